From an optimization exercise on the open Yosys and OpenROAD flow, aimed at small area; shortcuts taken in it are not production practice. Where RTL was checked, it was by simulation tests only, not by an equivalence proof against the original. Runs are listed by start time; runs that overlapped did not see each other's results, and the first one shown may already differ from the original design. Not every run is shown, and edits may drop behaviour that the tests do not exercise. Function not checked in runs 4 and 5: the RTL went through the layout flow alone. Power and IR drop assume default switching activity.

==> flow/design.v <==
module l1ado_oai22 (
    input  wire a1, a2, b1, b2,
    output wire y
);
    assign y = ~((a1 | a2) & (b1 | b2));
endmodule
module l1ado_aoi222 (
    input  wire a1, a2, b1, b2, c1, c2,
    output wire y
);
    assign y = ~((a1 & a2) | (b1 & b2) | (c1 & c2));
endmodule
module l1ado_core (
    input  wire        clk,
    input  wire        rst,         
    input  wire        ld_we,
    input  wire [7:0]  ld_addr,
    input  wire [7:0]  ld_data,
    input  wire [7:0]  mem_raddr,
    output wire [7:0]  mem_rdata,
    input  wire        start,
    input  wire [7:0]  start_pc,
    input  wire        cap_en,
    input  wire [15:0] cap,
    output reg         busy,
    output reg         done,
    output reg  [1:0]  reason,      
    output wire [7:0]  pc,
    output wire [7:0]  acc,
    output wire [15:0] icount,
    output wire        in_req,
    input  wire        in_valid,
    input  wire [7:0]  in_data,
    output wire        out_valid,
    output wire [7:0]  out_data
);
    localparam [2:0] S_FETCH = 3'd0, S_OPER = 3'd1, S_MEM1 = 3'd2,
                     S_MEM2 = 3'd3, S_POST = 3'd4;
    reg [2047:0] mem;               
    reg        ph;                  
    reg [7:0]  pc_r, a_r, ad_r, op_r;
    reg [2:0]  st;
    reg [15:0] cnt_r, cap_r;
    reg        cap_en_r;
    genvar gi, gb;
    wire [7:0] raddr = !busy ? mem_raddr :
                       (st == S_FETCH || st == S_OPER) ? pc_r : ad_r;
    wire [15:0] r_hi, r_lo;
    wire [257:0] rsel;
    generate
        for (gi = 0; gi < 16; gi = gi + 1) begin : g_rdec
            assign r_hi[gi] = (raddr[7:4] == gi);
            assign r_lo[gi] = (raddr[3:0] == gi);
        end
        for (gi = 0; gi < 256; gi = gi + 1) begin : g_rsel
            assign rsel[gi] = r_hi[gi / 16] & r_lo[gi % 16];
        end
    endgenerate
    assign rsel[257:256] = 2'b00;
    wire [2063:0] mem_x = {16'd0, mem};    
    wire [7:0] rd;
    generate
        for (gb = 0; gb < 8; gb = gb + 1) begin : g_rbit
            wire [85:0] t;
            for (gi = 0; gi < 86; gi = gi + 1) begin : g_grp
                l1ado_aoi222 u_sel (
                    .a1(rsel[3*gi]),     .a2(mem_x[8*(3*gi) + gb]),
                    .b1(rsel[3*gi + 1]), .b2(mem_x[8*(3*gi + 1) + gb]),
                    .c1(rsel[3*gi + 2]), .c2(mem_x[8*(3*gi + 2) + gb]),
                    .y(t[gi]));
            end
            assign rd[gb] = ~(&t) ^ ph;
        end
    endgenerate
    wire valid_op =
        (rd == 8'h00) || (rd == 8'h10) || (rd == 8'h11) || (rd == 8'h12) ||
        (rd == 8'h20) || (rd == 8'h21) || (rd == 8'h22) ||
        (rd == 8'h40) || (rd == 8'h41) || (rd == 8'h48) || (rd == 8'h49) ||
        (rd == 8'h60) || (rd == 8'h61) || (rd == 8'h62) ||
        (rd == 8'hC0) || (rd == 8'hC1) || (rd == 8'hC8) || (rd == 8'hC9) ||
        (rd == 8'hE0) || (rd == 8'hE1) || (rd == 8'hE2);
    wire is_mem  = op_r[6];           
    wire is_ind  = op_r[7];           
    wire is_jmp  = op_r[4];           
    wire is_alu  = op_r[5];           
    wire is_st   = op_r[3];           
    wire is_io   = op_r[0];           
    reg [7:0] alu_y;
    always @(*) begin
        case (op_r[1:0])
            2'd0:    alu_y = a_r + rd;
            2'd1:    alu_y = a_r - rd;
            default: alu_y = ~(a_r & rd);
        endcase
    end
    wire take = (op_r[1:0] == 2'd0) ? 1'b1 :
                (op_r[1:0] == 2'd1) ? a_r[7] : (a_r == 8'd0);
    wire final_mem = (st == S_MEM2) || (st == S_MEM1 && !is_ind);
    wire in_wait   = final_mem && is_st && is_io;
    wire wr_core   = final_mem && is_st && (!is_io || in_valid);
    wire [7:0] pc_inc = pc_r + 8'd1;
    wire       we    = busy ? wr_core : ld_we;
    wire [7:0] waddr = busy ? ad_r : ld_addr;
    wire [7:0] wdata = !busy ? ld_data : (is_io ? in_data : a_r);
    wire [7:0] wx = wdata ^ {8{ph}};
    always @(posedge clk)
        ph <= ~ph;
    wire [15:0] w_hi, w_lo;
    generate
        for (gi = 0; gi < 16; gi = gi + 1) begin : g_wdec
            assign w_hi[gi] = we && (waddr[7:4] == gi);
            assign w_lo[gi] = (waddr[3:0] == gi);
        end
        for (gi = 0; gi < 256; gi = gi + 1) begin : g_word
            wire sel = w_hi[gi / 16] & w_lo[gi % 16];
            for (gb = 0; gb < 8; gb = gb + 1) begin : g_bit
                wire d;
                l1ado_oai22 u_bit (
                    .a1(mem[8*gi + gb]), .a2(sel),
                    .b1(~sel),           .b2(wx[gb]),
                    .y(d));
                always @(posedge clk)
                    mem[8*gi + gb] <= d;
            end
        end
    endgenerate
    always @(posedge clk) begin
        if (rst) begin
            busy <= 1'b0;
            done <= 1'b0;
        end else if (!busy) begin
            if (start) begin
                busy     <= 1'b1;
                done     <= 1'b0;
                st       <= S_FETCH;
                cnt_r    <= 16'd0;
                cap_r    <= cap;
                cap_en_r <= cap_en;
                pc_r     <= start_pc;
                a_r      <= 8'd0;
            end
        end else begin
            case (st)
                S_FETCH: begin
                    if (cap_en_r && cnt_r == cap_r) begin
                        busy   <= 1'b0;
                        done   <= 1'b1;
                        reason <= 2'd2;
                    end else begin
                        pc_r <= pc_inc;
                        op_r <= rd;
                        if (!valid_op) begin
                            busy   <= 1'b0;
                            done   <= 1'b1;
                            reason <= 2'd3;
                        end else begin
                            st <= S_OPER;
                        end
                    end
                end
                S_OPER: begin
                    ad_r <= rd;
                    if (is_mem) begin
                        pc_r <= pc_inc;
                        st   <= S_MEM1;
                    end else begin
                        if (is_jmp && take)
                            pc_r <= rd;
                        else
                            pc_r <= pc_inc;
                        if (is_alu)
                            a_r <= alu_y;
                        else if (!is_jmp)
                            a_r <= rd;
                        st <= S_POST;
                    end
                end
                S_MEM1, S_MEM2: begin
                    if (!final_mem) begin
                        ad_r <= rd;
                        st   <= S_MEM2;
                    end else if (!in_wait || in_valid) begin
                        if (!is_st) begin
                            if (is_alu)
                                a_r <= alu_y;
                            else if (!is_io)
                                a_r <= rd;
                        end
                        st <= S_POST;
                    end
                end
                default: begin  
                    cnt_r <= cnt_r + 16'd1;
                    st    <= S_FETCH;
                    if (pc_r == 8'd0) begin
                        busy   <= 1'b0;
                        done   <= 1'b1;
                        reason <= 2'd1;
                    end
                end
            endcase
        end
    end
    assign mem_rdata = rd;
    assign pc        = pc_r;
    assign acc       = a_r;
    assign icount    = cnt_r;
    assign in_req    = busy && in_wait;
    assign out_valid = busy && final_mem && !is_st && !is_alu && is_io;
    assign out_data  = rd;
endmodule
==> flow/run.sh <==
#!/bin/bash
# synth_recipe.tcl (not shown) runs the flow's synth.tcl, then flattens the netlist and writes it again
# the make line also repeats each setting of config.mk as NAME=value (left out here)
make -C /OpenROAD-flow-scripts/flow DESIGN_CONFIG=/design/flow/config.mk WORK_HOME=/design/flow/orfs CLKGATE_MAP_FILE= SYNTH_SCRIPT=/design/flow/synth_recipe.tcl finish
==> flow/config.mk <==
export PLATFORM = sky130hd
export DESIGN_NAME = l1ado_core
export DESIGN_NICKNAME = l1ado_core
export VERILOG_FILES = /design/flow/design.v
export SDC_FILE = /design/flow/constraint.sdc
export NUM_CORES = 4
export LEC_CHECK = 0
export CAP_MARGIN = 20
export CORE_MARGIN = 2
export CORE_UTILIZATION = 50
export CTS_BUF_LIST = sky130_fd_sc_hd__clkbuf_4 sky130_fd_sc_hd__clkbuf_8
export CTS_CLUSTER_DIAMETER = 50
export CTS_CLUSTER_SIZE = 16
export PLACE_DENSITY = 0.6
export SETUP_SLACK_MARGIN = 0.3
export SLEW_MARGIN = 20
export SYNTH_HIERARCHICAL = 1
export SYNTH_MINIMUM_KEEP_SIZE = 0
export TNS_END_PERCENT = 100
==> flow/constraint.sdc <==
create_clock -name core_clock -period 10.0 [get_ports {clk}]
set_input_delay 2.0000 -clock core_clock [delete_from_list [all_inputs] [get_ports {clk}]]
set_output_delay 2.0000 -clock core_clock [all_outputs]
set_load 0.01 [all_outputs]
==> results of run 1 <==
[flip-flops by register name, indices dropped and copies added, names as in the netlist]
register and flops:
cap_r 16, cnt_r 16, reason 2, a_r 8, st 3, pc_r 8, done 1, ph 1
op_r 7, mem 2048, cap_en_r 1, busy 1, ad_r 8
[path summary, 6_finish.rpt]
kind	from	end	slack, ps	cells past startpoint
hold reg to reg	mem[1499]$_DFF_P_	mem[1499]$_DFF_P_	450	1
setup / recovery	mem_raddr[1]	mem_rdata[1]	270	15
hold / removal	mem[1499]$_DFF_P_	mem[1499]$_DFF_P_	450	1
setup reg to reg	st[1]$_SDFFCE_PN0P_	a_r[7]$_SDFFCE_PN0P_	1440	27
[per-stage QoR]
step,power (µW),instances
after CTS,17400,8846
after floorplan,11200,6455
after global placement,12000,8548
after detailed placement,12100,8550
after global routing,18000,8848
final,17400,8854
[kinds of logic (layout without fill, tap and decap cells)]
logic type / Yosys count / count (layout) / synth area share
AOI/OAI and AO/OA: 2834 / 2834 / 0.288
adders and majority gates: 15 / 15 / 0.00277
xor gates and xnor gates: 64 / 64 / 0.00816
and+or+nand+nor: 995 / 995 / 0.0652
buffers and inverters: 372 / 887 / 0.0207
muxes: 23 / 23 / 0.00337
DFF: 2120 / 2120 / 0.611
other: 1 / 40 / 0.0000532
[cell usage after synthesis, types with 8 or more instances]
cell type / count
a222oi_1: 688
nand3_1: 17
nor4_1: 37
nor2b_1: 19
and2_1: 25
o22ai_1: 2050
edfxtp_1: 69
xnor2_1: 55
buf_4: 8
o21ai_0: 19
nand2_1: 334
nand2b_1: 12
a21oi_1: 32
inv_1: 260
clkbuf_1: 81
inv_2: 16
ha_1: 14
dfxtp_1: 2051
mux2i_1: 17
nor2_1: 335
nand4_1: 181
[cell usage in the layout, fill, tap and decap left out, drive strengths merged, types with 69 or more instances in the layout]
cell type	instances
dfxtp	2051
nor2	336
edfxtp	69
buf	199
o22ai	2050
nand4	181
nand2	334
inv	304
clkbuf	204
clkdlybuf4s50	115
a222oi	688
[final cells by class]
type	count	area, µm²
clock inverters	92	1200
flip-flops and latches	2120	43100
inverters	277	1040
diodes	8	20.0
repair buffers	314	2880
clock buffers	204	2750
multi-input cells	3963	26400
well taps	1876	2350
fillers	12000	59900
[repair_timing]
| action | in CTS | in global routing |
|---|---|---|
| gates resized for setup | 6 | 6 |
| pin swaps | 0 | 2 |
| setup endpoints to repair | 6 | 4 |
[layer usage]
| metal | global-route usage | wire (µm) | up-vias | share of wire |
|---|---|---|---|---|
| met3 | 0.0748 | 26800 | 663 | 0.10 |
| met2 | 0.528 | 117000 | 3606 | 0.44 |
| met1 | 0.482 | 110000 | 31200 | 0.41 |
| met5 | 0 | 0 | - | 0 |
| met4 | 0.182 | 14800 | 0 | 0.055 |
| li1 | - | - | 27900 | - |
[per-module statistics from Yosys (local to each module, per instance)]
module,flops+latches,times used,area (µm²),cells
l1ado_core,2120,1,50800,3688
l1ado_oai22,0,2048,6.26,1
l1ado_aoi222,0,688,10.0,1
[power groups by stage]
stage               Clock (µW)  Sequential (µW)  Combinational [µW]
detailed placement           0            10100                1940
floorplan                    0             9970                1210
finish                    5470             9970                1990
global placement             0            10100                1890
global route              5850            10100                2070
CTS                       5530             9950                1940
[worst max-delay path, stage by stage]
cell and delay, ps:
clkdlybuf4s50_1 410, nor2_1 220, a21oi_1 170, nor2b_1 270, nand2_1 410, buf_4 270
nor2_1 170, a222oi_1 620, nand4_1 340, nor4_4 540, buf_4 200, nand4_1 460
nor4_2 550, xnor2_1 410, clkdlybuf4s50_1 680
==> reports/metrics.yaml, run 1 <==
synthesis:
  ys_types: 65
  synth_area_leader_cell: "dfxtp_1"
  synth-seq-cells: 2120
  ys_top_cells_by_area: "dfxtp_1 58%, o22ai_1 18%, a222oi_1 9.8%, edfxtp_1 2.9%, nor2_1 1.8%"
  synth_ff_type: "dfxtp_1"
  synth_area_mm2: 0.0705
  yosys_warnings: 7
  synth.top_cell.area_share: 0.582
  synth_edf_count: 69
  syn_area_per_cell_um2: 11.0
  seq_area_frac_synth: 0.611
  async_flop_share: 0
  synthCells: 6424
sta:
  final_max_slew_viol_count: 0
  finalSetupTns_ps: 0
  finalSetupViolations: 0
  skew_ps: 50.2
  setup_ws_ps: 273
  fin_crit_sh: 0.973
  hold_ws_ps: 448
  clock.fmax_ghz: 0.103
  rsz0062_at_grt: "no"
  final_hold_viol_count: 0
  layout_min_cycle_time_ps: 9730
  tightest_slew_ps: 1360
  max_slew_margin: 0.0954
critical_path:
  crit_path_end_kind: "primary output"
  crit_required_ps: 8000
  crit_path_start_kind: "input pin"
  critical_path_class: "input pin to primary output"
  worstPathMaxFanout: 8
  cp.arrival_ps: 7730
place:
  io_buffers: 115
  routabilityCongestion: 0.950
  placed_area_mm2: 0.0758
  hpwl_um: 175000
  dp_slack_ps: -189
clocking:
  ctsHoldBuffers: 0
  cts.sinks: 2120
  worst_skew_pair.late_latency_ps: 960
  cts_tree: "built"
  post_cts_buffers: 0
  clk_pin_slew_ps: 90
  cts_buffers: 179
  ctsLongestPathBuffers: 3
  root_buffer: "clkbuf_8"
  h-tree-depth: 4
routing:
  vias: 63300
  avgViaCountPerCell: 7.15
  routed_wl_um: 268000
  wire_per_inst_um: 30.3
  firstDrtPassIters: 11
  drc_errors: 0
  drt_iter0_markers: 9853
  final_antenna_net_count: 0
finish:
  post-route-cell-area_mm2: 0.0798
  fin_util: 0.571
  areaGrowthSynthToFinish_pct: 13.1
  drive_gt1_frac: 0.0825
  nNetsFinal: 6932
grt:
  grt_pass1_wl_um: 391000
  track_usage: 0.353
  grt_max_degree: 166
  antenna_found_initial: 12
  overflow: 0
  grt_pass1_vias: 58500
floorplanning:
  core-area_mm2: 0.140
  fp.dieH_um: 380
  rows: 137
  die-area_mm2: 0.144
  die_w_um: 380
  start_util: 0.505
  ios: 116
run:
  cap_violations: 0
pwr:
  power_density_mw_per_mm2: 218
  peakVddDrop_mv: 0.139
  power.switching_uw: 4840
  internal-power_uw: 12600
  clkPwrFrac: 0.314
  p_seq_frac: 0.572
  switching_share: 0.278
  p_leak_uw: 0.0296
  comb_power_share: 0.114
worst_hold_path:
  hold_path.class: "register to register"
status:
  status: "timing/DRC/antenna clean"
==> run 2, diff against run 1 <==
--- a/flow/design.v
+++ b/flow/design.v
@@ -48,3 +48,3 @@
     wire [15:0] r_hi, r_lo;
-    wire [257:0] rsel;
+    wire [255:0] rsel;
     generate
@@ -58,4 +58,2 @@
     endgenerate
-    assign rsel[257:256] = 2'b00;
-    wire [2063:0] mem_x = {16'd0, mem};    
     wire [7:0] rd;
@@ -64,9 +62,10 @@
             wire [85:0] t;
-            for (gi = 0; gi < 86; gi = gi + 1) begin : g_grp
+            for (gi = 0; gi < 85; gi = gi + 1) begin : g_grp
                 l1ado_aoi222 u_sel (
-                    .a1(rsel[3*gi]),     .a2(mem_x[8*(3*gi) + gb]),
-                    .b1(rsel[3*gi + 1]), .b2(mem_x[8*(3*gi + 1) + gb]),
-                    .c1(rsel[3*gi + 2]), .c2(mem_x[8*(3*gi + 2) + gb]),
+                    .a1(rsel[3*gi]),     .a2(mem[8*(3*gi) + gb]),
+                    .b1(rsel[3*gi + 1]), .b2(mem[8*(3*gi + 1) + gb]),
+                    .c1(rsel[3*gi + 2]), .c2(mem[8*(3*gi + 2) + gb]),
                     .y(t[gi]));
             end
+            assign t[85] = ~(rsel[255] & mem[8*255 + gb]);
             assign rd[gb] = ~(&t) ^ ph;
==> flow/flow/run.sh (new file) <==
#!/bin/bash
# Layout flow: the standard flow (standard.sh) with three changes:
#  - clock tree synthesis without dummy loads, with small clock buffers
#    and sink clusters sized for them;
#  - port buffers of the smallest buffer cell instead of the default
#    delay cell.
# Every tool's output goes to flow.log in the work folder (ORFS also keeps
# its per-step logs under orfs/logs/).
set -euo pipefail
export CTS_ARGS="-sink_clustering_enable -repair_clock_nets -dont_use_dummy_load -sink_clustering_size 16 -sink_clustering_max_diameter 50 -buf_list {sky130_fd_sc_hd__clkbuf_4 sky130_fd_sc_hd__clkbuf_8}"
export BUFFER_PORTS_ARGS="-buffer_cell sky130_fd_sc_hd__buf_2"
bash standard.sh > flow.log 2>&1
==> flow/standard.sh (new file) <==
#!/bin/bash
# synth_recipe.tcl (not shown) runs the flow's synth.tcl, then flattens the netlist and writes it again
# the make line also repeats each setting of config.mk as NAME=value (left out here)
make -C /OpenROAD-flow-scripts/flow DESIGN_CONFIG=/design/flow/config.mk WORK_HOME=/design/flow/orfs CLKGATE_MAP_FILE= SYNTH_SCRIPT=/design/flow/synth_recipe.tcl "${@:-finish}"
--- a/flow/config.mk
+++ b/flow/config.mk
@@ -7,11 +7,8 @@
 export LEC_CHECK = 0
-export CAP_MARGIN = 20
+export CAP_MARGIN = 0
 export CORE_MARGIN = 2
 export CORE_UTILIZATION = 50
-export CTS_BUF_LIST = sky130_fd_sc_hd__clkbuf_4 sky130_fd_sc_hd__clkbuf_8
-export CTS_CLUSTER_DIAMETER = 50
-export CTS_CLUSTER_SIZE = 16
 export PLACE_DENSITY = 0.6
 export SETUP_SLACK_MARGIN = 0.3
-export SLEW_MARGIN = 20
+export SLEW_MARGIN = 0
 export SYNTH_HIERARCHICAL = 1
removed: flow/run.sh
==> reports/metrics.yaml, run 2 <==
grt:
  grt_pass1_wl_um: 388000  # -0.68%
  grt_pass1_vias: 57300  # -1.9%
  grt_max_degree: 154  # -7.2%
  track_usage: 0.350  # -0.00374
  overflow: 0  # unchanged
  antenna_found_initial: 25  # +13
sta:
  fin_crit_sh: 0.951  # -0.0216
  max_slew_margin: 0.110  # +0.0148
  setup_ws_ps: 489  # +216 ps
  tightest_slew_ps: 1330  # -27.0 ps
  final_max_slew_viol_count: 0  # unchanged
  final_hold_viol_count: 0  # unchanged
  finalSetupTns_ps: 0  # unchanged
  layout_min_cycle_time_ps: 9510  # -216 ps
  rsz0062_at_grt: "no"
  skew_ps: 111  # +61.1 ps
  clock.fmax_ghz: 0.105  # +2.3%
  finalSetupViolations: 0  # unchanged
synthesis:
  async_flop_share: 0  # unchanged
  ys_types: 59  # -9.2%
  syn_area_per_cell_um2: 11.0  # -0.15%
  synth_area_mm2: 0.0706  # about the same
  synth_edf_count: 69  # unchanged
  synth-seq-cells: 2120  # unchanged
  ys_top_cells_by_area: "dfxtp_1 58%, o22ai_1 18%, a222oi_1 9.6%, edfxtp_1 2.9%, nor2_1 1.9%"
  yosys_warnings: 7  # unchanged
  synthTopCellsByCount: "2051 x dfxtp_1, 2049 x o22ai_1, 680 x a222oi_1, 353 x nor2_1, 327 x nand2_1"
  synth_area_leader_cell: "dfxtp_1"
  synth_ff_type: "dfxtp_1"
  yosysMostFrequentCell: "dfxtp_1"
  synthCells: 6440  # +0.25%
  seq_area_frac_synth: 0.611  # about the same
  synth.top_cell.area_share: 0.582  # about the same
clocking:
  clk_pin_slew_ps: 100  # about the same
  ctsLongestPathBuffers: 3  # unchanged
  worst_skew_pair.late_latency_ps: 970  # about the same
  h-tree-depth: 4  # unchanged
  cts.sinks: 2120  # unchanged
  cts_tree: "built"
  ctsHoldBuffers: 0  # unchanged
  cts_buffers: 178  # -0.56%
  root_buffer: "clkbuf_8"
worst_hold_path:
  hold_path.class: "register to register"
routing:
  drt_iter0_markers: 10400  # +5.9%
  final_antenna_net_count: 0  # unchanged
  drc_errors: 0  # unchanged
  avgViaCountPerCell: 7.29  # +1.9%
  firstDrtPassIters: 10  # -1
  routed_wl_um: 264000  # -1.4%
  wire_per_inst_um: 30.6  # +1.1%
  vias: 63000  # -0.53%
pwr:
  p_leak_uw: 0.0285  # -3.8%
  peakVddDrop_mv: 0.244  # +75%
  power_density_mw_per_mm2: 216  # -1.0%
floorplanning:
  start_util: 0.505  # about the same
  rows: 137  # unchanged
  die-area_mm2: 0.144  # about the same
  ios: 116  # unchanged
  fp.dieH_um: 380  # about the same
  core-area_mm2: 0.140  # +0.12%
  die_w_um: 380  # about the same
critical_path:
  crit_required_ps: 8000  # about the same
  r2r-start: "st[1]$_SDFFCE_PN0P_"
  critical_path_class: "register to primary output"
  crit_path_end_kind: "primary output"
  crit_end: "out_data[2]"
  cp.arrival_ps: 7510  # -220 ps
  crit_path_start_kind: "register"
  worstPathMaxFanout: 27  # +19
  rr_endpoint: "a_r[7]$_SDFFCE_PN0P_"
  worstSetupStartpoint: "st[1]$_SDFFCE_PN0P_"
  worst-r2r-cell-count: 24  # -11%
  r2r_setup_slack_ps: 1220  # -220 ps
status:
  status: "timing/DRC/antenna clean"
finish:
  largest_reg_flops: 2048  # unchanged
  areaGrowthSynthToFinish_pct: 9.01
  top_regs: "mem (2048), cap_r (16), cnt_r (16)"
  drive_gt1_frac: 0.0724  # -0.0101
  final_cell_mix: "2050 x dfxtp_1, 2049 x o22ai_1, 680 x a222oi_1"
  layout_commonest_cell: "dfxtp_1"
  nNetsFinal: 6832  # -1.4%
  regMostFlops: "mem"
run:
  cap_violations: 0  # unchanged
place:
  io_buffers: 115  # unchanged
  hpwl_um: 171000  # -2.1%
  dp_slack_ps: 462  # +651 ps
  routabilityCongestion: 0.931  # -2.1%
-- run 2: cell types whose count changed after synthesis, moves of 8 or more --
cell      change
nand4_1       -8
nor4_1        +9
mux2i_1       -8
xor2_1        +8
inv_2        -13
nor2_1       +18
xnor2_1      -12
a31o_2        +8
inv_1        +11
a222oi_1      -8
nand3_1       +8
-- run 2: cell families (layout without fill, tap and decap cells) --
group                    count (synthesis)  in the layout  synth area share
AO/OA/AOI/OAI                         2850           2850             0.290
XOR/XNOR                                65             65           0.00881
adder cells (fa/ha/maj)                 14             14           0.00259
buffers and inverters                  375            689            0.0204
flip-flops                            2120           2120             0.611
multiplexers                            15             15           0.00223
other                                    0              9                 0
AND/OR/NAND/NOR                       1001           1001            0.0651
-- run 2: cell type report --
| class | instances | area (µm²) |
|---|---|---|
| Fill cell | 12400 | 62900 |
| Sequential cell | 2120 | 43100 |
| Multi-Input combinational cell | 3945 | 26300 |
| Clock buffer | 178 | 2450 |
| Tap cell | 1876 | 2350 |
| Timing Repair Buffer | 236 | 1630 |
| Inverter | 275 | 1030 |
| Antenna cell | 9 | 22.5 |
-- run 2: critical path, cell delays in order (launching register included) --
cell and delay, ps:
edfxtp_1 710, or3b_2 620, a31oi_1 260, nor2_1 140
nand2_1 770, nor2_1 420, a222oi_1 940, nand4_1 440
nor4_1 740, nand4_1 300, a311oi_1 430, buf_4 220
xnor2_2 190, inv_1 190, buf_2 180
-- run 2: what timing repair did --
action	4_1_cts	5_1_grt
endpoints found under the hold margin	0	0
gates resized for setup	0	5
endpoints found under the setup margin	0	6
setup buffers	0	0
-- run 2: worst min path at each step --
stage                                  from                end  cells past startpoint
after floorplan              mem[0]$_DFF_P_     mem[0]$_DFF_P_                      1
after global placement     mem[912]$_DFF_P_   mem[912]$_DFF_P_                      1
after detailed placement  mem[1204]$_DFF_P_  mem[1204]$_DFF_P_                      1
after CTS                 mem[1064]$_DFF_P_  mem[1064]$_DFF_P_                      1
after global routing      mem[1661]$_DFF_P_  mem[1661]$_DFF_P_                      1
final                     mem[1069]$_DFF_P_  mem[1069]$_DFF_P_                      1
-- run 2: metal layers --
metal,GRT usage,wire length (µm)
met1,0.513,113000
met3,0.0727,29400
met5,0,143
met4,0.141,11900
met2,0.499,110000
-- run 2: modules after synthesis, one instance, submodules excluded --
module / flip-flops and latches / area (µm²) / cells
l1ado_aoi222: 0 / 10.0 / 1
l1ado_oai22: 0 / 6.26 / 1
l1ado_core: 2120 / 51000 / 3712
-- run 2: power breakdown --
group          switching, µW  total (µW)  internal [µW]
Combinational           1440        2250            810
Clock                   2710        4300           1590
Sequential               600       10100           9490
Total                   4750       16600          11900
-- run 2: through the flow --
| stage | cell area (µm²) | std cells | hold slack (ps) | power (µW) | util |
|---|---|---|---|---|---|
| final | 77000 | 8639 | 442 | 16600 | 0.550 |
| after global routing | 77000 | 8635 | 454 | 17200 | 0.550 |
| after CTS | 76900 | 8630 | 445 | 16600 | 0.550 |
| after detailed placement | 74500 | 8452 | 436 | 12400 | 0.532 |
| after global placement | 74500 | 8452 | 428 | 12400 | 0.532 |
| after floorplan | 70700 | 6440 | 421 | 11500 | - |
==> run 3, diff against run 2 <==
--- a/flow/design.v
+++ b/flow/design.v
@@ -36,4 +36,4 @@
 );
-    localparam [2:0] S_FETCH = 3'd0, S_OPER = 3'd1, S_MEM1 = 3'd2,
-                     S_MEM2 = 3'd3, S_POST = 3'd4;
+    localparam [1:0] S_FETCH = 2'd0, S_OPER = 2'd1, S_MEM1 = 2'd2,
+                     S_MEM2 = 2'd3;
     reg [2047:0] mem;               
@@ -41,3 +41,3 @@
     reg [7:0]  pc_r, a_r, ad_r, op_r;
-    reg [2:0]  st;
+    reg [1:0]  st;
     reg [15:0] cnt_r, cap_r;
@@ -99,3 +99,12 @@
     wire wr_core   = final_mem && is_st && (!is_io || in_valid);
+    wire fetch   = (st == S_FETCH);
+    wire oper    = (st == S_OPER);
+    wire capped  = cap_en_r && (cnt_r == cap_r);
+    wire fin_imm = oper && !is_mem;
+    wire fin     = fin_imm || (final_mem && !(in_wait && !in_valid));
     wire [7:0] pc_inc = pc_r + 8'd1;
+    wire [7:0] pc_d   = (fin_imm && is_jmp && take) ? rd : pc_inc;
+    wire [7:0] pc_end = fin_imm ? pc_d : pc_r;      
+    wire       halt   = (pc_end == 8'd0);
+    wire       a_we   = fin && !is_st && !is_jmp && (is_alu || !is_io);
     wire       we    = busy ? wr_core : ld_we;
@@ -106,10 +115,13 @@
         ph <= ~ph;
-    wire [15:0] w_hi, w_lo;
+    wire [31:0] w_row;
+    wire [7:0]  w_col;
     generate
-        for (gi = 0; gi < 16; gi = gi + 1) begin : g_wdec
-            assign w_hi[gi] = we && (waddr[7:4] == gi);
-            assign w_lo[gi] = (waddr[3:0] == gi);
+        for (gi = 0; gi < 32; gi = gi + 1) begin : g_wrow
+            assign w_row[gi] = we && (waddr[7:3] == gi);
+        end
+        for (gi = 0; gi < 8; gi = gi + 1) begin : g_wcol
+            assign w_col[gi] = (waddr[2:0] == gi);
         end
         for (gi = 0; gi < 256; gi = gi + 1) begin : g_word
-            wire sel = w_hi[gi / 16] & w_lo[gi % 16];
+            wire sel = w_row[gi / 8] & w_col[gi % 8];
             for (gb = 0; gb < 8; gb = gb + 1) begin : g_bit
@@ -118,3 +130,3 @@
                     .a1(mem[8*gi + gb]), .a2(sel),
-                    .b1(~sel),           .b2(wx[gb]),
+                    .b1(~w_row[gi / 8]), .b2(~w_col[gi % 8] | wx[gb]),
                     .y(d));
@@ -141,61 +153,36 @@
         end else begin
-            case (st)
-                S_FETCH: begin
-                    if (cap_en_r && cnt_r == cap_r) begin
-                        busy   <= 1'b0;
-                        done   <= 1'b1;
-                        reason <= 2'd2;
-                    end else begin
-                        pc_r <= pc_inc;
-                        op_r <= rd;
-                        if (!valid_op) begin
-                            busy   <= 1'b0;
-                            done   <= 1'b1;
-                            reason <= 2'd3;
-                        end else begin
-                            st <= S_OPER;
-                        end
-                    end
+            if ((fetch && !capped) || oper)
+                pc_r <= pc_d;
+            if (fetch)
+                op_r <= rd;
+            if (oper || (st == S_MEM1 && is_ind))
+                ad_r <= rd;
+            if (a_we)
+                a_r <= is_alu ? alu_y : rd;
+            if (fin)
+                cnt_r <= cnt_r + 16'd1;
+            if (fetch) begin
+                if (capped) begin
+                    busy   <= 1'b0;
+                    done   <= 1'b1;
+                    reason <= 2'd2;
+                end else if (!valid_op) begin
+                    busy   <= 1'b0;
+                    done   <= 1'b1;
+                    reason <= 2'd3;
+                end else begin
+                    st <= S_OPER;
                 end
-                S_OPER: begin
-                    ad_r <= rd;
-                    if (is_mem) begin
-                        pc_r <= pc_inc;
-                        st   <= S_MEM1;
-                    end else begin
-                        if (is_jmp && take)
-                            pc_r <= rd;
-                        else
-                            pc_r <= pc_inc;
-                        if (is_alu)
-                            a_r <= alu_y;
-                        else if (!is_jmp)
-                            a_r <= rd;
-                        st <= S_POST;
-                    end
+            end else if (fin) begin
+                if (halt) begin
+                    busy   <= 1'b0;
+                    done   <= 1'b1;
+                    reason <= 2'd1;
                 end
-                S_MEM1, S_MEM2: begin
-                    if (!final_mem) begin
-                        ad_r <= rd;
-                        st   <= S_MEM2;
-                    end else if (!in_wait || in_valid) begin
-                        if (!is_st) begin
-                            if (is_alu)
-                                a_r <= alu_y;
-                            else if (!is_io)
-                                a_r <= rd;
-                        end
-                        st <= S_POST;
-                    end
-                end
-                default: begin  
-                    cnt_r <= cnt_r + 16'd1;
-                    st    <= S_FETCH;
-                    if (pc_r == 8'd0) begin
-                        busy   <= 1'b0;
-                        done   <= 1'b1;
-                        reason <= 2'd1;
-                    end
-                end
-            endcase
+                st <= S_FETCH;
+            end else if (oper) begin
+                st <= S_MEM1;
+            end else begin
+                st <= S_MEM2;     
+            end
         end
==> flow/flow/run.sh (replaced) <==
#!/bin/bash
# Layout flow: the standard flow (standard.sh) with two changes:
#  - clock tree synthesis without dummy loads, with clkbuf_4 clock buffers
#    and sink clusters sized for them;
#  - port buffers of a small buffer cell (buf_2) instead of the default
#    delay cell.
# Every tool's output goes to flow.log in the work folder (ORFS also keeps
# its per-step logs under orfs/logs/).
set -euo pipefail
export CTS_ARGS="-sink_clustering_enable -repair_clock_nets -dont_use_dummy_load -sink_clustering_size 10 -sink_clustering_max_diameter 30 -buf_list {sky130_fd_sc_hd__clkbuf_4}"
export BUFFER_PORTS_ARGS="-buffer_cell sky130_fd_sc_hd__buf_2"
bash standard.sh > flow.log 2>&1
==> reports/metrics.yaml, run 3 <==
status:
  status: "failed layout checks"
  violations: "max-slew violations"
finish:
  top_regs: "mem (2048), cap_r (16), cnt_r (16)"
  drive_gt1_frac: 0.131  # +0.0587
  largest_reg_flops: 2048  # unchanged
  post-route-cell-area_mm2: 0.0777  # +0.92%
  nFillCells: 12400  # -0.48%
  seq_area_mm2: 0.0431  # about the same
  final_cell_mix: "2050 x o22ai_1, 2050 x dfxtp_1, 680 x a222oi_1"
  multi_input_area_mm2: 0.0265  # +0.54%
  nNetsFinal: 7003  # +2.5%
  areaGrowthSynthToFinish_pct: 11.4
  regMostFlops: "mem"
routing:
  firstDrtPassIters: 13  # +3
  vias: 69800  # +11%
  drt_iter0_markers: 15300  # +46%
  avgViaCountPerCell: 7.91  # +8.5%
  final_antenna_net_count: 0  # unchanged
  routed_wl_um: 347000  # +32%
  wire_per_inst_um: 39.4  # +29%
  drc_errors: 0  # unchanged
sta:
  finalSetupViolations: 0  # unchanged
  layout_min_cycle_time_ps: 9770  # +263 ps
  clock.fmax_ghz: 0.102  # -2.7%
  max_slew_margin: -0.147  # -0.257
  skew_ps: 143  # +31.7 ps
  rsz0062_at_grt: "no"
  final_max_slew_viol_count: 4  # +4
  fin_crit_sh: 0.977  # +0.0263
  tightest_slew_ps: 1720  # +391 ps
  final_hold_viol_count: 0  # unchanged
  finalSetupTns_ps: 0  # unchanged
synthesis:
  synthTopCellsByCount: "2051 x dfxtp_1, 2050 x o22ai_1, 680 x a222oi_1, 606 x nor2_1, 176 x nand2_1"
  synth_comb_area_leader: "compound AO/OA/AOI/OAI gates"
  synth_area_mm2: 0.0697  # -1.2%
  synth.top_cell.area_share: 0.589  # +0.00734
  synth_edf_count: 68  # -1.4%
  synth_area_leader_cell: "dfxtp_1"
  synth-seq-cells: 2119  # -0.047%
  ys_top_cells_by_area: "dfxtp_1 59%, o22ai_1 18%, a222oi_1 9.8%, nor2_1 3.3%, edfxtp_1 2.9%"
  yosysMostFrequentCell: "dfxtp_1"
  synth_ff_type: "dfxtp_1"
  ys_types: 58  # -1.7%
  yosys.area_share.xor_xnor: 0.00820  # -0.000607
  synth_compound_area_frac: 0.291  # +0.00118
  syn_area_per_cell_um2: 11.2  # +1.9%
  async_flop_share: 0  # unchanged
  seq_area_frac_synth: 0.618  # +0.00728
  synthSimpleGateAreaFrac: 0.0682  # +0.00312
  synthAdderAreaFrac: 0.00262  # +0.0000326
  synthCells: 6239  # -3.1%
  yosys_warnings: 7  # unchanged
  synthMuxAreaShare: 0.00522  # +0.00299
clocking:
  h-tree-depth: 5  # +1
  ctsLongestPathBuffers: 4  # +1
  clk_pin_slew_ps: 40  # -60 ps
  cts_tree: "built"
  root_buffer: "clkbuf_4"
  worst_skew_pair.late_latency_ps: 1440  # +470 ps
  cts.sinks: 2119  # -0.047%
  cts_buffers: 416  # +130%
floorplanning:
  ios: 116  # unchanged
  die-area_mm2: 0.142  # -1.2%
  fp.dieH_um: 377  # -0.62%
  start_util: 0.502  # -0.00322
  core-area_mm2: 0.139  # -0.61%
  die_w_um: 377  # -0.62%
  rows: 137  # unchanged
grt:
  grt_pass1_vias: 63000  # +9.9%
  overflow: 0  # unchanged
  antenna_found_initial: 25  # unchanged
  grt_pass1_wl_um: 476000  # +23%
  grt_max_degree: 73  # -53%
  track_usage: 0.469  # +0.119
critical_path:
  cp.arrival_ps: 7770  # +260 ps
  worstPathMaxFanout: 16  # -41%
  crit_path_end_kind: "primary output"
  crit_required_ps: 8000  # about the same
  crit_path_start_kind: "input pin"
  critical_path_class: "input pin to primary output"
place:
  routabilityCongestion: 0.976  # +4.9%
  io_buffers: 115  # unchanged
  hpwl_um: 203000  # +18%
  placed_area_mm2: 0.0744  # about the same
pwr:
  peakVddDrop_mv: 0.116  # -52%
  power_density_mw_per_mm2: 209  # -3.4%
  p_leak_uw: 0.0272  # -4.7%
worst_hold_path:
  hold_path.class: "register to register"
run:
  cap_violations: 0  # unchanged
run 3: kinds of logic (layout without fill, tap and decap cells):
logic type / after synthesis / after routing
AOI/OAI and AO/OA: 2834 / 2834
xor gates and xnor gates: 61 / 61
buffers and inverters: 108 / 794
other: 0 / 26
muxes: 35 / 35
and+or+nand+nor: 1068 / 1068
DFF: 2119 / 2119
adders and majority gates: 14 / 14
run 3: power by group:
group,switching (µW),internal (µW)
sequential,437,9240
combinational,1120,544
clock,2990,1890
run 3: final timing paths:
check                                         start  cells past startpoint  slack [ps]                    to
worst max-delay path                   mem_raddr[4]                     16         230           out_data[5]
worst min register to register     mem[728]$_DFF_P_                      1         440      mem[728]$_DFF_P_
worst min-delay path               mem[728]$_DFF_P_                      1         440      mem[728]$_DFF_P_
worst max register to register  st[1]$_SDFFCE_PP0P_                     29        1610  a_r[7]$_SDFFCE_PN0P_
run 3: repair_timing:
| item | CTS | global route |
|---|---|---|
| resized for setup | 4 | 4 |
| setup endpoints to repair | 3 | 8 |
| hold buffers | 0 | 0 |
| endpoints found under the hold margin | 0 | 0 |
| setup buffers | 0 | 3 |
| pin swaps | 2 | 1 |
run 3: modules after synthesis, one instance, submodules excluded:
module / times used / area [µm²] / flops+latches / cells inside
l1ado_oai22: 2048 / 6.26 / 0 / 1
l1ado_core: 1 / 50100 / 2119 / 3511
l1ado_aoi222: 680 / 10.0 / 0 / 1
run 3: routing by layer:
layer  track usage  wire length [µm]
met4         0.352             30600
met3         0.169             56200
met1         0.606            123000
met2         0.636            137000
met5             0               123
run 3: area by class of cell:
type	count	area share
Multi-Input combinational cell	4012	0.341
Inverter	18	0.000870
Sequential cell	2119	0.555
Clock buffer	416	0.0402
Antenna cell	26	0.000838
Timing Repair Buffer	360	0.0319
Tap cell	1876	0.0302
run 3: metrics by stage:
stage	hold slack (ps)	setup slack (ps)	std cells	utilization	total power (µW)
after floorplan	421	3110	6239	-	10600
after detailed placement	436	-89.7	8382	0.535	11400
after CTS	443	407	8798	0.558	16100
after global placement	428	-156	8380	0.535	11300
final	441	226	8827	0.559	16200
after global routing	452	550	8805	0.558	16600
run 3: worst max-delay path, cell delays in order:
cell and delay [ps]:
buf_2 100, nor2_1 420, a21o_1 230, nor2_1 160
nand2_1 190, buf_4 300, nor2_1 190, a222oi_1 870
nand4_1 500, nor4_1 890, nand4_1 520, a311oi_1 700
buf_4 240, xnor2_2 150, inv_1 140, buf_2 160
==> run 4, diff against run 3 <==
--- a/flow/design.v
+++ b/flow/design.v
@@ -115,13 +115,18 @@
         ph <= ~ph;
-    wire [31:0] w_row;
-    wire [7:0]  w_col;
+    wire [63:0] w_grp;
+    wire [3:0]  w_pos;
+    wire [31:0] w_x;                  
     generate
-        for (gi = 0; gi < 32; gi = gi + 1) begin : g_wrow
-            assign w_row[gi] = we && (waddr[7:3] == gi);
-        end
-        for (gi = 0; gi < 8; gi = gi + 1) begin : g_wcol
-            assign w_col[gi] = (waddr[2:0] == gi);
+        for (gi = 0; gi < 64; gi = gi + 1) begin : g_wgrp
+            assign w_grp[gi] = we && (waddr[7:2] == gi);
+        end
+        for (gi = 0; gi < 4; gi = gi + 1) begin : g_wpos
+            assign w_pos[gi] = (waddr[1:0] == gi);
+            for (gb = 0; gb < 8; gb = gb + 1) begin : g_x
+                assign w_x[8*gi + gb] = ~w_pos[gi] | wx[gb];
+            end
         end
         for (gi = 0; gi < 256; gi = gi + 1) begin : g_word
-            wire sel = w_row[gi / 8] & w_col[gi % 8];
+            wire sel  = w_grp[gi / 4] & w_pos[gi % 4];
+            wire keep = ~w_grp[gi / 4];
             for (gb = 0; gb < 8; gb = gb + 1) begin : g_bit
@@ -130,3 +135,3 @@
                     .a1(mem[8*gi + gb]), .a2(sel),
-                    .b1(~w_row[gi / 8]), .b2(~w_col[gi % 8] | wx[gb]),
+                    .b1(keep),           .b2(w_x[8*(gi % 4) + gb]),
                     .y(d));
==> flow/flow/run.sh (replaced) <==
#!/bin/bash
# Layout flow: the standard flow (standard.sh) with two changes:
#  - clock tree synthesis without dummy loads, with clkbuf_8 clock buffers
#    and sink clusters sized for them;
#  - port buffers of a small buffer cell (buf_2) instead of the default
#    delay cell.
# Every tool's output goes to flow.log in the work folder (ORFS also keeps
# its per-step logs under orfs/logs/).
set -euo pipefail
export CTS_ARGS="-sink_clustering_enable -repair_clock_nets -dont_use_dummy_load -sink_clustering_size 16 -sink_clustering_max_diameter 50 -buf_list {sky130_fd_sc_hd__clkbuf_8}"
export BUFFER_PORTS_ARGS="-buffer_cell sky130_fd_sc_hd__buf_2"
bash standard.sh > flow.log 2>&1
==> reports/metrics.yaml, run 4 <==
grt:
  grt_pass1_wl_um: 449000  # -5.7%
  overflow: 0  # unchanged
  grt_max_degree: 51  # -30%
  grt_pass1_vias: 60500  # -3.9%
  antenna_found_initial: 33  # +32%
  track_usage: 0.434  # -0.0343
synthesis:
  synthCells: 6249  # +0.16%
  ys_top_cells_by_area: "dfxtp_1 59%, o22ai_1 18%, a222oi_1 9.8%, nor2_1 3.3%, edfxtp_1 2.9%"
  synth.top_cell.area_share: 0.589  # about the same
  seq_area_frac_synth: 0.618  # about the same
  yosysMostFrequentCell: "dfxtp_1"
  yosys_warnings: 7  # unchanged
  synth-seq-cells: 2119  # unchanged
  syn_area_per_cell_um2: 11.2  # about the same
  async_flop_share: 0  # unchanged
  synth_ff_type: "dfxtp_1"
  synth_area_mm2: 0.0698  # about the same
  synth_edf_count: 68  # unchanged
  synthTopCellsByCount: "2051 x dfxtp_1, 2050 x o22ai_1, 680 x a222oi_1, 608 x nor2_1, 173 x nand4_1"
  synth_area_leader_cell: "dfxtp_1"
  ys_types: 59  # +1.7%
critical_path:
  worst-path-buf-inv: 4  # -1
  critical_path_class: "input pin to primary output"
  crit_family: "simple AND/OR/NAND/NOR gates"
  worstPathMaxFanout: 12  # -4
  r2r_setup_slack_ps: 880  # -730 ps
  crit_required_ps: 8000  # about the same
  crit_end: "out_data[4]"
  cp.arrival_ps: 8060  # +290 ps
  path_common_cell: "nor2_1"
  cp_num_cells: 15  # -1
  crit_chain: "buf_2 -> nor2_1 -> a21o_1 -> nor2_1 -> nand2_1 -> buf_4 -> nor2_1 -> a222oi_1 -> nand4_1 -> nor4_1 -> nand4_1 -> a311oi_1 -> xnor2_2 -> inv_1 -> buf_2"
  rr_endpoint: "a_r[7]$_SDFFCE_PN0P_"
  crit_path_start_kind: "input pin"
  worstSetupStartpoint: "mem_raddr[3]"
  max_stage_delay_ps: 1020  # +130 ps
  r2r-start: "st[1]$_SDFFCE_PP0P_"
  crit_path_end_kind: "primary output"
  crit_slowest_cell: "nor4_1"
  worst-r2r-cell-count: 27  # -6.9%
sta:
  setup_ws_ps: -55.9  # -281 ps
  final_hold_viol_count: 0  # unchanged
  clock.fmax_ghz: 0.0994  # -2.8%
  fin_crit_sh: 1.01  # +0.0281
  final_max_slew_viol_count: 0  # -4
  skew_ps: 88.4  # -54.7 ps
  rsz0062_at_grt: "no"
  finalSetupViolations: 2  # +2
  tightest_slew_ps: 1350  # -369 ps
  max_slew_margin: 0.0989  # +0.246
  layout_min_cycle_time_ps: 10060  # +281 ps
routing:
  firstDrtPassIters: 13  # unchanged
  wire_per_inst_um: 37.7  # -4.3%
  drc_errors: 0  # unchanged
  routed_wl_um: 322000  # -7.3%
  final_antenna_net_count: 0  # unchanged
  drt_iter0_markers: 12900  # -16%
  vias: 67200  # -3.7%
  avgViaCountPerCell: 7.86  # -0.55%
clocking:
  post_cts_buffers: 0  # unchanged
  h-tree-depth: 4  # -1
  ctsLongestPathBuffers: 3  # -1
  cts.sinks: 2119  # unchanged
  cts_tree: "built"
  ctsHoldBuffers: 0  # unchanged
  root_buffer: "clkbuf_8"
  clk_pin_slew_ps: 60  # +20 ps
  cts_buffers: 179  # -57%
  worst_skew_pair.late_latency_ps: 1000  # -440 ps
finish:
  post-route-cell-area_mm2: 0.0767  # -1.3%
  final_cell_mix: "2050 x o22ai_1, 2050 x dfxtp_1, 680 x a222oi_1"
  multi_input_area_mm2: 0.0265  # about the same
  top_regs: "mem (2048), cap_r (16), cnt_r (16)"
  fin_util: 0.552  # -0.00705
  areaGrowthSynthToFinish_pct: 9.92
  drive_gt1_frac: 0.0871  # -0.0441
  regMostFlops: "mem"
  largest_reg_flops: 2048  # unchanged
  seq_area_mm2: 0.0431  # unchanged
  nFillCells: 12300  # -0.41%
  nNetsFinal: 6729  # -3.9%
  instances_no_fill: 8549  # -3.1%
floorplanning:
  rows: 137  # unchanged
  start_util: 0.502  # about the same
  die-area_mm2: 0.143  # about the same
  core-area_mm2: 0.139  # unchanged
  die_w_um: 378  # about the same
  ios: 116  # unchanged
  fp.dieH_um: 378  # about the same
place:
  hpwl_um: 193000  # -4.5%
  io_buffers: 115  # unchanged
  routabilityCongestion: 1.04  # +6.5%
  placed_area_mm2: 0.0742  # -0.35%
  placed_cells: 8348  # -0.41%
pwr:
  peakVddDrop_mv: 0.134  # +15%
  p_leak_uw: 0.0266  # -2.2%
  total_power_uw: 15600  # -3.8%
  power_density_mw_per_mm2: 203  # -2.6%
status:
  violations: "negative setup slack"
  status: "failed layout checks"
run:
  cap_violations: 0  # unchanged
worst_hold_path:
  hold_path.class: "register to register"
  min-delay-start: "mem[1980]$_DFF_P_"
-- run 4: cell count changes in the layout (fill, tap and decap cells not counted), sizes merged, moves of 5 or more --
cell	before	now
a21oi	41	49
nand2	176	165
clkbuf	416	179
buf	360	320
mux2i	24	18
or3	1	6
-- run 4: how the worst min path moves through the flow --
stage / end / slack (ps) / cells after the start
floorplan: mem[0]$_DFF_P_ / 420 / 1
global placement: mem[1609]$_DFF_P_ / 430 / 1
detailed placement: mem[1302]$_DFF_P_ / 440 / 1
CTS: mem[1980]$_DFF_P_ / 440 / 1
global route: mem[1892]$_DFF_P_ / 450 / 1
finish: mem[1980]$_DFF_P_ / 440 / 1
-- run 4: layout make-up --
| cell class | count | share of cell area |
|---|---|---|
| diodes | 22 | 0.000718 |
| well taps | 1876 | 0.0306 |
| inverters | 22 | 0.00108 |
| clock buffers | 179 | 0.0321 |
| repair buffers | 320 | 0.0277 |
| flip-flops and latches | 2119 | 0.562 |
| multi-input cells | 4011 | 0.346 |
-- run 4: per-module statistics from Yosys, one instance, submodules excluded --
module	flops+latches	times used	cell area [µm²]	cells
l1ado_core	2119	1	50100	3521
l1ado_oai22	0	2048	6.26	1
l1ado_aoi222	0	680	10.0	1
-- run 4: kinds of logic after synthesis --
logic type | count (synthesis) | synth area share
compound gates | 2851 | 0.293
xor+xnor | 59 | 0.00805
fa+ha+maj | 14 | 0.00262
buf+inv | 119 | 0.00714
flops | 2119 | 0.618
mux | 26 | 0.00387
simple gates | 1061 | 0.0677
-- run 4: through the flow --
step	hold slack (ps)	setup slack, ps	setup TNS (ps)
floorplan	421	3080	0
global placement	428	209	0
detailed placement	436	289	0
CTS	444	513	0
global route	453	319	0
finish	444	-55.9	-111
-- run 4: power by group --
part	internal (µW)	total [µW]	switching, µW
combinational	509	1690	1180
sequential	9170	9560	392
clock	1590	4350	2750
-- run 4: layer usage --
layer	up-vias	track usage	wire [µm]
li1	27500	-	-
met1	32900	0.568	119000
met2	5417	0.610	131000
met3	1383	0.136	45100
met4	32	0.296	26300
met5	-	0.00240	473
-- run 4: what timing repair did --
item | CTS | global route
setup endpoints to repair | 0 | 2
gates resized for setup | 0 | 2
endpoints found under the hold margin | 0 | 0
==> run 5, diff against run 4 <==
--- a/flow/config.mk
+++ b/flow/config.mk
@@ -11,3 +11,3 @@
 export PLACE_DENSITY = 0.6
-export SETUP_SLACK_MARGIN = 0.3
+export SETUP_SLACK_MARGIN = 0.6
 export SLEW_MARGIN = 0
==> reports/metrics.yaml, run 5 <==
sta:
  layout_min_cycle_time_ps: 9740  # -314 ps
  rsz0062_at_grt: "no"
  tightest_slew_ps: 1350  # +2.61 ps
  final_max_slew_viol_count: 0  # unchanged
  setup_ws_ps: 258  # +314 ps
  final_hold_viol_count: 0  # unchanged
  finalSetupTns_ps: 0  # +111 ps
  clock.fmax_ghz: 0.103  # +3.2%
  skew_ps: 87.5  # -0.905 ps
  fin_crit_sh: 0.974  # -0.0314
  finalSetupViolations: 0  # -2
  max_slew_margin: 0.0962  # -0.00271
floorplanning:
  ios: 116  # unchanged
  die-area_mm2: 0.143  # unchanged
  core-area_mm2: 0.139  # unchanged
  rows: 137  # unchanged
  start_util: 0.502  # unchanged
  die_w_um: 378  # unchanged
  fp.dieH_um: 378  # unchanged
synthesis:
  synth_ff_type: "dfxtp_1"
  synthCells: 6249  # unchanged
  yosys_warnings: 7  # unchanged
  synth.top_cell.area_share: 0.589  # unchanged
  ys_types: 59  # unchanged
  synth_area_mm2: 0.0698  # unchanged
  synth-seq-cells: 2119  # unchanged
  synthTopCellsByCount: "2051 x dfxtp_1, 2050 x o22ai_1, 680 x a222oi_1, 608 x nor2_1, 173 x nand4_1"
  synth_area_leader_cell: "dfxtp_1"
  async_flop_share: 0  # unchanged
  ys_top_cells_by_area: "dfxtp_1 59%, o22ai_1 18%, a222oi_1 9.8%, nor2_1 3.3%, edfxtp_1 2.9%"
  seq_area_frac_synth: 0.618  # unchanged
  syn_area_per_cell_um2: 11.2  # unchanged
  synth_edf_count: 68  # unchanged
  yosysMostFrequentCell: "dfxtp_1"
worst_hold_path:
  hold_path.class: "register to register"
clocking:
  h-tree-depth: 4  # unchanged
  post_cts_buffers: 0  # unchanged
  worst_skew_pair.late_latency_ps: 970  # -30 ps
  cts_tree: "built"
  ctsLongestPathBuffers: 3  # unchanged
  clk_pin_slew_ps: 50  # about the same
  cts_buffers: 179  # unchanged
  root_buffer: "clkbuf_8"
  cts.sinks: 2119  # unchanged
finish:
  final_cell_mix: "2050 x o22ai_1, 2050 x dfxtp_1, 680 x a222oi_1"
  fin_util: 0.552  # about the same
  top_regs: "mem (2048), cap_r (16), cnt_r (16)"
  post-route-cell-area_mm2: 0.0767  # about the same
  largest_reg_flops: 2048  # unchanged
  seq_area_mm2: 0.0431  # unchanged
  drive_gt1_frac: 0.0877  # +0.000601
  regMostFlops: "mem"
  multi_input_area_mm2: 0.0265  # +0.11%
  nFillCells: 12300  # +0.032%
  nNetsFinal: 6729  # unchanged
  areaGrowthSynthToFinish_pct: 9.95  # about the same
  instances_no_fill: 8547  # -0.023%
place:
  hpwl_um: 193000  # unchanged
  dp_slack_ps: 289  # unchanged
  routabilityCongestion: 1.04  # unchanged
  io_buffers: 115  # unchanged
  placed_area_mm2: 0.0742  # unchanged
  placed_cells: 8348  # unchanged
pwr:
  power_density_mw_per_mm2: 203  # about the same
  peakVddDrop_mv: 0.134  # about the same
  p_leak_uw: 0.0266  # about the same
routing:
  drt_iter0_markers: 13000  # +1.0%
  vias: 67300  # +0.091%
  firstDrtPassIters: 12  # -1
  final_antenna_net_count: 0  # unchanged
  routed_wl_um: 322000  # about the same
  avgViaCountPerCell: 7.87  # +0.11%
  drc_errors: 0  # unchanged
  wire_per_inst_um: 37.7  # about the same
grt:
  antenna_found_initial: 35  # +6.1%
  grt_pass1_vias: 60500  # -0.088%
  track_usage: 0.434  # about the same
  grt_max_degree: 51  # unchanged
  overflow: 0  # unchanged
  grt_pass1_wl_um: 449000  # about the same
run:
  cap_violations: 0  # unchanged
critical_path:
  worstPathMaxFanout: 12  # unchanged
  max_stage_delay_ps: 1060  # +40 ps
  cp.arrival_ps: 7740  # -320 ps
  critical_path_class: "input pin to primary output"
  crit_chain: "buf_2 -> nor2_1 -> a21o_1 -> nor2_1 -> nand2_1 -> buf_4 -> nor2_1 -> a222oi_1 -> nand4_1 -> nor4_1 -> nand4_1 -> a311oi_1 -> xnor2_2 -> inv_1 -> buf_2"
  path_common_cell: "nor2_1"
  crit_path_end_kind: "primary output"
  crit_required_ps: 8000  # about the same
  crit_slowest_cell: "a222oi_1"
  crit_path_start_kind: "input pin"
status:
  status: "timing/DRC/antenna clean"
==> run 5: critical path: cells and delay by family <==
family	cells	cell delay (ps)
AND/OR/NAND/NOR	7	2500
AO/OA/AOI/OAI	3	1850
buffers and inverters	4	1100
XOR/XNOR	1	250
==> run 5: cells by family (layout without fill, tap and decap cells) <==
family	Yosys count	in the layout	synth area share
compound gates	2851	2851	0.293
flops	2119	2119	0.618
simple gates	1061	1061	0.0677
buf+inv	119	521	0.00714
xor+xnor	59	59	0.00805
mux	26	26	0.00387
fa+ha+maj	14	14	0.00262
other cells	0	20	0
==> run 5: per-layer routing <==
metal / vias up / global-route usage / wire length (µm)
met5: - / 0.00240 / 297
met4: 36 / 0.289 / 25500
met3: 1354 / 0.132 / 45100
met2: 5373 / 0.614 / 132000
met1: 33100 / 0.570 / 119000
li1: 27400 / - / -
==> run 5: what timing repair did <==
action | 4_1_cts | 5_1_grt
endpoints found under the hold margin | 0 | 0
resized for setup | 2 | 5
gates cloned | 0 | 0
endpoints found under the setup margin | 2 | 4
pin swaps | 1 | 1
hold buffers | 0 | 0
==> run 5: path summary, 6_finish.rpt <==
path / startpoint / endpoint / cells after the start / slack, ps
setup / recovery: mem_raddr[3] / mem_rdata[2] / 15 / 260
hold / removal: mem[1551]$_DFF_P_ / mem[1551]$_DFF_P_ / 1 / 440
setup reg to reg: st[1]$_SDFFCE_PP0P_ / a_r[7]$_SDFFCE_PN0P_ / 27 / 1260
hold reg to reg: mem[1551]$_DFF_P_ / mem[1551]$_DFF_P_ / 1 / 440
==> run 5: per-stage QoR <==
stage	power [µW]	hold WS, ps
after floorplan	10500	421
after global placement	11300	428
after detailed placement	11300	436
after CTS	15500	444
after global routing	16000	453
final	15600	444
==> run 5: power breakdown <==
group          switching, µW  internal, µW  total (µW)
Combinational           1190           509        1690
Clock                   2750          1590        4350
Sequential               393          9170        9560
==> run 5: cell type report <==
cell class | instances | area share
sequential | 2119 | 0.562
tap | 1876 | 0.0306
inverter | 22 | 0.00108
antenna | 20 | 0.000652
timing repair buffer | 320 | 0.0277
clock buffer | 179 | 0.0321
multi-input combinational | 4011 | 0.346
==> run 5: per-module statistics from Yosys (local to each module, per instance) <==
module | cell area, µm² | copies in the design
l1ado_core | 50100 | 1
l1ado_aoi222 | 10.0 | 680
l1ado_oai22 | 6.26 | 2048
==> run 6, diff against run 5 <==
--- a/flow/design.v
+++ b/flow/design.v
@@ -11,2 +11,26 @@
     assign y = ~((a1 & a2) | (b1 & b2) | (c1 & c2));
+endmodule
+module l1ado_nand4 (
+    input  wire a, b, c, d,
+    output wire y
+);
+    assign y = ~(a & b & c & d);
+endmodule
+module l1ado_nand3 (
+    input  wire a, b, c,
+    output wire y
+);
+    assign y = ~(a & b & c);
+endmodule
+module l1ado_nor2 (
+    input  wire a, b,
+    output wire y
+);
+    assign y = ~(a | b);
+endmodule
+module l1ado_nor3 (
+    input  wire a, b, c,
+    output wire y
+);
+    assign y = ~(a | b | c);
 endmodule
@@ -70,3 +94,19 @@
             assign t[85] = ~(rsel[255] & mem[8*255 + gb]);
-            assign rd[gb] = ~(&t) ^ ph;
+            wire [21:0] u;            
+            wire [10:0] v;            
+            wire [2:0]  w;            
+            wire        z;            
+            for (gi = 0; gi < 21; gi = gi + 1) begin : g_l1
+                l1ado_nand4 u_l1 (.a(t[4*gi]), .b(t[4*gi + 1]), .c(t[4*gi + 2]),
+                                  .d(t[4*gi + 3]), .y(u[gi]));
+            end
+            assign u[21] = ~(t[84] & t[85]);
+            for (gi = 0; gi < 11; gi = gi + 1) begin : g_l2
+                l1ado_nor2 u_l2 (.a(u[2*gi]), .b(u[2*gi + 1]), .y(v[gi]));
+            end
+            l1ado_nand4 u_l3a (.a(v[0]), .b(v[1]), .c(v[2]), .d(v[3]), .y(w[0]));
+            l1ado_nand4 u_l3b (.a(v[4]), .b(v[5]), .c(v[6]), .d(v[7]), .y(w[1]));
+            l1ado_nand3 u_l3c (.a(v[8]), .b(v[9]), .c(v[10]), .y(w[2]));
+            l1ado_nor3  u_l4  (.a(w[0]), .b(w[1]), .c(w[2]), .y(z));
+            assign rd[gb] = ~(z ^ ph);
         end
--- a/flow/config.mk
+++ b/flow/config.mk
@@ -11,3 +11,3 @@
 export PLACE_DENSITY = 0.6
-export SETUP_SLACK_MARGIN = 0.6
+export SETUP_SLACK_MARGIN = 0.3
 export SLEW_MARGIN = 0
==> reports/metrics.yaml, run 6 <==
routing:
  avgViaCountPerCell: 7.82  # -0.62%
  vias: 67100  # -0.20%
  firstDrtPassIters: 14  # +2
  routed_wl_um: 327000  # +1.5%
  final_antenna_net_count: 0  # unchanged
  wire_per_inst_um: 38.1  # +1.1%
  drc_errors: 0  # unchanged
  drt_iter0_markers: 13000  # -0.52%
clocking:
  ctsLongestPathBuffers: 3  # unchanged
  cts_tree: "built"
  ctsHoldBuffers: 0  # unchanged
  clk_pin_slew_ps: 60  # about the same
  cts.sinks: 2119  # unchanged
  root_buffer: "clkbuf_8"
  cts_buffers: 179  # unchanged
  h-tree-depth: 4  # unchanged
  post_cts_buffers: 0  # unchanged
  post_cts_resize_count: 0  # -2
  worst_skew_pair.late_latency_ps: 950  # -20 ps
floorplanning:
  core-area_mm2: 0.140  # +0.49%
  fp.dieH_um: 380  # +0.52%
  rows: 137  # unchanged
  die-area_mm2: 0.144  # +1.0%
  start_util: 0.505  # +0.00281
  ios: 116  # unchanged
  die_w_um: 380  # +0.52%
finish:
  drive_gt1_frac: 0.0709  # -0.0168
  top_regs: "mem (2048), cap_r (16), cnt_r (16)"
  areaGrowthSynthToFinish_pct: 8.32
  largest_reg_flops: 2048  # unchanged
  fin_util: 0.547  # -0.00517
  regMostFlops: "mem"
  final_cell_mix: "2050 x o22ai_1, 2050 x dfxtp_1, 680 x a222oi_1"
  nNetsFinal: 6767  # +0.56%
critical_path:
  crit_chain: "buf_2 -> nor2_1 -> a21oi_1 -> and2b_1 -> nand2_2 -> nor2_1 -> a222oi_1 -> nand4_1 -> nor2_1 -> nand4_1 -> nor3_2 -> nand2b_1 -> and2_0 -> buf_2"
  crit_path_start_kind: "input pin"
  max_stage_delay_ps: 880  # -180 ps
  critical_path_class: "input pin to primary output"
  crit_required_ps: 8000  # about the same
  path_common_cell: "nor2_1"
  crit_slowest_cell: "nand2_2"
  worstPathMaxFanout: 13  # +1
  crit_path_end_kind: "primary output"
  cp.arrival_ps: 7350  # -390 ps
pwr:
  comb_power_share: 0.140  # +0.031
  p_leak_uw: 0.0261  # -1.8%
  peakVddDrop_mv: 0.133  # -0.98%
  internal-power_uw: 11700  # +3.5%
  switching_share: 0.296  # +0.0186
  clkPwrFrac: 0.263  # -0.016
  p_seq_frac: 0.597  # -0.016
  power.switching_uw: 4910  # +13%
  power_density_mw_per_mm2: 217  # +6.8%
sta:
  skew_ps: 68.6  # -18.9 ps
  final_hold_viol_count: 0  # unchanged
  fin_crit_sh: 0.935  # -0.0387
  final_max_slew_viol_count: 0  # unchanged
  layout_min_cycle_time_ps: 9350  # -387 ps
  finalSetupViolations: 0  # unchanged
  clock.fmax_ghz: 0.107  # +4.1%
  max_slew_margin: 0.0643  # -0.0319
  finalSetupTns_ps: 0  # unchanged
  hold_ws_ps: 446  # +1.83 ps
  rsz0062_at_grt: "no"
  tightest_slew_ps: 1400  # +47.8 ps
synthesis:
  synth-seq-cells: 2119  # unchanged
  synthCells: 6415  # +2.7%
  syn_area_per_cell_um2: 11.0  # -1.6%
  seq_area_frac_synth: 0.611  # -0.00646
  synth_edf_count: 68  # unchanged
  ys_top_cells_by_area: "dfxtp_1 58%, o22ai_1 18%, a222oi_1 9.7%, nor2_1 3.5%, edfxtp_1 2.9%"
  async_flop_share: 0  # unchanged
  synth_area_leader_cell: "dfxtp_1"
  synth_ff_type: "dfxtp_1"
  ys_types: 73  # +24%
  synth.top_cell.area_share: 0.582  # -0.00615
  yosys_warnings: 7  # unchanged
  yosysMostFrequentCell: "dfxtp_1"
  synth_area_mm2: 0.0705  # +1.1%
  synthTopCellsByCount: "2051 x dfxtp_1, 2050 x o22ai_1, 680 x a222oi_1, 664 x nor2_1, 227 x nand2_1"
grt:
  grt_pass1_wl_um: 455000  # +1.3%
  grt_pass1_vias: 61600  # +1.9%
  track_usage: 0.431  # -0.00296
  grt_max_degree: 65  # +27%
  overflow: 0  # unchanged
  antenna_found_initial: 18  # -49%
place:
  routabilityCongestion: 0.982  # -5.5%
  io_buffers: 115  # unchanged
  hpwl_um: 197000  # +2.0%
status:
  status: "timing/DRC/antenna clean"
run:
  cap_violations: 0  # unchanged
worst_hold_path:
  hold_path.class: "register to register"
-- run 6: cell count changes in the layout (fill, tap and decap cells not counted), sizes merged, moves of 7 or more --
cell   delta
a21o      -8
and2     +10
and4      -7
buf     -119
inv      +13
nand2    +65
nand4    +20
nor2     +63
nor3     +14
nor4     -44
o21ai    +21
-- run 6: kinds of logic (layout without fill, tap and decap cells) --
logic type / count (synthesis) / count (layout) / synth area share
flip-flops: 2119 / 2119 / 0.611
adder cells (fa/ha/maj): 13 / 13 / 0.00241
multiplexers: 24 / 24 / 0.00348
buffers and inverters: 140 / 415 / 0.00969
XOR/XNOR: 54 / 54 / 0.00671
AO/OA/AOI/OAI: 2851 / 2851 / 0.289
AND/OR/NAND/NOR: 1214 / 1214 / 0.0773
other: 0 / 17 / 0
-- run 6: power by group through the flow --
stage / sequential [µW] / combinational, µW / clock [µW]
CTS: 9880 / 2190 / 4350
detailed placement: 10100 / 2190 / 0
finish: 9900 / 2330 / 4350
global route: 9990 / 2340 / 4640
global placement: 10100 / 2140 / 0
floorplan: 9900 / 1250 / 0
-- run 6: path summary, 6_finish.rpt --
path                     startpoint  slack, ps  cells after the start              endpoint
setup / recovery       mem_raddr[2]        650                     14           out_data[2]
hold / removal    mem[1764]$_DFF_P_        450                      1     mem[1764]$_DFF_P_
setup reg to reg    busy$_SDFF_PP0_       1980                     23  a_r[6]$_SDFFCE_PN0P_
hold reg to reg   mem[1764]$_DFF_P_        450                      1     mem[1764]$_DFF_P_
-- run 6: layout make-up --
class,count,area (µm²)
clock buffer,179,2460
sequential,2119,43100
multi-input combinational,4156,27100
inverter,35,131
tap,1876,2350
timing repair buffer,201,1220
fill,12400,63300
antenna,17,42.5
-- run 6: routing by layer --
layer	vias to the layer above	share of wire	GRT usage
li1	27600	-	-
met1	33000	0.37	0.556
met2	5207	0.40	0.601
met3	1336	0.14	0.145
met4	20	0.084	0.309
met5	-	0.00070	0.00562
-- run 6: stage by stage --
| stage | std cells | setup WS, ps | area, µm² | total power, µW |
|---|---|---|---|---|
| 2_1_floorplan | 6415 | 3450 | 70500 | 11100 |
| 3_3_place_gp | 8387 | 1010 | 73900 | 12200 |
| 3_5_place_dp | 8387 | 1060 | 73900 | 12300 |
| 4_1_cts | 8566 | 1020 | 76300 | 16400 |
| 5_1_grt | 8572 | 790 | 76300 | 17000 |
| 6_report | 8583 | 646 | 76400 | 16600 |
-- run 6: per-module statistics from Yosys, one instance, submodules excluded --
module | flip-flops and latches | times used | cells | cell area [µm²]
l1ado_nand4 | 0 | 184 | 1 | 6.26
l1ado_nor3 | 0 | 8 | 1 | 10.0
l1ado_aoi222 | 0 | 680 | 1 | 10.0
l1ado_nand3 | 0 | 8 | 1 | 5.00
l1ado_core | 2119 | 1 | 3399 | 49300
l1ado_nor2 | 0 | 88 | 1 | 3.75
l1ado_oai22 | 0 | 2048 | 1 | 6.26
-- run 6: worst max-delay path, delay by kind of cell --
kind / cells / cell delay [ps]
AO/OA/AOI/OAI: 2 / 850
AND/OR/NAND/NOR: 10 / 4140
buffers and inverters: 2 / 330
==> run 7, diff against run 6 <==
==> flow/flow/run.sh (replaced) <==
#!/bin/bash
# Layout flow: the standard flow (standard.sh) with two changes:
#  - clock tree synthesis without dummy loads, with clkbuf_16 clock buffers
#    and sink clusters sized for them;
#  - port buffers of a small buffer cell (buf_2) instead of the default
#    delay cell.
# Every tool's output goes to flow.log in the work folder (ORFS also keeps
# its per-step logs under orfs/logs/).
set -euo pipefail
export CTS_ARGS="-sink_clustering_enable -repair_clock_nets -dont_use_dummy_load -sink_clustering_size 30 -sink_clustering_max_diameter 60 -buf_list {sky130_fd_sc_hd__clkbuf_16}"
export BUFFER_PORTS_ARGS="-buffer_cell sky130_fd_sc_hd__buf_2"
bash standard.sh > flow.log 2>&1
==> reports/metrics.yaml, run 7 <==
status:
  status: "timing/DRC/antenna clean"
sta:
  skew_ps: 50.3  # -18.3 ps
  clock.fmax_ghz: 0.104  # -2.3%
  rsz0062_at_grt: "no"
  fin_crit_sh: 0.958  # +0.0222
  final_hold_viol_count: 0  # unchanged
  hold_ws_ps: 445  # -0.773 ps
  finalSetupTns_ps: 0  # unchanged
  finalSetupViolations: 0  # unchanged
  max_slew_margin: 0.103  # +0.0387
  final_max_slew_viol_count: 0  # unchanged
  tightest_slew_ps: 1340  # -58.1 ps
  layout_min_cycle_time_ps: 9580  # +222 ps
clocking:
  ctsLongestPathBuffers: 3  # unchanged
  worst_skew_pair.late_latency_ps: 810  # -140 ps
  ctsHoldBuffers: 0  # unchanged
  post_cts_resize_count: 0  # unchanged
  h-tree-depth: 4  # unchanged
  root_buffer: "clkbuf_16"
  post_cts_buffers: 0  # unchanged
  clk_pin_slew_ps: 60  # about the same
  cts.sinks: 2119  # unchanged
  cts_buffers: 141  # -21%
  cts_tree: "built"
critical_path:
  crit_required_ps: 8000  # about the same
  cp.arrival_ps: 7580  # +230 ps
  crit_slowest_cell: "a222oi_1"
  path_common_cell: "nor2_1"
  max_stage_delay_ps: 960  # +80 ps
  worstPathMaxFanout: 9  # -4
  crit_path_start_kind: "input pin"
  crit_path_end_kind: "primary output"
  worst-r2r-cell-count: 24  # +4.3%
  crit_chain: "buf_2 -> nor2_1 -> a21oi_1 -> nor2_1 -> nand2_2 -> buf_4 -> nor2_1 -> a222oi_1 -> nand4_1 -> nor2_1 -> nand4_1 -> nor3_2 -> xor2_1 -> inv_1 -> buf_2"
  critical_path_class: "input pin to primary output"
finish:
  nFillCells: 12200  # -1.4%
  seq_area_mm2: 0.0431  # unchanged
  fin_util: 0.554  # +0.00782
  instances_no_fill: 8556  # -0.31%
  regMostFlops: "mem"
  final_cell_mix: "2050 x o22ai_1, 2050 x dfxtp_1, 680 x a222oi_1"
  drive_gt1_frac: 0.0655  # -0.00531
  areaGrowthSynthToFinish_pct: 9.87
  nNetsFinal: 6729  # -0.56%
  multi_input_area_mm2: 0.0271  # unchanged
  top_regs: "mem (2048), cap_r (16), cnt_r (16)"
  largest_reg_flops: 2048  # unchanged
synthesis:
  yosys.area_share.xor_xnor: 0.00671  # unchanged
  ys_top_cells_by_area: "dfxtp_1 58%, o22ai_1 18%, a222oi_1 9.7%, nor2_1 3.5%, edfxtp_1 2.9%"
  seq_area_frac_synth: 0.611  # unchanged
  synth-seq-cells: 2119  # unchanged
  synth_area_leader_cell: "dfxtp_1"
  yosys_warnings: 7  # unchanged
  synth_edf_count: 68  # unchanged
  synth_ff_type: "dfxtp_1"
  synthCells: 6415  # unchanged
  synthSimpleGateAreaFrac: 0.0773  # unchanged
  synth_comb_area_leader: "compound AO/OA/AOI/OAI gates"
  synth.top_cell.area_share: 0.582  # unchanged
  synth_compound_area_frac: 0.289  # unchanged
  synth_area_mm2: 0.0705  # unchanged
  synthMuxAreaShare: 0.00348  # unchanged
  yosysMostFrequentCell: "dfxtp_1"
  ys_types: 73  # unchanged
  async_flop_share: 0  # unchanged
  synthAdderAreaFrac: 0.00241  # unchanged
  syn_area_per_cell_um2: 11.0  # unchanged
  synthTopCellsByCount: "2051 x dfxtp_1, 2050 x o22ai_1, 680 x a222oi_1, 664 x nor2_1, 227 x nand2_1"
routing:
  wire_per_inst_um: 38.1  # about the same
  final_antenna_net_count: 0  # unchanged
  drc_errors: 0  # unchanged
  vias: 67200  # +0.15%
  firstDrtPassIters: 13  # -1
  drt_iter0_markers: 13000  # +0.17%
  routed_wl_um: 326000  # -0.31%
  avgViaCountPerCell: 7.86  # +0.46%
floorplanning:
  die-area_mm2: 0.144  # unchanged
  fp.dieH_um: 380  # unchanged
  die_w_um: 380  # unchanged
  ios: 116  # unchanged
  start_util: 0.505  # unchanged
  core-area_mm2: 0.140  # unchanged
  rows: 137  # unchanged
grt:
  track_usage: 0.430  # -0.00112
  grt_pass1_wl_um: 454000  # -0.27%
  antenna_found_initial: 12  # -6
  overflow: 0  # unchanged
  grt_max_degree: 65  # unchanged
  grt_pass1_vias: 61600  # +0.0016%
place:
  io_buffers: 115  # unchanged
  routabilityCongestion: 0.982  # unchanged
  placed_cells: 8387  # unchanged
  hpwl_um: 197000  # unchanged
worst_hold_path:
  hold_path.class: "register to register"
  holdPathStages: 1  # unchanged
run:
  cap_violations: 0  # unchanged
pwr:
  total_power_uw: 17600  # +5.9%
  p_leak_uw: 0.0265  # +1.7%
  power_density_mw_per_mm2: 227  # +4.4%
  peakVddDrop_mv: 0.162  # +22%
==> run 7: worst paths after layout <==
path / from / end / slack (ps)
worst max-delay path: mem_raddr[2] / mem_rdata[7] / 420
worst min register to register: mem[1695]$_DFF_P_ / mem[1695]$_DFF_P_ / 450
worst min-delay path: mem[1695]$_DFF_P_ / mem[1695]$_DFF_P_ / 450
worst max register to register: busy$_SDFF_PP0_ / a_r[6]$_SDFFCE_PN0P_ / 2050
==> run 7: critical path: cells and delay by family <==
| kind | cells | cell delay [ps] |
|---|---|---|
| AO/OA/AOI/OAI | 2 | 1360 |
| XOR/XNOR | 1 | 470 |
| buffers and inverters | 4 | 1010 |
| AND/OR/NAND/NOR | 8 | 2720 |
==> run 7: per-module statistics from Yosys, one instance, submodules excluded <==
module	flops+latches	cell area (µm²)
l1ado_nand3	0	5.00
l1ado_aoi222	0	10.0
l1ado_core	2119	49300
l1ado_nor2	0	3.75
l1ado_nand4	0	6.26
l1ado_nor3	0	10.0
l1ado_oai22	0	6.26
==> run 7: kinds of logic (layout without fill, tap and decap cells) <==
| family | Yosys count | count (layout) |
|---|---|---|
| buf+inv | 140 | 377 |
| mux | 24 | 24 |
| simple gates | 1214 | 1214 |
| compound gates | 2851 | 2851 |
| xor+xnor | 54 | 54 |
| fa+ha+maj | 13 | 13 |
| other cells | 0 | 28 |
| flops | 2119 | 2119 |
==> run 7: area by class of cell <==
| cell class | count | area share |
|---|---|---|
| sequential | 2119 | 0.556 |
| clock buffer | 141 | 0.0456 |
| antenna | 28 | 0.000905 |
| tap | 1876 | 0.0303 |
| inverter | 35 | 0.00170 |
| timing repair buffer | 201 | 0.0158 |
| multi-input combinational | 4156 | 0.349 |
==> run 7: report_power, final <==
part	internal (µW)	total (µW)	switching [µW]
registers	9370	9910	535
clock network	2500	5340	2840
logic	704	2320	1620
==> run 7: metrics by stage <==
step	setup slack, ps	instance area, µm²
floorplan	3450	70500
global placement	1010	73900
detailed placement	1060	73900
CTS	1020	77400
global route	675	77400
finish	424	77500
==> run 7: metal layers <==
| metal | vias up | routed length (µm) | part of all wire | GRT usage |
|---|---|---|---|---|
| met5 | - | 126 | 0.00039 | 0 |
| met4 | 16 | 27600 | 0.085 | 0.305 |
| met3 | 1321 | 43700 | 0.13 | 0.136 |
| met2 | 5293 | 132000 | 0.41 | 0.601 |
| met1 | 33000 | 122000 | 0.38 | 0.561 |
| li1 | 27600 | - | - | - |
==> run 8, diff against run 7 <==
==> flow/flow/run.sh (replaced) <==
#!/bin/bash
# Layout flow: the standard flow (standard.sh) with two changes:
#  - clock tree synthesis without dummy loads, with clkbuf_4 clock buffers
#    and sink clusters sized for them;
#  - port buffers of a small buffer cell (buf_2) instead of the default
#    delay cell.
# Every tool's output goes to flow.log in the work folder (ORFS also keeps
# its per-step logs under orfs/logs/).
set -euo pipefail
export CTS_ARGS="-sink_clustering_enable -repair_clock_nets -dont_use_dummy_load -sink_clustering_size 9 -sink_clustering_max_diameter 45 -buf_list {sky130_fd_sc_hd__clkbuf_4}"
export BUFFER_PORTS_ARGS="-buffer_cell sky130_fd_sc_hd__buf_2"
bash standard.sh > flow.log 2>&1
==> reports/metrics.yaml, run 8 <==
status:
  status: "failed layout checks"
  violations: "max-capacitance violations"
sta:
  clock.fmax_ghz: 0.104  # -0.62%
  rsz0062_at_grt: "no"
  final_max_slew_viol_count: 9  # +9
  hold_ws_ps: 448  # +2.49 ps
  tightest_slew_ps: 1510  # +164 ps
  max_slew_margin: -0.00631  # -0.109
  layout_min_cycle_time_ps: 9640  # +60.2 ps
  finalSetupTns_ps: 0  # unchanged
  fin_crit_sh: 0.964  # +0.00602
  skew_ps: 88.9  # +38.6 ps
  finalSetupViolations: 0  # unchanged
  final_hold_viol_count: 0  # unchanged
synthesis:
  yosys.area_share.xor_xnor: 0.00671  # unchanged
  synthSimpleGateAreaFrac: 0.0773  # unchanged
  synth_comb_area_leader: "compound AO/OA/AOI/OAI gates"
  yosysMostFrequentCell: "dfxtp_1"
  synth.top_cell.area_share: 0.582  # unchanged
  synthTopCellsByCount: "2051 x dfxtp_1, 2050 x o22ai_1, 680 x a222oi_1, 664 x nor2_1, 227 x nand2_1"
  synthMuxAreaShare: 0.00348  # unchanged
  synth_ff_type: "dfxtp_1"
  synth_area_mm2: 0.0705  # unchanged
  async_flop_share: 0  # unchanged
  syn_area_per_cell_um2: 11.0  # unchanged
  synthAdderAreaFrac: 0.00241  # unchanged
  synth-seq-cells: 2119  # unchanged
  ys_types: 73  # unchanged
  ys_top_cells_by_area: "dfxtp_1 58%, o22ai_1 18%, a222oi_1 9.7%, nor2_1 3.5%, edfxtp_1 2.9%"
  yosys_warnings: 7  # unchanged
  synth_edf_count: 68  # unchanged
  synth_area_leader_cell: "dfxtp_1"
  synthCells: 6415  # unchanged
  synth_compound_area_frac: 0.289  # unchanged
  seq_area_frac_synth: 0.611  # unchanged
critical_path:
  critical_path_class: "register to primary output"
  worstPathMaxFanout: 48  # +39
  crit_path_start_kind: "register"
  cp.arrival_ps: 7640  # +60 ps
  crit_required_ps: 8000  # about the same
  crit_path_end_kind: "primary output"
grt:
  antenna_found_initial: 23  # +11
  track_usage: 0.435  # +0.00454
  overflow: 0  # unchanged
  grt_pass1_vias: 62700  # +1.8%
  grt_pass1_wl_um: 459000  # +1.1%
  grt_max_degree: 65  # unchanged
floorplanning:
  core-area_mm2: 0.140  # unchanged
  rows: 137  # unchanged
  fp.dieH_um: 380  # unchanged
  ios: 116  # unchanged
  start_util: 0.505  # unchanged
  die_w_um: 380  # unchanged
  die-area_mm2: 0.144  # unchanged
finish:
  final_cell_mix: "2050 x o22ai_1, 2050 x dfxtp_1, 680 x a222oi_1"
  drive_gt1_frac: 0.0863  # +0.0207
  seq_area_mm2: 0.0431  # unchanged
  top_regs: "mem (2048), cap_r (16), cnt_r (16)"
  largest_reg_flops: 2048  # unchanged
  multi_input_area_mm2: 0.0271  # unchanged
  nNetsFinal: 6880  # +2.2%
  regMostFlops: "mem"
  nFillCells: 12500  # +2.2%
  fin_util: 0.545  # -0.00946
  areaGrowthSynthToFinish_pct: 7.99
routing:
  avgViaCountPerCell: 7.86  # about the same
  vias: 68500  # +1.9%
  routed_wl_um: 330000  # +1.1%
  drt_iter0_markers: 12700  # -1.9%
  final_antenna_net_count: 0  # unchanged
  drc_errors: 0  # unchanged
  firstDrtPassIters: 13  # unchanged
  wire_per_inst_um: 37.8  # -0.70%
clocking:
  post_cts_resize_count: 0  # unchanged
  post_cts_buffers: 0  # unchanged
  cts_tree: "built"
  ctsHoldBuffers: 0  # unchanged
  root_buffer: "clkbuf_4"
  cts.sinks: 2119  # unchanged
  cts_buffers: 292  # +110%
  clk_pin_slew_ps: 110  # +50 ps
  worst_skew_pair.late_latency_ps: 1330  # +520 ps
  h-tree-depth: 5  # +1
  ctsLongestPathBuffers: 4  # +1
pwr:
  total_power_uw: 16400  # -6.4%
  p_leak_uw: 0.0262  # -1.5%
  peakVddDrop_mv: 0.105  # -35%
  power_density_mw_per_mm2: 216  # -4.8%
run:
  cap_violations: 1  # +1
place:
  hpwl_um: 197000  # unchanged
  io_buffers: 115  # unchanged
  routabilityCongestion: 0.982  # unchanged
worst_hold_path:
  hold_path.class: "register to register"
## run 8: cell counts after synthesis
Identical to the previous run, type by type.
## run 8: cells by family after synthesis
logic type      after synthesis
fa+ha+maj                    13
simple gates               1214
buf+inv                     140
xor+xnor                     54
flops                      2119
mux                          24
compound gates             2851
## run 8: metrics by stage
| step | instances | instance area, µm² | setup slack, ps |
|---|---|---|---|
| after floorplan | 6415 | 70500 | 3450 |
| final | 8713 | 76100 | 364 |
| after CTS | 8679 | 76100 | 744 |
| after detailed placement | 8387 | 73900 | 1060 |
| after global placement | 8387 | 73900 | 1010 |
| after global routing | 8691 | 76100 | 439 |
## run 8: area by class of cell
type / instances / area share
clock buffer: 292 / 0.0288
timing repair buffer: 201 / 0.0160
sequential: 2119 / 0.566
tap: 1876 / 0.0308
antenna: 34 / 0.00112
inverter: 35 / 0.00173
multi-input combinational: 4156 / 0.355
## run 8: worst paths after layout
path                               end  slack [ps]  depth (start not counted)               from
hold reg to reg      mem[1388]$_DFF_P_         450                          1  mem[1388]$_DFF_P_
setup reg to reg  a_r[6]$_SDFFCE_PN0P_        1850                         24    busy$_SDFF_PP0_
hold / removal       mem[1388]$_DFF_P_         450                          1  mem[1388]$_DFF_P_
setup / recovery           out_data[4]         360                         14    busy$_SDFF_PP0_
## run 8: modules after synthesis, one instance, submodules excluded
module,times used,cells
l1ado_nand3,8,1
l1ado_nand4,184,1
l1ado_nor3,8,1
l1ado_aoi222,680,1
l1ado_core,1,3399
l1ado_oai22,2048,1
l1ado_nor2,88,1
## run 8: critical path, stage by stage, from the launching register on
cell	delay (ps)
dfxtp_2	890
nor2_1	190
a21oi_1	390
and2b_1	310
nand2_2	860
nor2_1	410
a222oi_1	800
nand4_1	190
nor2_1	320
nand4_1	630
nor3_2	340
buf_4	190
xor2_1	280
inv_1	280
buf_2	220
## run 8: routing by layer
metal | wire, µm | vias to the layer above | track usage
li1 | - | 27900 | -
met1 | 123000 | 33400 | 0.556
met2 | 133000 | 5711 | 0.603
met3 | 45400 | 1449 | 0.153
met4 | 28100 | 20 | 0.317
met5 | 301 | - | 0.00728
## run 8: report_power, final
part	internal (µW)	total [µW]	switching, µW
combinational	704	2330	1620
clock	1350	4200	2850
sequential	9370	9910	535
total	11400	16400	5010
==> run 9, diff against run 8 <==
--- a/flow/config.mk
+++ b/flow/config.mk
@@ -7,3 +7,3 @@
 export LEC_CHECK = 0
-export CAP_MARGIN = 0
+export CAP_MARGIN = 5
 export CORE_MARGIN = 2
==> reports/metrics.yaml, run 9 <==
synthesis:
  async_flop_share: 0  # unchanged
  ys_types: 73  # unchanged
  yosys_warnings: 7  # unchanged
  yosysMostFrequentCell: "dfxtp_1"
  seq_area_frac_synth: 0.611  # unchanged
  synth.top_cell.area_share: 0.582  # unchanged
  synth_edf_count: 68  # unchanged
  synth_area_leader_cell: "dfxtp_1"
  syn_area_per_cell_um2: 11.0  # unchanged
  ys_top_cells_by_area: "dfxtp_1 58%, o22ai_1 18%, a222oi_1 9.7%, nor2_1 3.5%, edfxtp_1 2.9%"
  synth_ff_type: "dfxtp_1"
  synthTopCellsByCount: "2051 x dfxtp_1, 2050 x o22ai_1, 680 x a222oi_1, 664 x nor2_1, 227 x nand2_1"
  synthCells: 6415  # unchanged
  synth-seq-cells: 2119  # unchanged
  synth_area_mm2: 0.0705  # unchanged
grt:
  grt_pass1_vias: 62700  # unchanged
  grt_max_degree: 65  # unchanged
  track_usage: 0.435  # unchanged
  overflow: 0  # unchanged
  antenna_found_initial: 23  # unchanged
  grt_pass1_wl_um: 459000  # unchanged
clocking:
  post_cts_resize_count: 0  # unchanged
  cts_buffers: 292  # unchanged
  cts_tree: "built"
  root_buffer: "clkbuf_4"
  cts.sinks: 2119  # unchanged
  ctsLongestPathBuffers: 4  # unchanged
  post_cts_buffers: 0  # unchanged
  h-tree-depth: 5  # unchanged
  worst_skew_pair.late_latency_ps: 1330  # about the same
  ctsHoldBuffers: 0  # unchanged
  clk_pin_slew_ps: 110  # about the same
floorplanning:
  die_w_um: 380  # unchanged
  core-area_mm2: 0.140  # unchanged
  start_util: 0.505  # unchanged
  fp.dieH_um: 380  # unchanged
  die-area_mm2: 0.144  # unchanged
  ios: 116  # unchanged
  rows: 137  # unchanged
routing:
  drt_iter0_markers: 12700  # unchanged
  routed_wl_um: 330000  # unchanged
  wire_per_inst_um: 37.8  # unchanged
  avgViaCountPerCell: 7.86  # unchanged
  final_antenna_net_count: 0  # unchanged
  vias: 68500  # unchanged
  firstDrtPassIters: 13  # unchanged
  drc_errors: 0  # unchanged
pwr:
  power_density_mw_per_mm2: 216  # unchanged
  p_leak_uw: 0.0262  # unchanged
  peakVddDrop_mv: 0.105  # unchanged
  total_power_uw: 16400  # unchanged
sta:
  clock.fmax_ghz: 0.104  # unchanged
  layout_min_cycle_time_ps: 9640  # unchanged
  tightest_slew_ps: 1510  # unchanged
  skew_ps: 88.9  # unchanged
  fin_crit_sh: 0.964  # unchanged
  finalSetupViolations: 0  # unchanged
  final_max_slew_viol_count: 9  # unchanged
  max_slew_margin: -0.00631  # unchanged
  finalSetupTns_ps: 0  # unchanged
  rsz0062_at_grt: "no"
  final_hold_viol_count: 0  # unchanged
critical_path:
  crit_slowest_cell: "dfxtp_2"
  crit_path_end_kind: "primary output"
  crit_path_start_kind: "register"
  critical_path_class: "register to primary output"
  worstPathMaxFanout: 48  # unchanged
  worstSetupStartpoint: "busy$_SDFF_PP0_"
  max_stage_delay_ps: 890  # about the same
  path_common_cell: "nor2_1"
  r2r-start: "busy$_SDFF_PP0_"
  cp.arrival_ps: 7640  # about the same
  crit_required_ps: 8000  # about the same
  crit_chain: "nor2_1 -> a21oi_1 -> and2b_1 -> nand2_2 -> nor2_1 -> a222oi_1 -> nand4_1 -> nor2_1 -> nand4_1 -> nor3_2 -> buf_4 -> xor2_1 -> inv_1 -> buf_2"
run:
  cap_violations: 1  # unchanged
status:
  status: "failed layout checks"
  violations: "max-capacitance violations"
worst_hold_path:
  hold_path.class: "register to register"
  min-delay-start: "mem[1388]$_DFF_P_"
place:
  routabilityCongestion: 0.982  # unchanged
  io_buffers: 115  # unchanged
  hpwl_um: 197000  # unchanged
  placed_cells: 8387  # unchanged
finish:
  nNetsFinal: 6880  # unchanged
  largest_reg_flops: 2048  # unchanged
  regMostFlops: "mem"
  top_regs: "mem (2048), cap_r (16), cnt_r (16)"
  instances_no_fill: 8713  # unchanged
  final_cell_mix: "2050 x o22ai_1, 2050 x dfxtp_1, 680 x a222oi_1"
  drive_gt1_frac: 0.0863  # unchanged
  areaGrowthSynthToFinish_pct: 7.99  # unchanged
-- run 9: cell counts after synthesis --
Identical to the previous run, type by type.
-- run 9: worst max-delay path, delay by kind of cell (launching register included) --
kind                      cells  cell delay (ps)
AOI/OAI and AO/OA             2             1190
xor gates and xnor gates      1              280
buffers and inverters         3              690
DFF                           1              890
and+or+nand+nor               8             3250
-- run 9: worst paths after layout --
| kind | endpoint | slack [ps] | depth (start not counted) |
|---|---|---|---|
| worst min-delay path | mem[1388]$_DFF_P_ | 450 | 1 |
| worst min register to register | mem[1388]$_DFF_P_ | 450 | 1 |
| worst max-delay path | out_data[4] | 360 | 14 |
| worst max register to register | a_r[6]$_SDFFCE_PN0P_ | 1850 | 24 |
-- run 9: area by class of cell --
class	instances	area [µm²]
Inverter	35	131
Tap cell	1876	2350
Fill cell	12500	63600
Timing Repair Buffer	201	1220
Multi-Input combinational cell	4156	27100
Antenna cell	34	85.1
Sequential cell	2119	43100
Clock buffer	292	2190
-- run 9: per-module statistics from Yosys (local to each module, per instance) --
module | cell area, µm² | flops+latches
l1ado_core | 49300 | 2119
l1ado_aoi222 | 10.0 | 0
l1ado_nor3 | 10.0 | 0
l1ado_nand4 | 6.26 | 0
l1ado_oai22 | 6.26 | 0
l1ado_nand3 | 5.00 | 0
l1ado_nor2 | 3.75 | 0
-- run 9: through the flow --
step / worst slack (ps) / hold WS, ps / util / cell area [µm²]
2_1_floorplan: 3450 / 421 / - / 70500
3_3_place_gp: 1010 / 428 / 0.529 / 73900
3_5_place_dp: 1060 / 436 / 0.529 / 73900
4_1_cts: 744 / 446 / 0.544 / 76100
5_1_grt: 439 / 457 / 0.545 / 76100
6_report: 364 / 448 / 0.545 / 76100
-- run 9: cells by family (layout without fill, tap and decap cells) --
| family | count (synthesis) | after routing | share of synthesized area |
|---|---|---|---|
| mux | 24 | 24 | 0.00348 |
| other cells | 0 | 34 | 0 |
| fa+ha+maj | 13 | 13 | 0.00241 |
| buf+inv | 140 | 528 | 0.00969 |
| compound gates | 2851 | 2851 | 0.289 |
| simple gates | 1214 | 1214 | 0.0773 |
| xor+xnor | 54 | 54 | 0.00671 |
| flops | 2119 | 2119 | 0.611 |
-- run 9: power by group --
group          internal (µW)  total [µW]  switching [µW]
Sequential              9370        9910             535
Clock                   1350        4200            2850
Combinational            704        2330            1620
Total                  11400       16400            5010
-- run 9: routing by layer --
metal  routed length (µm)  GRT usage  part of all wire
met1               123000      0.556              0.37
met2               133000      0.603              0.40
met3                45400      0.153              0.14
met4                28100      0.317             0.085
met5                  301    0.00728           0.00091
==> run 10, diff against run 9 <==
==> flow/flow/run.sh (replaced) <==
#!/bin/bash
# Layout flow: the standard flow (standard.sh) with two changes:
#  - clock tree synthesis without dummy loads, with clkbuf_8 clock buffers
#    and sink clusters sized for them;
#  - port buffers of a small buffer cell (buf_2) instead of the default
#    delay cell.
# Every tool's output goes to flow.log in the work folder (ORFS also keeps
# its per-step logs under orfs/logs/).
set -euo pipefail
export CTS_ARGS="-sink_clustering_enable -repair_clock_nets -dont_use_dummy_load -sink_clustering_size 16 -sink_clustering_max_diameter 50 -buf_list {sky130_fd_sc_hd__clkbuf_8}"
export BUFFER_PORTS_ARGS="-buffer_cell sky130_fd_sc_hd__buf_2"
bash standard.sh > flow.log 2>&1
--- a/flow/config.mk
+++ b/flow/config.mk
@@ -7,6 +7,6 @@
 export LEC_CHECK = 0
-export CAP_MARGIN = 5
+export CAP_MARGIN = 0
 export CORE_MARGIN = 2
-export CORE_UTILIZATION = 50
-export PLACE_DENSITY = 0.6
+export CORE_UTILIZATION = 57
+export PLACE_DENSITY = 0.67
 export SETUP_SLACK_MARGIN = 0.3
==> reports/metrics.yaml, run 10 <==
routing:
  wire_per_inst_um: 37.8  # about the same
  final_antenna_net_count: 0  # unchanged
  drt_iter0_markers: 14600  # +14%
  routed_wl_um: 315000  # -4.3%
  drc_errors: 0  # unchanged
  firstDrtPassIters: 15  # +2
  avgViaCountPerCell: 8.15  # +3.7%
  vias: 68000  # -0.69%
sta:
  skew_ps: 88.1  # -0.815 ps
  tightest_slew_ps: 1330  # -175 ps
  finalSetupViolations: 0  # unchanged
  layout_min_cycle_time_ps: 9260  # -373 ps
  final_max_slew_viol_count: 0  # -9
  final_hold_viol_count: 0  # unchanged
  hold_ws_ps: 447  # -0.956 ps
  fin_crit_sh: 0.926  # -0.0373
  finalSetupTns_ps: 0  # unchanged
  rsz0062_at_grt: "no"
  setup_ws_ps: 737  # +373 ps
  max_slew_margin: 0.105  # +0.111
  clock.fmax_ghz: 0.108  # +4.0%
run:
  cap_violations: 0  # -1
clocking:
  ctsLongestPathBuffers: 3  # -1
  worst_skew_pair.late_latency_ps: 970  # -360 ps
  post_cts_resize_count: 0  # unchanged
  cts.sinks: 2119  # unchanged
  cts_tree: "built"
  post_cts_buffers: 0  # unchanged
  cts_buffers: 172  # -41%
  ctsHoldBuffers: 0  # unchanged
  h-tree-depth: 4  # -1
  root_buffer: "clkbuf_8"
  clk_pin_slew_ps: 80  # -30 ps
place:
  dp_slack_ps: 1120  # +59.0 ps
  io_buffers: 115  # unchanged
  hpwl_um: 189000  # -3.9%
  routabilityCongestion: 1.01  # +2.5%
  placed_cells: 8148  # -2.8%
finish:
  nNetsFinal: 6760  # -1.7%
  regMostFlops: "mem"
  largest_reg_flops: 2048  # unchanged
  drive_gt1_frac: 0.0696  # -0.0167
  fin_util: 0.617  # +0.0720
  top_regs: "mem (2048), cap_r (16), cnt_r (16)"
  areaGrowthSynthToFinish_pct: 7.77
  final_cell_mix: "2050 x o22ai_1, 2050 x dfxtp_1, 680 x a222oi_1"
  instances_no_fill: 8344  # -4.2%
floorplanning:
  core-area_mm2: 0.123  # -12%
  ios: 116  # unchanged
  start_util: 0.572  # +0.0678
  rows: 129  # -5.8%
  fp.dieH_um: 356  # -6.3%
  die-area_mm2: 0.127  # -12%
  die_w_um: 356  # -6.3%
synthesis:
  synthCells: 6415  # unchanged
  ys_top_cells_by_area: "dfxtp_1 58%, o22ai_1 18%, a222oi_1 9.7%, nor2_1 3.5%, edfxtp_1 2.9%"
  seq_area_frac_synth: 0.611  # unchanged
  synth_compound_area_frac: 0.289  # unchanged
  synthSimpleGateAreaFrac: 0.0773  # unchanged
  syn_area_per_cell_um2: 11.0  # unchanged
  synth_ff_type: "dfxtp_1"
  synth.top_cell.area_share: 0.582  # unchanged
  yosys.area_share.xor_xnor: 0.00671  # unchanged
  synth_comb_area_leader: "compound AO/OA/AOI/OAI gates"
  synth_area_mm2: 0.0705  # unchanged
  synthAdderAreaFrac: 0.00241  # unchanged
  yosysMostFrequentCell: "dfxtp_1"
  async_flop_share: 0  # unchanged
  yosys_warnings: 7  # unchanged
  synth_area_leader_cell: "dfxtp_1"
  ys_types: 73  # unchanged
  synthMuxAreaShare: 0.00348  # unchanged
  synth-seq-cells: 2119  # unchanged
  synth_edf_count: 68  # unchanged
  synthTopCellsByCount: "2051 x dfxtp_1, 2050 x o22ai_1, 680 x a222oi_1, 664 x nor2_1, 227 x nand2_1"
pwr:
  p_seq_frac: 0.601  # -0.002
  power.switching_uw: 4860  # -3.0%
  power_density_mw_per_mm2: 217  # +0.42%
  switching_share: 0.295  # -0.00988
  comb_power_share: 0.140  # -0.002
  peakVddDrop_mv: 0.161  # +53%
  internal-power_uw: 11600  # +1.6%
  p_leak_uw: 0.0260  # -0.44%
  clkPwrFrac: 0.259  # +0.003
grt:
  track_usage: 0.477  # +0.0425
  grt_pass1_vias: 62000  # -1.2%
  overflow: 0  # unchanged
  grt_pass1_wl_um: 441000  # -3.8%
  grt_max_degree: 65  # unchanged
  antenna_found_initial: 22  # -4.3%
critical_path:
  critical_path_class: "input pin to primary output"
  cp.arrival_ps: 7260  # -380 ps
  crit_path_start_kind: "input pin"
  worstPathMaxFanout: 16  # -67%
  crit_required_ps: 8000  # about the same
  crit_path_end_kind: "primary output"
status:
  status: "timing/DRC/antenna clean"
worst_hold_path:
  hold_path.class: "register to register"
run 10: cell types whose count changed in the layout (fill, tap and decap cells not counted):
cell / delta
clkbuf_4: -292
clkbuf_8: +172
diode_2: -10
nand2_1: +5
nand2_2: -4
nor2_1: -3
nor2_2: +3
nand2_4: -1
run 10: power groups by stage:
stage / Sequential, µW / Clock (µW) / Combinational [µW]
floorplan: 9900 / 0 / 1250
global placement: 10100 / 0 / 2100
detailed placement: 10100 / 0 / 2150
CTS: 9870 / 4220 / 2150
global route: 9980 / 4540 / 2300
finish: 9900 / 4270 / 2300
run 10: cell families after synthesis:
kind of cell,count (synthesis)
AOI/OAI and AO/OA,2851
xor gates and xnor gates,54
adders and majority gates,13
buffers and inverters,140
DFF,2119
muxes,24
and+or+nand+nor,1214
run 10: worst paths after layout:
path	startpoint	end	slack, ps	cells past startpoint
worst min-delay path	mem[80]$_DFF_P_	mem[80]$_DFF_P_	450	1
worst max register to register	busy$_SDFF_PP0_	a_r[7]$_SDFFCE_PN0P_	2200	23
worst max-delay path	mem_raddr[3]	mem_rdata[2]	740	15
worst min register to register	mem[80]$_DFF_P_	mem[80]$_DFF_P_	450	1
run 10: worst max-delay path: stages:
cell and delay (ps):
buf_2 110, nor2_1 40, a21oi_1 350, nor2b_1 190
nand2_2 910, nor2_1 430, a222oi_1 620, nand4_1 200
nor2_1 510, nand4_1 540, nor3_2 350, buf_4 170
nand2b_1 130, and2_0 450, buf_2 230
run 10: routing by layer:
layer,up-vias,part of all wire,track usage
li1,27600,-,-
met2,6006,0.40,0.665
met4,36,0.087,0.348
met3,1480,0.15,0.163
met1,32900,0.36,0.611
met5,-,0.0018,0.0230
run 10: modules after synthesis, one instance, submodules excluded:
module	cells	copies in the design	cell area, µm²
l1ado_core	3399	1	49300
l1ado_nor3	1	8	10.0
l1ado_oai22	1	2048	6.26
l1ado_nand4	1	184	6.26
l1ado_nand3	1	8	5.00
l1ado_aoi222	1	680	10.0
l1ado_nor2	1	88	3.75
run 10: through the flow:
stage	instance area, µm²	total power, µW
final	76000	16500
after global routing	75900	16800
after CTS	75900	16200
after detailed placement	73600	12200
after global placement	73600	12200
after floorplan	70500	11100
run 10: cell type report:
cell class | count | area (µm²)
sequential | 2119 | 43100
inverter | 35 | 131
tap | 1637 | 2050
fill | 10300 | 47200
clock buffer | 172 | 2370
antenna | 24 | 60.1
timing repair buffer | 201 | 1220
multi-input combinational | 4156 | 27000

## afterwards: timing with drivers on the ports
How much do the figures lean on ideal ports? The routed layouts below were timed once more, with nothing changed but the port constraints.
Step 1: set_driving_cell puts a clkbuf_16 on clk and a buf_2 on each other input, an assumption about the parent block.
Step 2 times the ports against the registers' clock, not the clock port: input delays grow and output delays shrink by t, the midpoint of the rising clock arrivals with the driver on.
a / b / c = ideal / step 1 / step 2; a / b = the first two.
run | t, ns | slack for setup (ns) | worst setup path at the end | latest minus earliest clock arrival (ns)
run 1 | 1.015 | 0.273 / 0.233 / 0.223 | input to register | 0.055 / 0.055
run 2 | 0.986 | 0.489 / 0.406 / 0.332 | input to register | 0.127 / 0.127
run 3 | 1.430 | 0.226 / 0.205 / 0.205 | input to output | 0.171 / 0.170
run 4 | 1.018 | -0.056 / -0.081 / -0.161 | input to register | 0.115 / 0.115
run 5 | 0.999 | 0.258 / 0.233 / 0.204 | input to register | 0.116 / 0.116
run 6 | 0.990 | 0.646 / 0.620 / 0.620 | input to output | 0.083 / 0.083
run 7 | 0.867 | 0.424 / 0.398 / 0.398 | input to output | 0.061 / 0.061
run 8 | 1.377 | 0.364 / 0.276 / 0.592 | input to output | 0.102 / 0.101
run 9 | 1.377 | 0.364 / 0.276 / 0.592 | input to output | 0.102 / 0.101
run 10 | 1.012 | 0.737 / 0.716 / 0.716 | input to output | 0.089 / 0.088
The setup slack of run 2, which loses most, moves by -0.083 ns with the drivers and by -0.157 ns with both steps.
